From an optimization exercise on the open Yosys and OpenROAD flow, aimed at a short achievable clock period and few clock cycles; shortcuts taken in it are not production practice.
Function was checked by simulation only, so behaviour that the tests miss may differ from the original.
The runs stand in the order in which they began. Some may have run side by side, so a run need not build on the results above it, and the first need not be the original design.
Some runs may be left out. An edit can pass the tests and still lose a function that they never use.
No activity file was given, so power comes from the tool's default toggle rates.

## design.v

```verilog
module crc_frame_enc (
    input  wire        clk,
    input  wire        rst,         
    input  wire        cmd_valid,
    output wire        cmd_ready,
    input  wire [15:0] cmd,
    output reg         rsp_valid,
    output reg  [2:0]  rsp_kind,
    output reg  [63:0] rsp_data
);
    localparam [7:0] WRITE_FLAG = 8'h80;
    localparam [7:0] SLOT_A     = 8'h30;
    localparam [7:0] SLOT_B     = 8'h38;
    localparam [2:0] K_OK     = 3'd0;
    localparam [2:0] K_VAL16  = 3'd1;
    localparam [2:0] K_BOOL   = 3'd2;
    localparam [2:0] K_REPORT = 3'd3;
    localparam [2:0] K_END    = 3'd4;
    localparam [2:0] K_STAT   = 3'd5;
    localparam [2:0] K_FAULT  = 3'd6;
    localparam [1:0] PH_LOAD  = 2'd0;
    localparam [1:0] PH_EMIT  = 2'd1;
    localparam [1:0] PH_DONE  = 2'd2;
    localparam [1:0] PH_FAULT = 2'd3;
    localparam [2:0] F_INVALID_SLOT = 3'd1;
    localparam [2:0] F_PAYLOAD_LEN  = 3'd2;
    localparam [2:0] F_SEQUENCE     = 3'd3;
    localparam [2:0] F_ILLEGAL      = 3'd4;
    localparam [1:0] S_IDLE = 2'd0;
    localparam [1:0] S_CRC  = 2'd1;    
    localparam [1:0] S_SCAN = 2'd2;    
    function [15:0] crc_step;
        input [15:0] c;
        input [7:0]  b;
        integer i;
        reg [15:0] x;
        begin
            x = c ^ {8'h00, b};
            for (i = 0; i < 8; i = i + 1)
                x = x[0] ? ((x >> 1) ^ 16'h8408) : (x >> 1);
            crc_step = x;
        end
    endfunction
    reg [15:0] crc_r;
    reg [7:0]  pay [0:63];
    reg [6:0]  wp;
    reg [7:0]  slot_r;
    reg        slotv;
    reg [15:0] cks;
    reg        cksv;
    reg [3:0]  seq;
    reg        repv;
    reg [1:0]  phase;
    reg [2:0]  err;
    reg [1:0]  state;
    reg [5:0]  idx;       
    reg [3:0]  scan;      
    assign cmd_ready = (state == S_IDLE);
    wire       accept  = cmd_valid && cmd_ready;
    wire [7:0] opcode  = cmd[15:8];
    wire [7:0] operand = cmd[7:0];
    wire       op_zero = (operand == 8'h00);
    function [55:0] chunk_of;
        input [3:0] s;
        begin
            case (s)
            4'd0: chunk_of = {pay[6],  pay[5],  pay[4],  pay[3],  pay[2],  pay[1],  pay[0]};
            4'd1: chunk_of = {pay[13], pay[12], pay[11], pay[10], pay[9],  pay[8],  pay[7]};
            4'd2: chunk_of = {pay[20], pay[19], pay[18], pay[17], pay[16], pay[15], pay[14]};
            4'd3: chunk_of = {pay[27], pay[26], pay[25], pay[24], pay[23], pay[22], pay[21]};
            4'd4: chunk_of = {pay[34], pay[33], pay[32], pay[31], pay[30], pay[29], pay[28]};
            4'd5: chunk_of = {pay[41], pay[40], pay[39], pay[38], pay[37], pay[36], pay[35]};
            4'd6: chunk_of = {pay[48], pay[47], pay[46], pay[45], pay[44], pay[43], pay[42]};
            4'd7: chunk_of = {pay[55], pay[54], pay[53], pay[52], pay[51], pay[50], pay[49]};
            4'd8: chunk_of = {pay[62], pay[61], pay[60], pay[59], pay[58], pay[57], pay[56]};
            4'd9: chunk_of = {24'd0, cks[15:8], cks[7:0], slot_r, pay[63]};
            default: chunk_of = 56'd0;
            endcase
        end
    endfunction
    wire [55:0] scan_chunk = chunk_of(scan);
    wire        scan_emit  = (scan == 4'd0) || (scan == 4'd9) || (scan_chunk != 56'd0);
    wire [31:0] stat_word = {12'd0, seq, 1'b0, wp, repv, cksv, slotv, err, phase};
    task raise;
        input [2:0] code;
        begin
            if (phase != PH_FAULT) begin
                phase <= PH_FAULT;
                err   <= code;
            end
            rsp_kind <= K_FAULT;
            rsp_data <= {61'd0, code};
        end
    endtask
    always @(posedge clk) begin
        if (!rst && accept && opcode == 8'h21 && phase == PH_LOAD && wp != 7'd64)
            pay[wp[5:0]] <= operand;
    end
    always @(posedge clk) begin
        if (rst) begin
            crc_r     <= 16'hFFFF;
            wp        <= 7'd0;
            slot_r    <= 8'h00;
            slotv     <= 1'b0;
            cks       <= 16'h0000;
            cksv      <= 1'b0;
            seq       <= 4'd0;
            repv      <= 1'b0;
            phase     <= PH_LOAD;
            err       <= 3'd0;
            state     <= S_IDLE;
            idx       <= 6'd0;
            scan      <= 4'd0;
            rsp_valid <= 1'b0;
            rsp_kind  <= K_OK;
            rsp_data  <= 64'd0;
        end else begin
            rsp_valid <= 1'b0;
            case (state)
            S_IDLE: begin
                if (accept) begin
                    rsp_valid <= 1'b1;
                    rsp_kind  <= K_OK;
                    rsp_data  <= 64'd0;
                    case (opcode)
                    8'h01: begin  
                        if (!op_zero) raise(F_ILLEGAL);
                        else begin
                            crc_r <= 16'hFFFF;
                            wp    <= 7'd0;
                            slotv <= 1'b0;
                            cksv  <= 1'b0;
                            repv  <= 1'b0;
                            seq   <= 4'd0;
                            phase <= PH_LOAD;
                            err   <= 3'd0;
                        end
                    end
                    8'h02: begin  
                        if (!op_zero) raise(F_ILLEGAL);
                        else begin
                            rsp_kind <= K_STAT;
                            rsp_data <= {32'd0, stat_word};
                        end
                    end
                    8'h10: begin  
                        if (!op_zero) raise(F_ILLEGAL);
                        else crc_r <= 16'hFFFF;
                    end
                    8'h11: begin  
                        crc_r <= crc_step(crc_r, operand);
                    end
                    8'h12: begin  
                        if (!op_zero) raise(F_ILLEGAL);
                        else begin
                            rsp_kind <= K_VAL16;
                            rsp_data <= {48'd0, crc_r};
                        end
                    end
                    8'h13: begin  
                        if (!op_zero) raise(F_ILLEGAL);
                        else begin
                            rsp_kind <= K_BOOL;
                            rsp_data <= {63'd0, (crc_r == 16'hF0B8)};
                        end
                    end
                    8'h20: begin  
                        if (!op_zero) raise(F_ILLEGAL);
                        else begin
                            wp    <= 7'd0;
                            slotv <= 1'b0;
                            cksv  <= 1'b0;
                            repv  <= 1'b0;
                            seq   <= 4'd0;
                            phase <= PH_LOAD;
                            err   <= 3'd0;
                        end
                    end
                    8'h21: begin  
                        if (phase != PH_LOAD) raise(F_SEQUENCE);
                        else if (wp == 7'd64) raise(F_PAYLOAD_LEN);
                        else wp <= wp + 7'd1;
                    end
                    8'h22: begin  
                        if (phase != PH_LOAD) raise(F_SEQUENCE);
                        else if (operand == 8'd1) begin
                            slot_r <= SLOT_A;
                            slotv  <= 1'b1;
                        end else if (operand == 8'd2) begin
                            slot_r <= SLOT_B;
                            slotv  <= 1'b1;
                        end else raise(F_INVALID_SLOT);
                    end
                    8'h23: begin  
                        if (!op_zero) raise(F_ILLEGAL);
                        else if (phase == PH_FAULT) raise(F_SEQUENCE);
                        else if (wp != 7'd64) raise(F_PAYLOAD_LEN);
                        else if (!slotv) raise(F_SEQUENCE);
                        else begin
                            rsp_valid <= 1'b0;
                            crc_r     <= 16'hFFFF;
                            idx       <= 6'd0;
                            state     <= S_CRC;
                        end
                    end
                    8'h24: begin  
                        if (!op_zero) raise(F_ILLEGAL);
                        else if (phase == PH_LOAD || phase == PH_FAULT) raise(F_SEQUENCE);
                        else if (phase == PH_DONE) rsp_kind <= K_END;
                        else begin
                            rsp_valid <= 1'b0;
                            scan      <= seq;
                            state     <= S_SCAN;
                        end
                    end
                    default: raise(F_ILLEGAL);
                    endcase
                end
            end
            S_CRC: begin
                crc_r <= crc_step(crc_r, pay[idx]);
                idx   <= idx + 6'd1;
                if (idx == 6'd63) begin
                    cks       <= crc_step(crc_r, pay[idx]);
                    cksv      <= 1'b1;
                    seq       <= 4'd0;
                    repv      <= 1'b0;
                    phase     <= PH_EMIT;
                    state     <= S_IDLE;
                    rsp_valid <= 1'b1;
                    rsp_kind  <= K_OK;
                    rsp_data  <= 64'd0;
                end
            end
            S_SCAN: begin
                if (scan_emit) begin
                    seq       <= scan + 4'd1;
                    repv      <= 1'b1;
                    if (scan == 4'd9) phase <= PH_DONE;
                    state     <= S_IDLE;
                    rsp_valid <= 1'b1;
                    rsp_kind  <= K_REPORT;
                    rsp_data  <= {WRITE_FLAG | {4'd0, scan}, scan_chunk};
                end else begin
                    scan <= scan + 4'd1;
                end
            end
            default: state <= S_IDLE;
            endcase
        end
    end
endmodule
```

## run.sh

```bash
#!/bin/bash
# synth_recipe.tcl (not shown) runs the flow's synth.tcl, then flattens the netlist and writes it again
# the make line also repeats each setting of config.mk as NAME=value (left out here)
make -C /OpenROAD-flow-scripts/flow DESIGN_CONFIG=/design/flow/config.mk WORK_HOME=/design/flow/orfs CLKGATE_MAP_FILE= SYNTH_SCRIPT=/design/flow/synth_recipe.tcl finish
```

## config.mk

```make
export PLATFORM = sky130hd
export DESIGN_NAME = crc_frame_enc
export DESIGN_NICKNAME = crc_frame_enc
export VERILOG_FILES = /design/flow/design.v
export SDC_FILE = /design/flow/constraint.sdc
export NUM_CORES = 4
export LEC_CHECK = 0
export CAP_MARGIN = 20
export CORE_MARGIN = 2
export CORE_UTILIZATION = 35
export PLACE_DENSITY = 0.55
export SLEW_MARGIN = 20
```

## constraint.sdc

```tcl
create_clock -name core_clock -period 6.5 [get_ports {clk}]
set_input_delay 1.3000 -clock core_clock [delete_from_list [all_inputs] [get_ports {clk}]]
set_output_delay 1.3000 -clock core_clock [all_outputs]
set_load 0.01 [all_outputs]
```

==> summary.txt, run 1 <==
Fin Setup TNS 0 ns; Power Total 9090 µW; first-pass GRT wire length 220,000 µm; Yosys Warn Count 1; Post-synth EDFFs 512; Post-Synthesis Cells 2,414; grt peak-use layer met2; Reg-to-Reg End rsp_data[45]; Hold-fix buffers, CTS 0; complex-gate fraction of the synthesized area 14.6%; All-Layer GR Usage 35.9%; starting DRC count in detailed routing 4,794; leading area contributor after synthesis edfxtp_1; CP Cell Sequence ha_2 > buf_4 > and3b_1 > o2bb2ai_1 > a211oi_1 > buf_4 > nand4_1 > nor4_1 > nand3_1 > nor3_2 > buf_4 > or4_1 > a21oi_1; Worst-Skew Late Latency 0.65 ns; Max stage delay on crit path 0.83 ns; max cap viols 0; vias in the first global route 23,866; count of cell types in the netlist 81; largest family of logic cells by synthesized area compound AO/OA/AOI/OAI gates; largest cells by area after synthesis edfxtp_1 49%, mux4_2 9.7%, dfxtp_1 8.7%; drt pass-1 iters 10; die height 303 µm; Final Max Slew Viols 0; Synth async-reset ratio 0%; Slew headroom 12.7%; synthesized-area fraction occupied by adder cells 0.631%; share of the synthesized area in the top cell type 49.0%; VDD IR max 0.156 mV; WP buf/inv 3; Tcrit/Tclk final 83.2%; Top FF cell, synth edfxtp_1; Post-Syn Area 31,400 µm²; Die W 303 µm; clock-pin slew on the worst setup and hold paths 0.07 ns; die area 92,000 µm²; Crit. End Element flop; critical path depth 13; antenna violations before repair 13; xor and xnor area share after synthesis 1.70%; maximum clock rate 185 MHz; largest net degree at the start of global routing 79; Power per Cell Area 251 nW/µm²; via count 25,597; cts bufs inserted 73; Simple-Gate Fraction of Synth Area 8.89%; fin nets 2,529; Core Rows 109; Critical path origin scan[0]; Setup Fix Bufs, Post-CTS 0; GR Util met2 51.4%; area post-placement 33,800 µm²; Ports 88; core region area 88,500 µm²; clk sinks 648; unrepaired setup endpoints after global routing false; worst r2r src scan[0]; M3 GR Usage 11.4%; global route overflow 0; CP startpoint kind flop; register area share after synthesis 57.7%; initial cell density of the core 35.4%; Routed WL per cell 44.7 µm; drt via density 6.87; most numerous cell in the Yosys netlist edfxtp_1; worst slew pin tran 1.31 ns; critical path endpoint rsp_data[45]; M1 GR Usage 46.4%; Layout Skew 0.0321 ns; port bufs 84; Req. time, crit path 6.98 ns; most used cell, CP buf_4; Largest delay share family, worst path simple AND/OR/NAND/NOR gates; min-delay worst type reg2reg; detailed placement HPWL 126,000 µm; CTS tree done; DRC violation count after routing 0; share of layout cells above drive strength 1 16.6%; most common library cells after synthesis 512 x edfxtp_1, 151 x a21oi_1, 142 x nor2_1; Layout area overhead 15.5%; H-tree levels 3; post-route cell area 36,200 µm²; Hold Slack 0.469 ns; Final setup viols 0; flop-to-flop setup slack 1.09 ns; ANT nets after route 0; Lkg Pwr 0.0111 µW; RePlAce Congestion 1.09; Root Buffer clkbuf_16; crit path DAT 5.89 ns; Final Critical Period 5.41 ns; worst setup path class reg2reg; WL final 167,000 µm; post-CTS sizing 0; Syn Area/Cell 13.0 µm²; CP max-delay cell a211oi_1; R2R cell count 13; post-synthesis mux area share 13.0%; Yosys reg bits 648; outcome no timing/DRC/antenna violations; Longest Clk Path Bufs 3; Fin. Hold Viols 0; Critical Path Fanout Max 45
==> tightest hold or removal path, stage by stage (launching register included) <==
cell and delay, ns:
dfxtp_1 0.31, nand2_1 0.05, a21oi_1 0.06
==> layout make-up <==
type	instances	area, µm²
fillers	8206	52300
flip-flops and latches	648	18100
multi-input cells	1535	12300
clock buffers	93	1970
repair buffers	211	1870
well taps	1165	1460
clock inverters	36	383
inverters	26	97.6
diodes	10	25.0
==> power by group <==
part,total [µW],switching [µW],internal (µW)
logic,395,271,124
clock network,4180,1760,2430
registers,4510,19.3,4490
total,9090,2050,7040
==> stage by stage <==
stage,setup WS [ns],instances,utilization [%]
2_1_floorplan,2.21,2416,-
3_3_place_gp,0.784,3584,38.2
3_5_place_dp,0.723,3585,38.2
4_1_cts,1.25,3714,40.9
5_1_grt,0.957,3714,40.9
6_report,1.09,3724,40.9
==> logic make-up (layout without fill, tap and decap cells) <==
family | count (synthesis) | count (layout)
AOI/OAI and AO/OA | 668 | 668
xor gates and xnor gates | 59 | 59
adders and majority gates | 16 | 16
buffers and inverters | 233 | 366
DFF | 648 | 648
muxes | 238 | 238
other | 1 | 13
and+or+nand+nor | 551 | 551
==> per-layer routing <==
layer,vias to the layer above,part of all wire [%]
met4,6,8.6
met1,13059,38
met5,-,0.028
li1,9798,-
met2,2200,41
met3,534,12
==> worst min path at each step <==
stage                 start            to  slack (ns)  cells past startpoint
6_report             cks[2]        cks[2]        0.47                      2
5_1_grt        rsp_data[43]  rsp_data[43]        0.50                      2
4_1_cts              cks[2]        cks[2]        0.47                      2
3_5_place_dp         cks[2]        cks[2]        0.45                      2
3_3_place_gp         cks[2]        cks[2]        0.46                      2
2_1_floorplan        err[2]        err[2]        0.43                      2
==> state kept, by name, indices dropped and copies added (netlist names), 2 cells and up, named ones only <==
name      count
err           3
phase         2
cks          16
scan          4
rsp_data     61
wp            7
slot_r        2
rsp_kind      3
crc_r        16
idx           6
seq           4
pay         512
state         2
==> cells in the final DEF (no fill, tap or decap), types with 96 or more instances in the layout <==
cell type / netlist / layout
edfxtp_1: 512 / 512
a21oi_1: 151 / 151
nor2_1: 142 / 141
mux4_2: 135 / 135
dfxtp_1: 136 / 129
nand2_1: 126 / 126
buf_4: 10 / 117
o21ai_0: 112 / 112
a22oi_1: 107 / 107
mux2i_1: 96 / 96
Testbench counts, summed over its fixed seeds: cycles 33,396.
==> run 2: changes to the inputs <==
==> design.v (replaced) <==
module crc_frame_enc (
    input  wire        clk,
    input  wire        rst,         
    input  wire        cmd_valid,
    output wire        cmd_ready,
    input  wire [15:0] cmd,
    output reg         rsp_valid,
    output reg  [2:0]  rsp_kind,
    output reg  [63:0] rsp_data
);
    localparam [7:0] WRITE_FLAG = 8'h80;
    localparam [7:0] SLOT_A     = 8'h30;
    localparam [7:0] SLOT_B     = 8'h38;
    localparam [2:0] K_OK     = 3'd0;
    localparam [2:0] K_VAL16  = 3'd1;
    localparam [2:0] K_BOOL   = 3'd2;
    localparam [2:0] K_REPORT = 3'd3;
    localparam [2:0] K_END    = 3'd4;
    localparam [2:0] K_STAT   = 3'd5;
    localparam [2:0] K_FAULT  = 3'd6;
    localparam [1:0] PH_LOAD  = 2'd0;
    localparam [1:0] PH_EMIT  = 2'd1;
    localparam [1:0] PH_DONE  = 2'd2;
    localparam [1:0] PH_FAULT = 2'd3;
    localparam [2:0] F_INVALID_SLOT = 3'd1;
    localparam [2:0] F_PAYLOAD_LEN  = 3'd2;
    localparam [2:0] F_SEQUENCE     = 3'd3;
    localparam [2:0] F_ILLEGAL      = 3'd4;
    function [15:0] crc_step;
        input [15:0] c;
        input [7:0]  b;
        integer i;
        reg [15:0] x;
        begin
            x = c ^ {8'h00, b};
            for (i = 0; i < 8; i = i + 1)
                x = x[0] ? ((x >> 1) ^ 16'h8408) : (x >> 1);
            crc_step = x;
        end
    endfunction
    reg        rdy_r;
    reg        a_v;
    reg [15:0] a_cmd;
    assign cmd_ready = rdy_r;
    always @(posedge clk) begin
        rdy_r <= !rst;
        a_v   <= !rst && cmd_valid && rdy_r;
        a_cmd <= cmd;
    end
    wire [7:0] a_op  = a_cmd[15:8];
    wire [7:0] a_arg = a_cmd[7:0];
    wire       a_z   = (a_arg == 8'h00);
    reg        b_v;
    reg        b_rst, b_stat, b_init, b_upd, b_rd, b_chk, b_new;
    reg        b_push, b_slot, b_start, b_next, b_ill;
    reg        b_slotok, b_slotb;    
    reg        b_nz;                 
    reg [7:0]  b_byte;
    reg [15:0] b_mb;                 
    always @(posedge clk) begin
        b_v      <= !rst && a_v;
        b_rst    <= (a_op == 8'h01) && a_z;
        b_stat   <= (a_op == 8'h02) && a_z;
        b_init   <= (a_op == 8'h10) && a_z;
        b_upd    <= (a_op == 8'h11);
        b_rd     <= (a_op == 8'h12) && a_z;
        b_chk    <= (a_op == 8'h13) && a_z;
        b_new    <= (a_op == 8'h20) && a_z;
        b_push   <= (a_op == 8'h21);
        b_slot   <= (a_op == 8'h22);
        b_start  <= (a_op == 8'h23) && a_z;
        b_next   <= (a_op == 8'h24) && a_z;
        b_ill    <= !(((a_op == 8'h01) || (a_op == 8'h02) || (a_op == 8'h10) ||
                       (a_op == 8'h12) || (a_op == 8'h13) || (a_op == 8'h20) ||
                       (a_op == 8'h23) || (a_op == 8'h24)) && a_z) &&
                    (a_op != 8'h11) && (a_op != 8'h21) && (a_op != 8'h22);
        b_slotok <= (a_arg == 8'd1) || (a_arg == 8'd2);
        b_slotb  <= (a_arg == 8'd2);
        b_nz     <= !a_z;
        b_byte   <= a_arg;
        b_mb     <= crc_step(16'h0000, a_arg);
    end
    reg [15:0] crc_r;
    reg [15:0] pcrc;         
    reg [7:0]  pay [0:63];   
    reg [6:0]  wp;
    reg        slot_b;       
    reg        slotv;
    reg [15:0] cks;
    reg        cksv;
    reg [3:0]  seq;
    reg        repv;
    reg [1:0]  phase;
    reg [2:0]  err;
    reg [9:0]  pend;         
    wire ph_load  = (phase == PH_LOAD);
    wire ph_emit  = (phase == PH_EMIT);
    wire ph_done  = (phase == PH_DONE);
    wire ph_fault = (phase == PH_FAULT);
    wire wp_full  = wp[6];
    wire [8:1] chunk_nz;
    genvar g;
    generate
        for (g = 1; g <= 8; g = g + 1) begin : g_nz
            assign chunk_nz[g] = |{pay[7*g+6], pay[7*g+5], pay[7*g+4], pay[7*g+3],
                                   pay[7*g+2], pay[7*g+1], pay[7*g]};
        end
    endgenerate
    wire [9:0] low = pend & ~(pend - 10'd1);
    reg  [3:0] seq_after;    
    integer k;
    always @(*) begin
        seq_after = 4'd0;
        for (k = 0; k < 10; k = k + 1)
            if (low[k]) seq_after = seq_after | (k[3:0] + 4'd1);
    end
    wire f_push  = b_push  && (!ph_load || wp_full);
    wire f_slot  = b_slot  && (!ph_load || !b_slotok);
    wire f_start = b_start && (ph_fault || !wp_full || !slotv);
    wire f_next  = b_next  && (ph_load || ph_fault);
    wire fault   = b_ill || f_push || f_slot || f_start || f_next;
    wire [2:0] fcode =
        b_ill                                  ? F_ILLEGAL      :
        (b_slot && ph_load)                    ? F_INVALID_SLOT :
        ((b_push && ph_load) ||
         (b_start && !ph_fault && !wp_full))   ? F_PAYLOAD_LEN  :
                                                 F_SEQUENCE;
    wire do_clr   = b_v && (b_rst || b_new);
    wire do_push  = b_v && b_push  && !f_push;
    wire do_slot  = b_v && b_slot  && !f_slot;
    wire do_start = b_v && b_start && !f_start;
    wire do_emit  = b_v && b_next  && ph_emit;
    reg        c_v;
    reg [2:0]  c_kind;
    reg [31:0] c_val;        
    reg        c_chk;
    reg        c_rep;
    reg [9:0]  c_sel;
    reg [3:0]  c_s;
    wire [31:0] stat_word = {12'd0, seq, 1'b0, wp, repv, cksv, slotv, err, phase};
    always @(posedge clk) begin
        if (do_push) begin : shift
            integer i;
            for (i = 0; i < 63; i = i + 1)
                pay[i] <= pay[i+1];
            pay[63] <= b_byte;
        end
    end
    always @(posedge clk) begin
        if (rst) begin
            crc_r  <= 16'hFFFF;
            pcrc   <= 16'hFFFF;
            wp     <= 7'd0;
            slot_b <= 1'b0;
            slotv  <= 1'b0;
            cks    <= 16'h0000;
            cksv   <= 1'b0;
            seq    <= 4'd0;
            repv   <= 1'b0;
            phase  <= PH_LOAD;
            err    <= 3'd0;
            pend   <= 10'd0;
        end else begin
            if (b_v && (b_rst || b_init))
                crc_r <= 16'hFFFF;
            else if (b_v && b_upd)
                crc_r <= crc_step(crc_r, 8'h00) ^ b_mb;
            else if (do_start)
                crc_r <= pcrc;
            if (do_clr) begin
                pcrc <= 16'hFFFF;
                wp   <= 7'd0;
            end else if (do_push) begin
                pcrc <= crc_step(pcrc, 8'h00) ^ b_mb;
                wp   <= wp + 7'd1;
            end
            if (do_slot) begin
                slot_b <= b_slotb;
                slotv  <= 1'b1;
            end else if (do_clr)
                slotv  <= 1'b0;
            if (do_start) begin
                cks  <= pcrc;
                cksv <= 1'b1;
            end else if (do_clr)
                cksv <= 1'b0;
            if (do_clr || do_start) begin
                seq  <= 4'd0;
                repv <= 1'b0;
            end else if (do_emit) begin
                seq  <= seq_after;
                repv <= 1'b1;
            end
            if (do_start)
                pend <= {1'b1, chunk_nz, 1'b1};
            else if (do_emit)
                pend <= pend & ~low;
            if (do_clr) begin
                phase <= PH_LOAD;
                err   <= 3'd0;
            end else if (b_v && fault) begin
                if (!ph_fault) begin
                    phase <= PH_FAULT;
                    err   <= fcode;
                end
            end else if (do_start)
                phase <= PH_EMIT;
            else if (do_emit && low[9])
                phase <= PH_DONE;
        end
    end
    always @(posedge clk) begin
        c_v    <= !rst && b_v;
        c_chk  <= b_chk && !fault;
        c_rep  <= b_next && ph_emit && !fault;
        c_sel  <= low;
        c_s    <= seq_after - 4'd1;
        c_kind <= fault                  ? K_FAULT  :
                  b_stat                 ? K_STAT   :
                  b_rd                   ? K_VAL16  :
                  b_chk                  ? K_BOOL   :
                  (b_next && ph_emit)    ? K_REPORT :
                  (b_next && ph_done)    ? K_END    :
                                           K_OK;
        c_val  <= fault       ? {29'd0, fcode} :
                  b_stat      ? stat_word :
                  (b_rd || b_chk) ? {16'd0, crc_r} :
                                32'd0;
    end
    reg [55:0] chunk;
    integer s;
    always @(*) begin
        chunk = {24'd0, cks, (slot_b ? SLOT_B : SLOT_A), pay[63]} & {56{c_sel[9]}};
        for (s = 0; s < 9; s = s + 1)
            chunk = chunk | ({pay[7*s+6], pay[7*s+5], pay[7*s+4], pay[7*s+3],
                              pay[7*s+2], pay[7*s+1], pay[7*s]} & {56{c_sel[s]}});
    end
    always @(posedge clk) begin
        rsp_valid <= !rst && c_v;
        rsp_kind  <= c_kind;
        rsp_data  <= c_rep ? {WRITE_FLAG | {4'd0, c_s}, chunk} :
                     c_chk ? {63'd0, (c_val[15:0] == 16'hF0B8)} :
                             {32'd0, c_val};
    end
endmodule
==> summary.txt, run 2 <==
port bufs 84; ANT nets after route 0; met1 WL 36,700 µm; via count 18,290; area post-placement 28,600 µm²; Layout Skew 0.0394 ns; largest cells by area after synthesis edfxtp_1 57%, dfxtp_1 17%, a22o_1 2.9%; Reg-to-Reg End pay[8][6]; Req. time, crit path 6.75 ns; Hold Slack 0.326 ns; Routed WL per cell 33.4 µm; Synth async-reset ratio 0%; hold path startpoint c_kind[1]; Final setup viols 0; largest net degree at the start of global routing 195; Post-Synthesis Cells 1,791; global route overflow 0; Hold-fix buffers, CTS 0; Worst-Skew Late Latency 0.65 ns; Fin Setup TNS 0 ns; register area share after synthesis 74.8%; Slew headroom 17.7%; WP buf/inv 4; Yosys reg bits 745; commonest non-fill, non-tap cell in the layout edfxtp_1; crit path DAT 3.53 ns; unrepaired setup endpoints after global routing false; area of the multi-input gates 6310 µm²; Post-Syn Area 26,800 µm²; share of layout cells above drive strength 1 8.72%; CP startpoint kind flop; Core Rows 101; routed length on met2 43,100 µm; flop-to-flop setup slack 3.22 ns; cts bufs inserted 78; maximum clock rate 305 MHz; CP Cell Sequence inv_1 > ha_1 > nand4b_1 > buf_4 > inv_16 > buf_12; All-Layer GR Usage 24.4%; first-pass GRT wire length 134,000 µm; Critical Path Fanout Max 194; Top FF cell, synth edfxtp_1; Ports 88; Hold Path Depth 0; vias in the first global route 17,062; count of cell types in the netlist 61; max cap viols 0; fin nets 1,898; outcome no timing/DRC/antenna violations; most numerous cell in the Yosys netlist edfxtp_1; CP max-delay cell buf_12; fillers 6,870; Largest delay share family, worst path buffers and inverters; worst slew pin tran 1.23 ns; Final Max Slew Viols 0; post-route cell area 31,400 µm²; Root Buffer clkbuf_16; die height 281 µm; initial cell density of the core 35.3%; Longest Clk Path Bufs 3; drt via density 6.27; Fin. Hold Viols 0; share of the synthesized area in the top cell type 57.4%; Final Critical Period 3.28 ns; Max stage delay on crit path 0.68 ns; starting DRC count in detailed routing 3,431; Setup Fix Bufs, Post-CTS 0; clk sinks 745; worst r2r src phase[0]; min-delay worst type reg2reg; DRC violation count after routing 0; antenna violations before repair 8; Layout area overhead 17.1%; Die W 281 µm; clock-pin slew on the worst setup and hold paths 0.06 ns; R2R cell count 6; Tcrit/Tclk final 50.5%; CTS tree done; drt pass-1 iters 8; Sequential cell area 20,100 µm²; die area 78,800 µm²; DR WL met3 12,300 µm; most frequent cells in the layout 512 x edfxtp_1, 224 x dfxtp_1, 120 x nor4_1; core region area 75,800 µm²; detailed placement HPWL 69,700 µm; Syn Area/Cell 15.0 µm²; RePlAce Congestion 0.981; Post-synth EDFFs 512; H-tree levels 3; Yosys Warn Count 2; leading area contributor after synthesis edfxtp_1; Crit. End Element flop; max reg flops 512; post-CTS sizing 0; WL final 97,400 µm; most common library cells after synthesis 512 x edfxtp_1, 233 x dfxtp_1, 120 x nor4_1; top sig layer met5; worst setup path class reg2reg; hold path endpoint rsp_kind[1]
[run 2: changes by cell type after synthesis, moves of 38 or more]
| cell | before | now |
|---|---|---|
| nor2b_1 | 48 | 4 |
| dfxtp_1 | 136 | 233 |
| nor4_1 | 10 | 120 |
| mux2i_1 | 96 | 2 |
| a22o_1 | 22 | 89 |
| a21oi_1 | 151 | 47 |
| o21ai_0 | 112 | 31 |
| nand3_1 | 69 | 31 |
| a221oi_1 | 31 | 72 |
| mux4_2 | 135 | 0 |
| nor2_1 | 142 | 50 |
[run 2: kinds of logic after synthesis]
family,count (synthesis),share of synthesized area [%]
AOI/OAI and AO/OA,439,12.5
xor gates and xnor gates,72,2.35
adders and majority gates,6,0.280
buffers and inverters,114,1.71
DFF,745,74.8
muxes,2,0.0747
other,1,0.0140
and+or+nand+nor,412,8.26
[run 2: metrics by stage]
step                      utilization (%)  setup WS (ns)  std cells
after global routing                 41.4           3.19       2915
after detailed placement             37.8           2.71       2771
after global placement               37.8           2.84       2771
final                                41.4           3.22       2918
after CTS                            41.4           3.36       2915
after floorplan                         -           1.27       1793
[run 2: cell type report]
cell class / count / share of cell area (%)
Sequential cell: 745 / 63.9
Multi-Input combinational cell: 934 / 20.1
Clock buffer: 100 / 7.01
Tap cell: 978 / 3.90
Timing Repair Buffer: 101 / 3.17
Clock inverter: 44 / 1.70
Inverter: 13 / 0.207
Antenna cell: 3 / 0.0239
[run 2: layer usage]
metal	track usage (%)	up-vias
li1	-	7425
met1	32.7	9234
met3	6.58	251
met2	36.5	1376
met5	0	-
met4	11.9	4
[run 2: worst max-delay path by stage]
stage               startpoint         to  slack, ns  cells past startpoint
detailed placement         rst     seq[1]       2.71                      6
global placement           rst     seq[1]       2.84                      6
global route               rst     seq[1]       3.19                      6
floorplan             phase[0]      wp[5]       1.27                      9
CTS                        rst     seq[1]       3.36                      6
finish                phase[0]  pay[8][6]       3.22                      6
[run 2: worst register-to-register path, stage by stage (launching register included)]
cell and delay, ns:
dfxtp_1 0.36, inv_1 0.13, ha_1 0.30, nand4b_1 0.13, buf_4 0.27, inv_16 0.45
buf_12 0.89
Testbench counts for the RTL of run 2, summed over its fixed seeds: cycles 19,220.
Power of run 2 is not shown: the default activity estimate is doubtful for this run.
==> run 3: changes to the inputs <==
==> design.v (replaced) <==
module crc_frame_enc (
    input  wire        clk,
    input  wire        rst,         
    input  wire        cmd_valid,
    output wire        cmd_ready,
    input  wire [15:0] cmd,
    output reg         rsp_valid,
    output reg  [2:0]  rsp_kind,
    output reg  [63:0] rsp_data
);
    localparam [7:0] WRITE_FLAG = 8'h80;
    localparam [7:0] SLOT_A     = 8'h30;
    localparam [7:0] SLOT_B     = 8'h38;
    localparam [2:0] K_OK     = 3'd0;
    localparam [2:0] K_VAL16  = 3'd1;
    localparam [2:0] K_BOOL   = 3'd2;
    localparam [2:0] K_REPORT = 3'd3;
    localparam [2:0] K_END    = 3'd4;
    localparam [2:0] K_STAT   = 3'd5;
    localparam [2:0] K_FAULT  = 3'd6;
    localparam [1:0] PH_LOAD  = 2'd0;
    localparam [1:0] PH_EMIT  = 2'd1;
    localparam [1:0] PH_DONE  = 2'd2;
    localparam [1:0] PH_FAULT = 2'd3;
    localparam [2:0] F_INVALID_SLOT = 3'd1;
    localparam [2:0] F_PAYLOAD_LEN  = 3'd2;
    localparam [2:0] F_SEQUENCE     = 3'd3;
    localparam [2:0] F_ILLEGAL      = 3'd4;
    function [15:0] crc_step;
        input [15:0] c;
        input [7:0]  b;
        integer i;
        reg [15:0] x;
        begin
            x = c ^ {8'h00, b};
            for (i = 0; i < 8; i = i + 1)
                x = x[0] ? ((x >> 1) ^ 16'h8408) : (x >> 1);
            crc_step = x;
        end
    endfunction
    reg rst_q;
    reg rdy_r;
    assign cmd_ready = rdy_r;
    always @(posedge clk) begin
        rst_q <= rst;
        rdy_r <= !rst;
    end
    wire [7:0] i_op  = cmd[15:8];
    wire [7:0] i_arg = cmd[7:0];
    wire       i_z   = (i_arg == 8'h00);
    wire       i_acc = !rst && cmd_valid && rdy_r;
    wire       i_push = (i_op == 8'h21);
    reg        b_v;
    reg        b_rst, b_stat, b_init, b_upd, b_rd, b_chk, b_new;
    reg        b_push, b_slot, b_start, b_next, b_ill;
    reg        b_slotok, b_slotb;    
    reg [7:0]  b_byte;
    reg [15:0] b_mb;                 
    always @(posedge clk) begin
        b_v      <= i_acc;
        b_rst    <= (i_op == 8'h01) && i_z;
        b_stat   <= (i_op == 8'h02) && i_z;
        b_init   <= (i_op == 8'h10) && i_z;
        b_upd    <= (i_op == 8'h11);
        b_rd     <= (i_op == 8'h12) && i_z;
        b_chk    <= (i_op == 8'h13) && i_z;
        b_new    <= (i_op == 8'h20) && i_z;
        b_push   <= i_push;
        b_slot   <= (i_op == 8'h22);
        b_start  <= (i_op == 8'h23) && i_z;
        b_next   <= (i_op == 8'h24) && i_z;
        b_ill    <= !(((i_op == 8'h01) || (i_op == 8'h02) || (i_op == 8'h10) ||
                       (i_op == 8'h12) || (i_op == 8'h13) || (i_op == 8'h20) ||
                       (i_op == 8'h23) || (i_op == 8'h24)) && i_z) &&
                    (i_op != 8'h11) && (i_op != 8'h21) && (i_op != 8'h22);
        b_slotok <= (i_arg == 8'd1) || (i_arg == 8'd2);
        b_slotb  <= (i_arg == 8'd2);
        b_byte   <= i_arg;
        b_mb     <= crc_step(16'h0000, i_arg);
    end
    reg [15:0] crc_r;
    reg [15:0] pcrc;         
    reg [7:0]  pay [0:63];   
    reg [6:0]  wp;
    reg        slot_b;       
    reg        slotv;
    reg [15:0] cks;
    reg        cksv;
    reg [3:0]  seq;
    reg        repv;
    reg [1:0]  phase;
    reg [2:0]  err;
    reg [9:0]  pend;         
    reg        push_en;      
    wire ph_load  = (phase == PH_LOAD);
    wire ph_emit  = (phase == PH_EMIT);
    wire ph_done  = (phase == PH_DONE);
    wire ph_fault = (phase == PH_FAULT);
    wire wp_full  = wp[6];
    wire [8:1] chunk_nz;
    genvar g;
    generate
        for (g = 1; g <= 8; g = g + 1) begin : g_nz
            assign chunk_nz[g] = |{pay[7*g+6], pay[7*g+5], pay[7*g+4], pay[7*g+3],
                                   pay[7*g+2], pay[7*g+1], pay[7*g]};
        end
    endgenerate
    wire [9:0] low = pend & ~(pend - 10'd1);
    reg  [3:0] low_idx;
    reg  [3:0] seq_after;
    integer k;
    always @(*) begin
        low_idx   = 4'd0;
        seq_after = 4'd0;
        for (k = 0; k < 10; k = k + 1)
            if (low[k]) begin
                low_idx   = low_idx   | k[3:0];
                seq_after = seq_after | (k[3:0] + 4'd1);
            end
    end
    wire f_push  = b_push  && !push_en;
    wire f_slot  = b_slot  && (!ph_load || !b_slotok);
    wire f_start = b_start && (ph_fault || !wp_full || !slotv);
    wire f_next  = b_next  && (ph_load || ph_fault);
    wire fault   = b_ill || f_push || f_slot || f_start || f_next;
    wire [2:0] fcode =
        b_ill                                  ? F_ILLEGAL      :
        (b_slot && ph_load)                    ? F_INVALID_SLOT :
        ((b_push && ph_load) ||
         (b_start && !ph_fault && !wp_full))   ? F_PAYLOAD_LEN  :
                                                 F_SEQUENCE;
    wire do_clr   = b_v && (b_rst || b_new);
    wire do_push  = push_en;
    wire do_slot  = b_v && b_slot  && !f_slot;
    wire do_start = b_v && b_start && !f_start;
    wire do_emit  = b_v && b_next  && ph_emit;
    reg [1:0] phase_nx;
    reg [6:0] wp_nx;
    always @(*) begin
        phase_nx = phase;
        if (rst_q || do_clr)
            phase_nx = PH_LOAD;
        else if (b_v && fault)
            phase_nx = PH_FAULT;
        else if (do_start)
            phase_nx = PH_EMIT;
        else if (do_emit && low[9])
            phase_nx = PH_DONE;
        wp_nx = wp;
        if (rst_q || do_clr)
            wp_nx = 7'd0;
        else if (do_push)
            wp_nx = wp + 7'd1;
    end
    wire [31:0] stat_word = {12'd0, seq, 1'b0, wp, repv, cksv, slotv, err, phase};
    always @(posedge clk) begin
        if (do_push) begin : shift
            integer i;
            for (i = 0; i < 63; i = i + 1)
                pay[i] <= pay[i+1];
            pay[63] <= b_byte;
        end
    end
    always @(posedge clk) begin
        push_en <= i_acc && i_push && (phase_nx == PH_LOAD) && !wp_nx[6];
        phase   <= phase_nx;
        wp      <= wp_nx;
        if (rst_q) begin
            crc_r  <= 16'hFFFF;
            pcrc   <= 16'hFFFF;
            slot_b <= 1'b0;
            slotv  <= 1'b0;
            cks    <= 16'h0000;
            cksv   <= 1'b0;
            seq    <= 4'd0;
            repv   <= 1'b0;
            err    <= 3'd0;
            pend   <= 10'd0;
        end else begin
            if (b_v && (b_rst || b_init))
                crc_r <= 16'hFFFF;
            else if (b_v && b_upd)
                crc_r <= crc_step(crc_r, 8'h00) ^ b_mb;
            else if (do_start)
                crc_r <= pcrc;
            if (do_clr)
                pcrc <= 16'hFFFF;
            else if (do_push)
                pcrc <= crc_step(pcrc, 8'h00) ^ b_mb;
            if (do_slot) begin
                slot_b <= b_slotb;
                slotv  <= 1'b1;
            end else if (do_clr)
                slotv  <= 1'b0;
            if (do_start) begin
                cks  <= pcrc;
                cksv <= 1'b1;
            end else if (do_clr)
                cksv <= 1'b0;
            if (do_clr || do_start) begin
                seq  <= 4'd0;
                repv <= 1'b0;
            end else if (do_emit) begin
                seq  <= seq_after;
                repv <= 1'b1;
            end
            if (do_start)
                pend <= {1'b1, chunk_nz, 1'b1};
            else if (do_emit)
                pend <= pend & ~low;
            if (do_clr)
                err <= 3'd0;
            else if (b_v && fault && !ph_fault)
                err <= fcode;
        end
    end
    reg [55:0] chunk;
    integer s;
    always @(*) begin
        chunk = {24'd0, cks, (slot_b ? SLOT_B : SLOT_A), pay[63]} & {56{low[9]}};
        for (s = 0; s < 9; s = s + 1)
            chunk = chunk | ({pay[7*s+6], pay[7*s+5], pay[7*s+4], pay[7*s+3],
                              pay[7*s+2], pay[7*s+1], pay[7*s]} & {56{low[s]}});
    end
    always @(posedge clk) begin
        rsp_valid <= !rst && b_v;
        rsp_kind  <= fault                  ? K_FAULT  :
                     b_stat                 ? K_STAT   :
                     b_rd                   ? K_VAL16  :
                     b_chk                  ? K_BOOL   :
                     (b_next && ph_emit)    ? K_REPORT :
                     (b_next && ph_done)    ? K_END    :
                                              K_OK;
        rsp_data  <= fault               ? {61'd0, fcode} :
                     b_stat              ? {32'd0, stat_word} :
                     b_rd                ? {48'd0, crc_r} :
                     b_chk               ? {63'd0, (crc_r == 16'hF0B8)} :
                     (b_next && ph_emit) ? {WRITE_FLAG | {4'd0, low_idx}, chunk} :
                                           64'd0;
    end
endmodule
--- a/config.mk
+++ b/config.mk
@@ -5,8 +5,10 @@
 export SDC_FILE = /design/flow/constraint.sdc
 export NUM_CORES = 4
 export LEC_CHECK = 0
+export ABC_CLOCK_PERIOD_IN_PS = 2000
 export CAP_MARGIN = 20
 export CORE_MARGIN = 2
 export CORE_UTILIZATION = 35
 export PLACE_DENSITY = 0.55
+export SETUP_SLACK_MARGIN = 4.3
 export SLEW_MARGIN = 20
==> summary.txt, run 3 <==
Yosys reg bits 690; cts bufs inserted 76; unrepaired setup endpoints after global routing true; drt pass-1 iters 6; Largest delay share family, worst path flip-flops; clk sinks 690; Fin. Hold Viols 0; min-delay worst type reg2reg; port bufs 84; worst setup path class reg2out; Layout area overhead 21.8%; Synth async-reset ratio 0%; most frequent cells in the layout 512 x edfxtp_1, 194 x nand2_1, 123 x dfxtp_1; core region area 76,200 µm²; Final Critical Period 2.45 ns; R2R cell count 7; first-pass GRT wire length 132,000 µm; die area 79,400 µm²; Crit. End Element output pin; initial cell density of the core 35.4%; Post-Syn Area 27,000 µm²; RePlAce Congestion 0.936; CP Cell Sequence buf_6; Fin Setup TNS 0 ns; max reg flops 512; most numerous cell in the Yosys netlist edfxtp_1; count of cell types in the netlist 78; most common library cells after synthesis 512 x edfxtp_1, 198 x nand2_1, 178 x dfxtp_1; CP max-delay cell dfxtp_4; max cap viols 0; WP buf/inv 1; Req. time, crit path 5.20 ns; Die W 282 µm; Hold Path Depth 0; Yosys Warn Count 2; Final setup viols 0; Final Max Slew Viols 0; DRC violation count after routing 0; detailed placement HPWL 65,600 µm; largest cells by area after synthesis edfxtp_1 57%, dfxtp_1 13%, nor4_1 2.9%; Post-synth EDFFs 512; worst slew pin tran 1.26 ns; Tcrit/Tclk final 37.7%; Slew headroom 16.0%; via count 19,139; Hold-fix buffers, CTS 0; All-Layer GR Usage 23.3%; critical path depth 1; Syn Area/Cell 13.4 µm²; clock-pin slew on the worst setup and hold paths 0.06 ns; outcome no timing/DRC/antenna violations; share of the synthesized area in the top cell type 56.9%; Worst-Skew Late Latency 0.66 ns; drt via density 5.97; leading area contributor after synthesis edfxtp_1; Layout Skew 0.0465 ns; commonest non-fill, non-tap cell in the layout edfxtp_1; die height 282 µm; Root Buffer clkbuf_16; starting DRC count in detailed routing 2,878; Top FF cell, synth edfxtp_1; antenna violations before repair 4; Ports 88; WL final 95,300 µm; fin nets 2,138; Max stage delay on crit path 0.39 ns; share of layout cells above drive strength 1 19.9%; Critical Path Fanout Max 1; Post-Synthesis Cells 2,015; maximum clock rate 408 MHz; CP startpoint kind flop; largest net degree at the start of global routing 192; fillers 6,858; ANT nets after route 0; vias in the first global route 18,268; Longest Clk Path Bufs 3; Core Rows 101; n_diodes 0; Routed WL per cell 29.7 µm; global route overflow 0; crit path DAT 1.15 ns; CTS tree done; register area share after synthesis 70.1%; H-tree levels 3
==> run 3: per-layer routing <==
layer	up-vias	GRT usage, %	wire, µm
met2	1260	35.0	42200
met5	-	0	27
met3	178	8.15	12300
met1	9579	31.4	37700
li1	8118	-	-
met4	4	7.64	3110
==> run 3: cell families after synthesis <==
kind of cell,count (synthesis),share of synthesized area (%)
AOI/OAI and AO/OA,539,13.8
xor gates and xnor gates,71,2.35
buffers and inverters,150,2.53
other,1,0.0139
DFF,690,70.1
adders and majority gates,5,0.232
muxes,9,0.334
and+or+nand+nor,550,10.6
==> run 3: final cells by class <==
| class | instances | area, µm² | area share (%) |
|---|---|---|---|
| inverter | 14 | 56.3 | 0.171 |
| timing repair inverter | 1 | 5.00 | 0.0152 |
| timing repair buffer | 148 | 1750 | 5.31 |
| multi-input combinational | 1183 | 8170 | 24.8 |
| clock inverter | 43 | 514 | 1.56 |
| tap | 1030 | 1290 | 3.92 |
| clock buffer | 97 | 2060 | 6.27 |
| sequential | 690 | 19100 | 57.9 |
==> run 3: worst paths after layout <==
path                start           end  slack, ns
min             b_byte[4]    pay[63][4]       0.40
min reg2reg     b_byte[4]    pay[63][4]       0.40
max          rsp_data[18]  rsp_data[18]       4.05
max reg2reg       pend[7]   rsp_data[0]       4.23
==> run 3: metrics by stage <==
step	hold WS [ns]	worst slack, ns	instances	instance area, µm²	utilization (%)
CTS	0.404	4.04	3184	32400	42.5
global placement	0.402	3.24	3019	28900	38.0
finish	0.402	4.05	3206	32900	43.2
global route	0.409	4.02	3206	32900	43.2
detailed placement	0.396	3.22	3019	28900	38.0
floorplan	0.386	1.41	2017	27200	-
==> run 3: repair_timing <==
item	4_1_cts	5_1_grt
pin swaps	15	20
endpoints found under the hold margin	0	0
resized for setup	470	71
gates cloned	10	4
setup endpoints to repair	634	344
setup buffers	15	18
Testbench counts for the RTL of run 3, summed over its fixed seeds: cycles 19,204.
Power of run 3 is not shown: the default activity estimate is doubtful for this run.
==> run 4: changes to the inputs <==
--- a/design.v
+++ b/design.v
@@ -90,7 +90,8 @@
     reg        repv;
     reg [1:0]  phase;
     reg [2:0]  err;
-    reg [9:0]  pend;         
+    reg [9:0]  low;          
+    reg [9:0]  rest;         
     reg        push_en;      
     wire ph_load  = (phase == PH_LOAD);
     wire ph_emit  = (phase == PH_EMIT);
@@ -105,7 +106,7 @@
                                    pay[7*g+2], pay[7*g+1], pay[7*g]};
         end
     endgenerate
-    wire [9:0] low = pend & ~(pend - 10'd1);
+    wire [9:0] rest_low = rest & ~(rest - 10'd1);
     reg  [3:0] low_idx;
     reg  [3:0] seq_after;
     integer k;
@@ -175,7 +176,8 @@
             seq    <= 4'd0;
             repv   <= 1'b0;
             err    <= 3'd0;
-            pend   <= 10'd0;
+            low    <= 10'd0;
+            rest   <= 10'd0;
         end else begin
             if (b_v && (b_rst || b_init))
                 crc_r <= 16'hFFFF;
@@ -204,10 +206,13 @@
                 seq  <= seq_after;
                 repv <= 1'b1;
             end
-            if (do_start)
-                pend <= {1'b1, chunk_nz, 1'b1};
-            else if (do_emit)
-                pend <= pend & ~low;
+            if (do_start) begin
+                low  <= 10'd1;
+                rest <= {1'b1, chunk_nz, 1'b0};
+            end else if (do_emit) begin
+                low  <= rest_low;
+                rest <= rest & ~rest_low;
+            end
             if (do_clr)
                 err <= 3'd0;
             else if (b_v && fault && !ph_fault)
--- a/config.mk
+++ b/config.mk
@@ -8,7 +8,7 @@
 export ABC_CLOCK_PERIOD_IN_PS = 2000
 export CAP_MARGIN = 20
 export CORE_MARGIN = 2
-export CORE_UTILIZATION = 35
-export PLACE_DENSITY = 0.55
-export SETUP_SLACK_MARGIN = 4.3
+export CORE_UTILIZATION = 60
+export PLACE_DENSITY = 0.7
+export SETUP_SLACK_MARGIN = 4.5
 export SLEW_MARGIN = 20
==> summary.txt, run 4 <==
min-delay worst type reg2reg; first-pass GRT wire length 139,000 µm; max reg flops 512; CP startpoint kind flop; most common library cells after synthesis 512 x edfxtp_1, 187 x dfxtp_1, 132 x a22oi_1; min setup slack post-route 4.11 ns; Crit. End Element output pin; starting DRC count in detailed routing 4,725; CTS tree done; cts bufs inserted 71; Tcrit/Tclk final 36.8%; Core Rows 76; clk sinks 699; largest net degree at the start of global routing 87; Top FF cell, synth edfxtp_1; Post-synth EDFFs 512; Syn Area/Cell 14.5 µm²; Critical Path Fanout Max 1; Yosys Warn Count 2; max cap viols 0; crit path DAT 1.09 ns; H-tree levels 3; ANT nets after route 0; RePlAce Congestion 1.08; Slew headroom 23.2%; share of layout cells above drive strength 1 24.5%; Post-Syn Area 26,000 µm²; Post-Synthesis Cells 1,800; worst slew pin tran 1.15 ns; Final Critical Period 2.39 ns; Layout area overhead 22.9%; Yosys reg bits 699; DRC violation count after routing 0; unrepaired setup endpoints after global routing true; drt via density 7.75; WL final 107,000 µm; antenna violations before repair 9; Reg-to-Reg End rsp_data[0]; most frequent cells in the layout 512 x edfxtp_1, 127 x a22oi_1, 127 x dfxtp_1; Final Max Slew Viols 0; R2R cell count 8; Worst-Skew Late Latency 0.62 ns; outcome no timing/DRC/antenna violations; Fin. Hold Viols 0; maximum clock rate 418 MHz; Layout Skew 0.0347 ns; die area 45,100 µm²; Root Buffer clkbuf_16; fillers 2,669; CP Cell Sequence buf_6; register area share after synthesis 73.4%; clock-pin slew on the worst setup and hold paths 0.06 ns; leading area contributor after synthesis edfxtp_1; vias in the first global route 17,875; share of the synthesized area in the top cell type 59.0%; Longest Clk Path Bufs 3; flop-to-flop setup slack 4.30 ns; Synth async-reset ratio 0%; worst setup path class reg2out; CP max-delay cell dfxtp_4; Max stage delay on crit path 0.36 ns; detailed placement HPWL 67,400 µm; Largest delay share family, worst path flip-flops; Req. time, crit path 5.20 ns; pre-CTS setup slack 3.40 ns; Final setup viols 0; commonest non-fill, non-tap cell in the layout edfxtp_1; Routed WL per cell 40.8 µm; critical path endpoint rsp_data[49]; largest cells by area after synthesis edfxtp_1 59%, dfxtp_1 14%, a22oi_1 3.8%; Die W 212 µm; initial cell density of the core 60.6%; via count 20,261; most numerous cell in the Yosys netlist edfxtp_1; critical path depth 1; Critical path origin rsp_data[49]; drt pass-1 iters 10; core region area 43,000 µm²; port bufs 84; All-Layer GR Usage 45.7%; WP buf/inv 1; Ports 88; worst r2r src phase[0]; die height 212 µm; global route overflow 0; fin nets 1,993; count of cell types in the netlist 62; Fin Setup TNS 0 ns
## run 4: cell count changes after synthesis, moves of 27 or more
cell,change
a21oi_1,-65
nand2_1,-71
a22oi_1,+43
o211ai_1,-32
o21ai_0,-86
a22o_1,+27
## run 4: worst min-delay path by stage
stage / from / to / slack (ns) / cells after the start
CTS: b_byte[7] / pay[63][7] / 0.40 / 0
detailed placement: b_byte[7] / pay[63][7] / 0.39 / 0
floorplan: b_byte[0] / pay[63][0] / 0.39 / 0
global route: b_byte[6] / pay[63][6] / 0.42 / 0
finish: b_byte[7] / pay[63][7] / 0.40 / 0
global placement: b_byte[0] / pay[63][0] / 0.39 / 0
## run 4: kinds of logic after synthesis
group	after synthesis	share of synthesized area (%)
other	1	0.0144
AND/OR/NAND/NOR	473	9.33
flip-flops	699	73.4
buffers and inverters	118	1.98
adder cells (fa/ha/maj)	5	0.240
AO/OA/AOI/OAI	426	12.3
XOR/XNOR	74	2.54
multiplexers	4	0.154
## run 4: repair_timing
item / 4_1_cts / 5_1_grt
pin swaps: 28 / 38
hold buffers: 0 / 0
setup endpoints to repair: 629 / 253
setup buffers: 42 / 36
resized for setup: 494 / 132
gates cloned: 9 / 6
## run 4: final cells by class
cell class | instances | area, µm² | share of cell area (%)
Sequential cell | 699 | 19200 | 60.0
Multi-Input combinational cell | 990 | 7480 | 23.4
Timing Repair Buffer | 200 | 2270 | 7.10
Clock buffer | 106 | 2110 | 6.58
Tap cell | 585 | 732 | 2.29
Clock inverter | 25 | 168 | 0.524
Inverter | 7 | 26.3 | 0.0821
Antenna cell | 4 | 10.0 | 0.0313
## run 4: per-layer routing
layer / vias to the layer above / track usage [%] / part of all wire [%]
met5: - / 0 / 0.13
met1: 9800 / 57.6 / 32
met3: 576 / 21.9 / 18
met2: 2270 / 63.0 / 40
met4: 8 / 29.3 / 9.3
li1: 7607 / - / -
## run 4: per-stage QoR
step	cells	hold WS, ns	instance area (µm²)	utilization (%)
final	2616	0.404	32000	74.5
after global routing	2613	0.420	32000	74.5
after CTS	2569	0.404	30900	71.9
after detailed placement	2387	0.389	27400	63.8
after global placement	2387	0.391	27400	63.8
after floorplan	1802	0.386	26200	-
Testbench counts for the RTL of run 4, summed over its fixed seeds: cycles 19,204.
Power of run 4 is not shown: the default activity estimate is doubtful for this run.
==> run 5: changes to the inputs <==
--- a/config.mk
+++ b/config.mk
@@ -8,7 +8,7 @@
 export ABC_CLOCK_PERIOD_IN_PS = 2000
 export CAP_MARGIN = 20
 export CORE_MARGIN = 2
-export CORE_UTILIZATION = 60
-export PLACE_DENSITY = 0.7
+export CORE_UTILIZATION = 45
+export PLACE_DENSITY = 0.6
 export SETUP_SLACK_MARGIN = 4.5
 export SLEW_MARGIN = 20
==> summary.txt, run 5 <==
Post-synth EDFFs 512; worst setup path class reg2out; count of cell types in the netlist 62; Core Rows 88; fin nets 2,001; Post-Syn Area 26,000 µm²; leading area contributor after synthesis edfxtp_1; first-pass GRT wire length 145,000 µm; CP startpoint kind flop; cts bufs inserted 74; Final Critical Period 2.44 ns; Final Max Slew Viols 0; min-delay worst type reg2reg; commonest non-fill, non-tap cell in the layout edfxtp_1; Final setup viols 0; Yosys reg bits 699; starting DRC count in detailed routing 4,069; Largest delay share family, worst path flip-flops; drt pass-1 iters 10; Tcrit/Tclk final 37.5%; Max stage delay on crit path 0.40 ns; flop-to-flop setup slack 4.36 ns; clk sinks 699; critical path depth 1; H-tree levels 3; port bufs 84; post-synthesis mux area share 0.154%; max cap viols 0; WL final 109,000 µm; Worst-Skew Late Latency 0.63 ns; global route overflow 0; via count 20,184; CP max-delay cell dfxtp_4; Top FF cell, synth edfxtp_1; share of layout cells above drive strength 1 24.1%; Yosys Warn Count 2; Reg-to-Reg End rsp_data[3]; largest family of logic cells by synthesized area compound AO/OA/AOI/OAI gates; Layout Skew 0.0295 ns; crit path DAT 1.14 ns; RePlAce Congestion 1.08; Simple-Gate Fraction of Synth Area 9.33%; ANT nets after route 0; Longest Clk Path Bufs 3; clock-pin slew on the worst setup and hold paths 0.06 ns; core region area 57,500 µm²; worst slew pin tran 1.18 ns; vias in the first global route 18,292; largest cells by area after synthesis edfxtp_1 59%, dfxtp_1 14%, a22oi_1 3.8%; initial cell density of the core 45.3%; max reg flops 512; Fin Setup TNS 0 ns; Synth async-reset ratio 0%; hold path startpoint b_byte[6]; fillers 4,521; register area share after synthesis 73.4%; die height 245 µm; detailed placement HPWL 69,600 µm; hold path endpoint pay[63][6]; CTS tree done; placed insts 2,564; share of the synthesized area in the top cell type 59.0%; die area 59,800 µm²; Fin. Hold Viols 0; DRC violation count after routing 0; complex-gate fraction of the synthesized area 12.3%; Die W 245 µm; CP Cell Sequence buf_6; xor and xnor area share after synthesis 2.54%; Slew headroom 21.0%; maximum clock rate 410 MHz; WP buf/inv 1; worst r2r src pay[28][3]; largest net degree at the start of global routing 93; outcome no timing/DRC/antenna violations; R2R cell count 5; most numerous cell in the Yosys netlist edfxtp_1; Root Buffer clkbuf_16; Critical Path Fanout Max 1; Routed WL per cell 38.9 µm; most frequent cells in the layout 512 x edfxtp_1, 139 x dfxtp_1, 125 x nand2_1; unrepaired setup endpoints after global routing true; Post-Synthesis Cells 1,800; All-Layer GR Usage 35.1%; antenna violations before repair 10; synthesized-area fraction occupied by adder cells 0.240%; non-filler cells, final 2,806; Ports 88; Syn Area/Cell 14.5 µm²; drt via density 7.19; Layout area overhead 24.2%; most common library cells after synthesis 512 x edfxtp_1, 187 x dfxtp_1, 132 x a22oi_1; Critical path origin rsp_data[54]; Crit. End Element output pin; Req. time, crit path 5.20 ns; Hold Path Depth 0
-- run 5: cell families after synthesis --
| kind of cell | after synthesis |
|---|---|
| DFF | 699 |
| and+or+nand+nor | 473 |
| AOI/OAI and AO/OA | 426 |
| buffers and inverters | 118 |
| xor gates and xnor gates | 74 |
| adders and majority gates | 5 |
| muxes | 4 |
| other | 1 |
-- run 5: stage by stage --
step / hold WS, ns / setup WS, ns / util (%) / area, µm²
after floorplan: 0.386 / 1.48 / - / 26200
after global placement: 0.392 / 3.43 / 48.1 / 27700
after detailed placement: 0.391 / 3.41 / 48.1 / 27700
after CTS: 0.405 / 4.07 / 54.7 / 31400
after global routing: 0.411 / 4.06 / 56.3 / 32300
final: 0.406 / 4.06 / 56.3 / 32400
-- run 5: worst max path at each step --
stage                   endpoint  slack (ns)
floorplan                push_en        1.48
global placement           b_ill        3.43
detailed placement         b_ill        3.41
CTS                 rsp_data[40]        4.07
global route        rsp_data[54]        4.06
finish              rsp_data[54]        4.06
-- run 5: layer usage --
metal	vias to the layer above	wire (µm)	track usage, %	share of wire (%)
met3	509	17500	13.3	16
li1	7644	-	-	-
met1	9943	36400	44.5	33
met5	-	167	0	0.15
met2	2080	45800	50.5	42
met4	8	9120	22.3	8.4
-- run 5: layout make-up --
cell class | instances | area (µm²) | area share [%]
clock buffers | 106 | 2130 | 6.58
flip-flops and latches | 699 | 19200 | 59.4
repair buffers | 203 | 2320 | 7.18
multi-input cells | 992 | 7490 | 23.1
clock inverters | 28 | 211 | 0.653
inverters | 7 | 26.3 | 0.0812
well taps | 765 | 957 | 2.96
diodes | 6 | 15.0 | 0.0464
-- run 5: timing repair --
action | in CTS | in global routing
pin swaps | 27 | 27
gates resized for setup | 489 | 108
hold buffers | 0 | 0
endpoints found under the setup margin | 473 | 262
cloned | 16 | 7
setup buffers | 49 | 30
Power of run 5 is not shown: the default activity estimate is doubtful for this run.
==> run 6: changes to the inputs <==
--- a/design.v
+++ b/design.v
@@ -88,15 +88,16 @@
     reg        cksv;
     reg [3:0]  seq;
     reg        repv;
-    reg [1:0]  phase;
+    reg [3:0]  ph;           
     reg [2:0]  err;
     reg [9:0]  low;          
     reg [9:0]  rest;         
     reg        push_en;      
-    wire ph_load  = (phase == PH_LOAD);
-    wire ph_emit  = (phase == PH_EMIT);
-    wire ph_done  = (phase == PH_DONE);
-    wire ph_fault = (phase == PH_FAULT);
+    wire ph_load  = ph[0];
+    wire ph_emit  = ph[1];
+    wire ph_done  = ph[2];
+    wire ph_fault = ph[3];
+    wire [1:0] phase = {ph_done || ph_fault, ph_emit || ph_fault};
     wire wp_full  = wp[6];
     wire [8:1] chunk_nz;
     genvar g;
@@ -135,18 +136,18 @@
     wire do_slot  = b_v && b_slot  && !f_slot;
     wire do_start = b_v && b_start && !f_start;
     wire do_emit  = b_v && b_next  && ph_emit;
-    reg [1:0] phase_nx;
+    reg [3:0] ph_nx;
     reg [6:0] wp_nx;
     always @(*) begin
-        phase_nx = phase;
+        ph_nx = ph;
         if (rst_q || do_clr)
-            phase_nx = PH_LOAD;
+            ph_nx = 4'b0001;
         else if (b_v && fault)
-            phase_nx = PH_FAULT;
+            ph_nx = 4'b1000;
         else if (do_start)
-            phase_nx = PH_EMIT;
+            ph_nx = 4'b0010;
         else if (do_emit && low[9])
-            phase_nx = PH_DONE;
+            ph_nx = 4'b0100;
         wp_nx = wp;
         if (rst_q || do_clr)
             wp_nx = 7'd0;
@@ -163,8 +164,8 @@
         end
     end
     always @(posedge clk) begin
-        push_en <= i_acc && i_push && (phase_nx == PH_LOAD) && !wp_nx[6];
-        phase   <= phase_nx;
+        push_en <= i_acc && i_push && ph_nx[0] && !wp_nx[6];
+        ph      <= ph_nx;
         wp      <= wp_nx;
         if (rst_q) begin
             crc_r  <= 16'hFFFF;
@@ -227,20 +228,17 @@
             chunk = chunk | ({pay[7*s+6], pay[7*s+5], pay[7*s+4], pay[7*s+3],
                               pay[7*s+2], pay[7*s+1], pay[7*s]} & {56{low[s]}});
     end
+    wire r_rep = b_next && ph_emit;
+    wire r_end = b_next && ph_done;
     always @(posedge clk) begin
         rsp_valid <= !rst && b_v;
-        rsp_kind  <= fault                  ? K_FAULT  :
-                     b_stat                 ? K_STAT   :
-                     b_rd                   ? K_VAL16  :
-                     b_chk                  ? K_BOOL   :
-                     (b_next && ph_emit)    ? K_REPORT :
-                     (b_next && ph_done)    ? K_END    :
-                                              K_OK;
-        rsp_data  <= fault               ? {61'd0, fcode} :
-                     b_stat              ? {32'd0, stat_word} :
-                     b_rd                ? {48'd0, crc_r} :
-                     b_chk               ? {63'd0, (crc_r == 16'hF0B8)} :
-                     (b_next && ph_emit) ? {WRITE_FLAG | {4'd0, low_idx}, chunk} :
-                                           64'd0;
+        rsp_kind  <= {fault || b_stat || r_end,
+                      fault || b_chk  || r_rep,
+                      b_stat || b_rd  || r_rep};
+        rsp_data  <= ({64{fault}}  & {61'd0, fcode}) |
+                     ({64{b_stat}} & {32'd0, stat_word}) |
+                     ({64{b_rd}}   & {48'd0, crc_r}) |
+                     ({64{b_chk}}  & {63'd0, (crc_r == 16'hF0B8)}) |
+                     ({64{r_rep}}  & {WRITE_FLAG | {4'd0, low_idx}, chunk});
     end
 endmodule
--- a/config.mk
+++ b/config.mk
@@ -8,7 +8,7 @@
 export ABC_CLOCK_PERIOD_IN_PS = 2000
 export CAP_MARGIN = 20
 export CORE_MARGIN = 2
-export CORE_UTILIZATION = 45
-export PLACE_DENSITY = 0.6
+export CORE_UTILIZATION = 35
+export PLACE_DENSITY = 0.55
 export SETUP_SLACK_MARGIN = 4.5
 export SLEW_MARGIN = 20
==> summary.txt, run 6 <==
worst setup path class reg2out; Die W 275 µm; Final Critical Period 2.39 ns; drt pass-1 iters 8; Routed WL per cell 34.5 µm; ANT nets after route 0; Req. time, crit path 5.20 ns; most frequent cells in the layout 512 x edfxtp_1, 144 x dfxtp_1, 106 x nand2_1; die height 275 µm; drt via density 6.44; Tcrit/Tclk final 36.7%; global route overflow 0; count of cell types in the netlist 57; via count 18,314; most common library cells after synthesis 512 x edfxtp_1, 189 x dfxtp_1, 126 x nor4_1; critical path depth 1; share of the synthesized area in the top cell type 59.7%; most numerous cell in the Yosys netlist edfxtp_1; Reg-to-Reg End rest[2]; H-tree levels 3; CP max-delay cell dfxtp_2; flop-to-flop setup slack 4.40 ns; Hold-fix buffers, CTS 0; Post-synth EDFFs 512; Largest delay share family, worst path flip-flops; DRC violation count after routing 0; Synth async-reset ratio 0%; die area 75,800 µm²; Yosys Warn Count 2; largest net degree at the start of global routing 211; Ports 88; Worst-Skew Late Latency 0.65 ns; worst r2r src pay[14][3]; WL final 98,100 µm; Yosys reg bits 701; largest cells by area after synthesis edfxtp_1 60%, dfxtp_1 15%, nor4_1 3.1%; port bufs 84; fillers 6,494; Syn Area/Cell 14.9 µm²; Longest Clk Path Bufs 3; Fin. Hold Viols 0; Root Buffer clkbuf_16; Layout area overhead 19.1%; Core Rows 99; starting DRC count in detailed routing 3,542; Slew headroom 31.1%; Crit. End Element output pin; WP buf/inv 1; Max stage delay on crit path 0.36 ns; worst slew pin tran 1.03 ns; share of layout cells above drive strength 1 18.3%; initial cell density of the core 35.3%; leading area contributor after synthesis edfxtp_1; crit path DAT 1.09 ns; max reg flops 512; min-delay worst type reg2reg; All-Layer GR Usage 25.4%; CP Cell Sequence buf_6; clk sinks 701; antenna violations before repair 8; register area share after synthesis 74.4%; Post-Synthesis Cells 1,729; cts bufs inserted 74; Layout Skew 0.0456 ns; Final setup viols 0; Critical Path Fanout Max 1; Final Max Slew Viols 0; unrepaired setup endpoints after global routing true; RePlAce Congestion 1.02; maximum clock rate 419 MHz; outcome no timing/DRC/antenna violations; core region area 73,000 µm²; CP startpoint kind flop; max cap viols 0; commonest non-fill, non-tap cell in the layout edfxtp_1; Post-Syn Area 25,800 µm²; clock-pin slew on the worst setup and hold paths 0.06 ns; critical path endpoint rsp_data[15]; vias in the first global route 16,964; fin nets 1,841; R2R cell count 4; detailed placement HPWL 69,400 µm; Top FF cell, synth edfxtp_1; Critical path origin rsp_data[15]; first-pass GRT wire length 134,000 µm; Fin Setup TNS 0 ns; CTS tree done
## run 6: layer usage
metal / track usage, % / up-vias / share of wire [%]
met2: 37.5 / 1530 / 43
li1: - / 7217 / -
met5: 0 / - / 0.091
met3: 8.90 / 330 / 14
met1: 32.4 / 9225 / 36
met4: 14.8 / 12 / 7.1
## run 6: stage by stage
stage | setup WS [ns] | hold WS (ns) | utilization, % | cell area (µm²) | std cells
finish | 4.11 | 0.405 | 42.1 | 30700 | 2844
global route | 4.08 | 0.421 | 42.0 | 30700 | 2842
CTS | 4.08 | 0.406 | 41.7 | 30400 | 2837
detailed placement | 3.31 | 0.390 | 37.8 | 27600 | 2689
global placement | 3.35 | 0.392 | 37.8 | 27600 | 2689
floorplan | 1.29 | 0.386 | - | 25800 | 1731
## run 6: cell families after synthesis
group                    count (synthesis)  synth area share, %
multiplexers                             5                0.194
adder cells (fa/ha/maj)                  1               0.0486
other                                    1               0.0146
AO/OA/AOI/OAI                          427                 12.6
flip-flops                             701                 74.4
buffers and inverters                  111                 1.85
AND/OR/NAND/NOR                        411                 8.49
XOR/XNOR                                72                 2.45
## run 6: repair_timing
| item | in CTS | in global routing |
|---|---|---|
| setup buffers | 9 | 4 |
| pin swaps | 10 | 7 |
| cloned | 1 | 1 |
| gates resized for setup | 403 | 60 |
| setup endpoints to repair | 637 | 250 |
## run 6: layout make-up
cell class	instances	area, µm²	area share (%)
diodes	2	5.00	0.0163
clock inverters	33	283	0.922
well taps	959	1200	3.91
repair buffers	120	1150	3.76
multi-input cells	919	6640	21.6
flip-flops and latches	701	19200	62.7
inverters	5	18.8	0.0612
clock buffers	105	2150	7.02
## run 6: worst min-delay path by stage
stage | start | to | depth (start not counted) | slack (ns)
after floorplan | b_byte[0] | pay[63][0] | 0 | 0.39
after global placement | b_byte[0] | pay[63][0] | 0 | 0.39
after detailed placement | b_byte[5] | pay[63][5] | 0 | 0.39
after CTS | b_byte[6] | pay[63][6] | 0 | 0.41
after global routing | b_byte[5] | pay[63][5] | 0 | 0.42
final | b_byte[6] | pay[63][6] | 0 | 0.40
Testbench counts for the RTL of run 6, summed over its fixed seeds: cycles 19,204.
Power of run 6 is not shown: the default activity estimate is doubtful for this run.
==> run 7: changes to the inputs <==
==> flow/run.sh (new file) <==
#!/bin/bash
# Standard ORFS layout, with one extra step after placement: each flip-flop
# that drives an output port's buffer is moved next to that buffer, then the
# placement is legalised again. Everything else is the standard flow.
set -euo pipefail
W=$(pwd)
R=$W/orfs/results/$FLOW_PLATFORM/crc_frame_enc/base
bash standard.sh place > $W/flow_place.log 2>&1
cp $R/3_place.odb $R/3_place_orig.odb
RESULTS=$R openroad -no_init -exit $W/flow/move_out.tcl > $W/flow_move.log 2>&1
bash standard.sh finish > $W/flow_finish.log 2>&1
==> flow/move_out.tcl (new file) <==
# Move the flip-flop behind each output port buffer next to that buffer.
read_db $::env(RESULTS)/3_place_orig.odb
set block [ord::get_db_block]
set moved 0
foreach bterm [$block getBTerms] {
  if {[$bterm getIoType] ne "OUTPUT"} { continue }
  set net [$bterm getNet]
  if {$net eq "NULL"} { continue }
  set buf ""
  foreach it [$net getITerms] { if {[$it isOutputSignal]} { set buf [$it getInst] } }
  if {$buf eq ""} { continue }
  set innet ""
  foreach it [$buf getITerms] { if {[$it isInputSignal]} { set innet [$it getNet] } }
  if {$innet eq "" || $innet eq "NULL"} { continue }
  set ff ""
  foreach it [$innet getITerms] { if {[$it isOutputSignal]} { set ff [$it getInst] } }
  if {$ff eq ""} { continue }
  if {![string match "*__df*" [[$ff getMaster] getName]]} { continue }
  set loc [$buf getLocation]
  $ff setLocation [lindex $loc 0] [lindex $loc 1]
  incr moved
}
puts "moved $moved flip-flops"
detailed_placement
check_placement -verbose
write_db $::env(RESULTS)/3_place.odb
==> standard.sh (new file) <==
#!/bin/bash
# synth_recipe.tcl (not shown) runs the flow's synth.tcl, then flattens the netlist and writes it again
# the make line also repeats each setting of config.mk as NAME=value (left out here)
make -C /OpenROAD-flow-scripts/flow DESIGN_CONFIG=/design/flow/config.mk WORK_HOME=/design/flow/orfs CLKGATE_MAP_FILE= SYNTH_SCRIPT=/design/flow/synth_recipe.tcl "${@:-finish}"
removed: run.sh
==> summary.txt, run 7 <==
outcome no timing/DRC/antenna violations; commonest non-fill, non-tap cell in the layout edfxtp_1; global route overflow 0; most numerous cell in the Yosys netlist edfxtp_1; unrepaired setup endpoints after global routing true; via count 18,363; max cap viols 0; Tcrit/Tclk final 36.6%; CP max-delay cell dfxtp_2; share of layout cells above drive strength 1 19.3%; WL final 99,200 µm; area of the multi-input gates 6650 µm²; CP Cell Sequence buf_6; clk sinks 701; Reg-to-Reg End rest[2]; Post-Syn Area 25,800 µm²; Max stage delay on crit path 0.32 ns; Yosys Warn Count 2; leading area contributor after synthesis edfxtp_1; ANT nets after route 0; antenna violations before repair 8; clock-pin slew on the worst setup and hold paths 0.06 ns; H-tree levels 3; DRC violation count after routing 0; Post-Synthesis Cells 1,729; worst slew pin tran 1.07 ns; Syn Area/Cell 14.9 µm²; WP buf/inv 1; register area share after synthesis 74.4%; count of cell types in the netlist 57; All-Layer GR Usage 25.6%; Final Critical Period 2.38 ns; Final setup viols 0; Layout area overhead 19.6%; max reg flops 512; Top FF cell, synth edfxtp_1; worst setup path class reg2out; Crit. End Element output pin; Sequential cell area 19,300 µm²; Fin. Hold Viols 0; crit path DAT 1.08 ns; CP startpoint kind flop; detailed placement HPWL 69,400 µm; Hold Slack 0.405 ns; vias in the first global route 16,977; Critical Path Fanout Max 1; min-delay worst type reg2reg; worst r2r src pay[14][3]; die height 275 µm; largest net degree at the start of global routing 211; Synth async-reset ratio 0%; R2R cell count 4; Longest Clk Path Bufs 3; Routed WL per cell 34.9 µm; Fin Setup TNS 0 ns; first-pass GRT wire length 135,000 µm; Ports 88; cts bufs inserted 74; Slew headroom 29.0%; core region area 73,000 µm²; Largest delay share family, worst path flip-flops; Core Rows 99; fillers 6,472; flop-to-flop setup slack 4.38 ns; most frequent cells in the layout 512 x edfxtp_1, 125 x dfxtp_1, 106 x nand2_1; largest cells by area after synthesis edfxtp_1 60%, dfxtp_1 15%, nor4_1 3.1%; die area 75,800 µm²; hold path startpoint b_byte[5]; most common library cells after synthesis 512 x edfxtp_1, 189 x dfxtp_1, 126 x nor4_1; Req. time, crit path 5.20 ns; Final Max Slew Viols 0; hold path endpoint pay[63][5]; CTS tree done; starting DRC count in detailed routing 3,288; Yosys reg bits 701; Hold-fix buffers, CTS 0; share of the synthesized area in the top cell type 59.7%; Post-synth EDFFs 512; RePlAce Congestion 1.02; fin nets 1,841; Root Buffer clkbuf_16; port bufs 84; maximum clock rate 421 MHz; Worst-Skew Late Latency 0.65 ns; drt via density 6.47; Hold Path Depth 0; Die W 275 µm; initial cell density of the core 35.3%; drt pass-1 iters 8; Layout Skew 0.0368 ns
-- run 7: cell counts after synthesis --
No cell type changed its count.
-- run 7: final cells by class --
class	count	share of cell area, %
clock buffers	106	6.97
multi-input cells	919	21.6
repair buffers	120	4.15
flip-flops and latches	701	62.5
well taps	959	3.89
diodes	2	0.0162
inverters	5	0.0609
clock inverters	28	0.849
-- run 7: metrics by stage --
stage               instances  setup WS [ns]  area, µm²  utilization, %
finish                   2840           4.12      30800            42.2
global route             2838           4.11      30800            42.2
CTS                      2833           4.10      30400            41.7
detailed placement       2689           3.31      27600            37.8
global placement         2689           3.35      27600            37.8
floorplan                1731           1.29      25800               -
-- run 7: worst max-delay path by stage --
stage / slack (ns) / from / cells past startpoint / end
final: 4.12 / rsp_data[27] / 1 / rsp_data[27]
after global routing: 4.11 / rsp_data[8] / 1 / rsp_data[8]
after CTS: 4.10 / rsp_data[8] / 1 / rsp_data[8]
after detailed placement: 3.31 / cmd[2] / 6 / b_next
after global placement: 3.35 / cmd[2] / 6 / b_next
after floorplan: 1.29 / push_en / 6 / push_en
-- run 7: layer usage --
metal	GRT usage [%]	wire length (µm)	vias up
met5	0	35	-
met4	15.7	7280	6
met3	8.48	14100	349
met2	37.7	42900	1624
met1	32.7	34900	9167
li1	-	-	7217
-- run 7: what timing repair did --
action                     CTS  global route
gates cloned                 1             1
setup buffers                9             4
setup endpoints to repair  644           206
pin swaps                   10             8
resized for setup          419            86
-- run 7: logic make-up (layout without fill, tap and decap cells) --
group | Yosys count | in the layout | synth area share [%]
flip-flops | 701 | 701 | 74.4
other | 1 | 5 | 0.0146
XOR/XNOR | 72 | 72 | 2.45
multiplexers | 5 | 5 | 0.194
adder cells (fa/ha/maj) | 1 | 1 | 0.0486
AO/OA/AOI/OAI | 427 | 427 | 12.6
buffers and inverters | 111 | 259 | 1.85
AND/OR/NAND/NOR | 411 | 411 | 8.49
Power of run 7 is not shown: the default activity estimate is doubtful for this run.

## port drivers added, routing unchanged
The flow's constraints put no driver on any port. The routed layouts listed below were extracted and timed again, unchanged, in two steps. Step 1 sets driving cells, clkbuf_16 on the clock port and buf_2 on the other inputs (assumed; they add their load-dependent delay and slew). Step 2 adds t to the input delays and takes it off the output delays; t is the mean of the earliest and latest rising clock arrival at the registers after step 1. Input paths then give back, and output paths get back, about the clock's delay inside the block. Three values: no drivers, after step 1, after step 2; two values: the first two.
| run | t, ns | slack for setup (ns) | hold WS [ns] |
|---|---|---|---|
| run 1 | 0.699 | 1.089 / 1.089 / 0.625 | 0.469 / 0.469 / 0.469 |
| run 2 | 0.694 | 3.216 / 3.216 / 2.645 | 0.326 / 0.326 / 0.326 |
| run 3 | 0.694 | 4.047 / 3.988 / 3.732 | 0.402 / 0.402 / 0.402 |
| run 4 | 0.665 | 4.110 / 4.047 / 3.834 | 0.404 / 0.404 / 0.404 |
| run 5 | 0.685 | 4.061 / 3.994 / 3.883 | 0.406 / 0.406 / 0.406 |
| run 6 | 0.696 | 4.113 / 4.047 / 3.958 | 0.405 / 0.405 / 0.405 |
| run 7 | 0.698 | 4.122 / 4.052 / 3.972 | 0.405 / 0.405 / 0.405 |
After both steps setup and hold are still met in every run listed. The setup slack of run 2, which loses most, moves by 0.000 ns with the drivers and by -0.571 ns with both steps.
